This design comes from an exercise in tuning for small area, a short achievable clock period and few clock cycles per item on the open sky130 flow, not from production work.
At most, simulation tests tie the RTL to the original design; equivalence was not proved.
Runs are listed by start time; runs that overlapped did not see each other's results, and the first one shown may already differ from the original design.
The series may have gaps, and a smaller design here may also do less where the tests do not look.
Only the layout flow was run in runs 3 and 4; the RTL was not checked for function there.
No activity file was given, so power comes from the tool's default toggle rates.

==> design.v <==
module sentdec_channel #(
    parameter SLOT_COUNT = 16
) (
    input  wire                    clk,
    input  wire                    rst,
    input  wire                    edge_en,
    input  wire [15:0]             t,
    input  wire [22:0]             q,
    output reg  [3:0]              st,
    output reg  [15:0]             cal,
    output reg  [3:0]              com_status,
    output reg  [11:0]             com_sig1,
    output reg  [11:0]             com_sig2,
    output reg  [31:0]             raw_snap,
    output reg  [31:0]             short_err,
    output reg  [31:0]             long_err,
    output reg  [31:0]             crc_err,
    output reg  [31:0]             sync_err,
    output reg  [31:0]             sync_cnt,
    output reg  [31:0]             frame_cnt,
    output reg  [SLOT_COUNT-1:0]   slow_flags,
    output reg  [4*SLOT_COUNT-1:0] slot_id,     
    output reg  [4*SLOT_COUNT-1:0] slot_data    
);
  localparam [3:0] ST_INIT   = 4'd0;
  localparam [3:0] ST_SYNC   = 4'd1;
  localparam [3:0] ST_STATUS = 4'd2;
  localparam [3:0] ST_CRC    = 4'd9;
  localparam [15:0] SYNC_MIN = 16'd135;
  localparam [15:0] SYNC_MAX = 16'd201;
  localparam [3:0]  CRC_SEED = 4'h5;
  function [3:0] crc_tab;
    input [3:0] c;
    begin
      case (c)
        4'd0:  crc_tab = 4'd0;
        4'd1:  crc_tab = 4'd13;
        4'd2:  crc_tab = 4'd7;
        4'd3:  crc_tab = 4'd10;
        4'd4:  crc_tab = 4'd14;
        4'd5:  crc_tab = 4'd3;
        4'd6:  crc_tab = 4'd9;
        4'd7:  crc_tab = 4'd4;
        4'd8:  crc_tab = 4'd1;
        4'd9:  crc_tab = 4'd12;
        4'd10: crc_tab = 4'd6;
        4'd11: crc_tab = 4'd11;
        4'd12: crc_tab = 4'd15;
        4'd13: crc_tab = 4'd2;
        4'd14: crc_tab = 4'd8;
        default: crc_tab = 4'd5;
      endcase
    end
  endfunction
  function [31:0] sat_inc;
    input [31:0] v;
    begin
      sat_inc = (v == 32'hFFFF_FFFF) ? v : v + 32'd1;
    end
  endfunction
  reg [27:0] nb;         
  reg [3:0]  crc;
  reg [8:0]  slow_sr;
  reg [3:0]  slow_cnt;
  reg [3:0]  slot_next;
  wire        in_window  = (t >= SYNC_MIN) && (t <= SYNC_MAX);
  wire [15:0] sync_diff  = (t > cal) ? (t - cal) : (cal - t);
  wire        in_band    = ({sync_diff, 6'd0} <= {6'd0, cal});    
  wire        is_short   = (q < 23'd12);
  wire        is_long    = (q > 23'd27);
  wire [3:0]  nib        = q[3:0] - 4'd12;                          
  wire [3:0]  k          = st - ST_STATUS;
  wire        slow_b     = nb[24];
  wire [8:0]  slow_m     = {slow_sr[7:0], slow_b};
  wire        slow_done  = (slow_cnt == 4'd8);
  wire        parity_ok  = ~(^slow_m);
  wire [3:0]  msg_id     = slow_m[8:5];
  wire [3:0]  msg_data   = slow_m[4:1];
  reg         id_hit;
  reg  [3:0]  hit_slot;
  integer     i;
  always @(*) begin
    id_hit   = 1'b0;
    hit_slot = 4'd0;
    for (i = SLOT_COUNT - 1; i >= 0; i = i - 1) begin
      if (slow_flags[i] && (slot_id[4*i +: 4] == msg_id)) begin
        id_hit   = 1'b1;
        hit_slot = i[3:0];
      end
    end
  end
  wire [3:0] pub_slot = id_hit ? hit_slot : slot_next;
  always @(posedge clk) begin
    if (rst) begin
      st         <= ST_INIT;
      cal        <= 16'd0;
      nb         <= 28'd0;
      crc        <= 4'd0;
      com_status <= 4'd0;
      com_sig1   <= 12'd0;
      com_sig2   <= 12'd0;
      raw_snap   <= 32'd0;
      short_err  <= 32'd0;
      long_err   <= 32'd0;
      crc_err    <= 32'd0;
      sync_err   <= 32'd0;
      sync_cnt   <= 32'd0;
      frame_cnt  <= 32'd0;
      slow_sr    <= 9'd0;
      slow_cnt   <= 4'd0;
      slow_flags <= {SLOT_COUNT{1'b0}};
      slot_id    <= {4*SLOT_COUNT{1'b0}};
      slot_data  <= {4*SLOT_COUNT{1'b0}};
      slot_next  <= 4'd0;
    end else if (edge_en) begin
      if (st == ST_INIT || st == ST_SYNC) begin
        if ((st == ST_INIT) ? in_window : in_band) begin
          cal      <= t;
          sync_cnt <= sat_inc(sync_cnt);
          crc      <= CRC_SEED;
          nb       <= 28'd0;
          st       <= ST_STATUS;
        end else begin
          sync_err <= sat_inc(sync_err);
          slow_sr  <= 9'd0;
          slow_cnt <= 4'd0;
        end
      end else if (is_short) begin
        short_err <= sat_inc(short_err);
        st        <= ST_SYNC;
        slow_sr   <= 9'd0;
        slow_cnt  <= 4'd0;
      end else if (is_long) begin
        long_err <= sat_inc(long_err);
        st       <= ST_SYNC;
        slow_sr  <= 9'd0;
        slow_cnt <= 4'd0;
      end else if (st != ST_CRC) begin
        nb[4*(6-k) +: 4] <= nib;
        crc              <= crc_tab(crc) ^ nib;
        st               <= st + 4'd1;
      end else begin
        raw_snap <= {nb, nib};
        st       <= ST_SYNC;
        if (nib == crc) begin
          com_status <= nb[27:24];
          com_sig1   <= nb[23:12];
          com_sig2   <= nb[11:0];
          frame_cnt  <= sat_inc(frame_cnt);
          if (slow_done) begin
            if (parity_ok) begin
              slot_data[4*pub_slot +: 4] <= msg_data;
              slot_id[4*pub_slot +: 4]   <= msg_id;
              slow_flags[pub_slot]       <= 1'b1;
              if (!id_hit)
                slot_next <= slot_next + 4'd1;
            end
            slow_sr  <= 9'd0;
            slow_cnt <= 4'd0;
          end else begin
            slow_sr  <= slow_m;
            slow_cnt <= slow_cnt + 4'd1;
          end
        end else begin
          crc_err  <= sat_inc(crc_err);
          slow_sr  <= 9'd0;
          slow_cnt <= 4'd0;
        end
      end
    end
  end
endmodule
module sentdec (
    input  wire        clk,
    input  wire        rst,
    input  wire        cmd_valid,
    output wire        cmd_ready,
    input  wire [31:0] cmd_word,
    output reg         rsp_valid,
    output reg  [31:0] rsp_data
);
  localparam CH_MAX     = 2;
  localparam SLOT_COUNT = 16;
  localparam [15:0] OPEN_THROTTLE   = 16'd435;
  localparam [15:0] CLOSED_THROTTLE = 16'd3665;
  localparam [15:0] THROTTLE_PREC   = 16'd1;
  localparam [7:0] OP_INIT             = 8'h01;
  localparam [7:0] OP_EDGE             = 8'h02;
  localparam [7:0] OP_GET_DATA         = 8'h10;
  localparam [7:0] OP_GET_FRAME        = 8'h11;
  localparam [7:0] OP_GET_SHORT_ERR    = 8'h20;
  localparam [7:0] OP_GET_LONG_ERR     = 8'h21;
  localparam [7:0] OP_GET_CRC_ERR      = 8'h22;
  localparam [7:0] OP_GET_SYNC_ERR     = 8'h23;
  localparam [7:0] OP_GET_SYNC_CNT     = 8'h24;
  localparam [7:0] OP_GET_FRAME_CNT    = 8'h25;
  localparam [7:0] OP_GET_ERR_PERCENT  = 8'h26;
  localparam [7:0] OP_GET_TICK_TIME_NS = 8'h27;
  localparam [7:0] OP_GET_RAW_NIBBLES  = 8'h28;
  localparam [7:0] OP_IS_RAW_DATA      = 8'h30;
  localparam [7:0] OP_SET_RAW          = 8'h31;
  localparam [7:0] OP_RESET_RAW        = 8'h32;
  localparam [7:0] OP_GET_OPEN_THR     = 8'h38;
  localparam [7:0] OP_GET_CLOSED_THR   = 8'h39;
  localparam [7:0] OP_GET_THR_PREC     = 8'h3A;
  localparam [7:0] OP_GET_SLOW_FLAGS   = 8'h40;
  localparam [7:0] OP_GET_SLOW_MSG     = 8'h41;
  localparam [7:0] OP_GET_SLOW_MSG_ID  = 8'h42;
  localparam [3:0] ST_INIT = 4'd0;
  localparam [3:0] ST_SYNC = 4'd1;
  localparam [1:0] S_IDLE = 2'd0;    
  localparam [1:0] S_EXEC = 2'd1;    
  localparam [1:0] S_DIV  = 2'd2;    
  localparam [1:0] S_FIN  = 2'd3;    
  reg [1:0]  fsm;
  reg [7:0]  op;
  reg [7:0]  ch;
  reg [15:0] arg;
  reg        initialized;
  reg        raw_mode;
  assign cmd_ready = (fsm == S_IDLE);
  wire                     ch_ok = (ch < CH_MAX);
  wire                     c     = ch[0];
  wire [CH_MAX-1:0]        edge_en;
  wire [CH_MAX*4-1:0] c_st;
  wire [CH_MAX*16-1:0] c_cal;
  wire [CH_MAX*4-1:0] c_com_status;
  wire [CH_MAX*12-1:0] c_com_sig1;
  wire [CH_MAX*12-1:0] c_com_sig2;
  wire [CH_MAX*32-1:0] c_raw_snap;
  wire [CH_MAX*32-1:0] c_short_err;
  wire [CH_MAX*32-1:0] c_long_err;
  wire [CH_MAX*32-1:0] c_crc_err;
  wire [CH_MAX*32-1:0] c_sync_err;
  wire [CH_MAX*32-1:0] c_sync_cnt;
  wire [CH_MAX*32-1:0] c_frame_cnt;
  wire [CH_MAX*SLOT_COUNT-1:0] c_slow_flags;
  wire [CH_MAX*4*SLOT_COUNT-1:0] c_slot_id;
  wire [CH_MAX*4*SLOT_COUNT-1:0] c_slot_data;
  reg  [40:0] div_quo;
  genvar g;
  generate
    for (g = 0; g < CH_MAX; g = g + 1) begin : chan
      sentdec_channel #(.SLOT_COUNT(SLOT_COUNT)) u_ch (
          .clk        (clk),
          .rst        (rst),
          .edge_en    (edge_en[g]),
          .t          (arg),
          .q          (div_quo[22:0]),
          .st         (c_st[4*g +: 4]),
          .cal        (c_cal[16*g +: 16]),
          .com_status (c_com_status[4*g +: 4]),
          .com_sig1   (c_com_sig1[12*g +: 12]),
          .com_sig2   (c_com_sig2[12*g +: 12]),
          .raw_snap   (c_raw_snap[32*g +: 32]),
          .short_err  (c_short_err[32*g +: 32]),
          .long_err   (c_long_err[32*g +: 32]),
          .crc_err    (c_crc_err[32*g +: 32]),
          .sync_err   (c_sync_err[32*g +: 32]),
          .sync_cnt   (c_sync_cnt[32*g +: 32]),
          .frame_cnt  (c_frame_cnt[32*g +: 32]),
          .slow_flags (c_slow_flags[SLOT_COUNT*g +: SLOT_COUNT]),
          .slot_id    (c_slot_id[4*SLOT_COUNT*g +: 4*SLOT_COUNT]),
          .slot_data  (c_slot_data[4*SLOT_COUNT*g +: 4*SLOT_COUNT])
      );
    end
  endgenerate
  wire edge_live  = (op == OP_EDGE) && initialized && ch_ok;
  wire edge_sync  = (c_st[4*c +: 4] == ST_INIT) || (c_st[4*c +: 4] == ST_SYNC);
  assign edge_en[0] = edge_live && (c == 1'b0) &&
                      (((fsm == S_EXEC) && edge_sync) || (fsm == S_FIN));
  assign edge_en[1] = edge_live && (c == 1'b1) &&
                      (((fsm == S_EXEC) && edge_sync) || (fsm == S_FIN));
  reg  [40:0] div_dvd;      
  reg  [31:0] div_dsr;      
  reg  [32:0] div_rem;      
  reg  [5:0]  div_cnt;      
  wire [33:0] div_shift = {div_rem, div_dvd[40]};
  wire        div_ge    = (div_shift >= {2'b00, div_dsr});
  wire [33:0] div_sub   = div_shift - {2'b00, div_dsr};
  wire [15:0] S         = c_cal[16*c +: 16];
  wire [22:0] cls_num   = 23'd112 * arg + S;                 
  wire [16:0] cls_den   = {S, 1'b0};                         
  wire [33:0] err_sum   = c_short_err[32*c +: 32] + c_long_err[32*c +: 32] + c_crc_err[32*c +: 32] + c_sync_err[32*c +: 32];
  wire [40:0] err_num   = err_sum * 7'd100;
  wire [31:0] err_den   = (c_frame_cnt[32*c +: 32] == 32'd0) ? 32'd1 : c_frame_cnt[32*c +: 32];
  wire [22:0] tick_num  = S * 7'd125;                        
  wire [31:0] err_pct   = (div_quo[40:32] != 9'd0) ? 32'hFFFF_FFFF : div_quo[31:0];
  wire [15:0] interp    = {c_com_status[4*c +: 4], c_com_sig1[12*c +: 12]};    
  reg  [31:0] read_val;
  always @(*) begin
    read_val = 32'd0;
    case (op)
      OP_GET_DATA:         if (ch_ok) read_val = raw_mode ? {20'd0, c_com_sig1[12*c +: 12]} : {16'd0, interp};
      OP_GET_FRAME:        if (ch_ok) read_val = {4'd0, c_com_status[4*c +: 4], c_com_sig1[12*c +: 12], c_com_sig2[12*c +: 12]};
      OP_GET_SHORT_ERR:    if (ch_ok) read_val = c_short_err[32*c +: 32];
      OP_GET_LONG_ERR:     if (ch_ok) read_val = c_long_err[32*c +: 32];
      OP_GET_CRC_ERR:      if (ch_ok) read_val = c_crc_err[32*c +: 32];
      OP_GET_SYNC_ERR:     if (ch_ok) read_val = c_sync_err[32*c +: 32];
      OP_GET_SYNC_CNT:     if (ch_ok) read_val = c_sync_cnt[32*c +: 32];
      OP_GET_FRAME_CNT:    if (ch_ok) read_val = c_frame_cnt[32*c +: 32];
      OP_GET_RAW_NIBBLES:  if (ch_ok) read_val = c_raw_snap[32*c +: 32];
      OP_IS_RAW_DATA:      read_val = {31'd0, raw_mode};
      OP_GET_OPEN_THR:     read_val = {16'd0, OPEN_THROTTLE};
      OP_GET_CLOSED_THR:   read_val = {16'd0, CLOSED_THROTTLE};
      OP_GET_THR_PREC:     read_val = {16'd0, THROTTLE_PREC};
      OP_GET_SLOW_FLAGS:   if (ch_ok) read_val = {16'd0, c_slow_flags[SLOT_COUNT*c +: SLOT_COUNT]};
      OP_GET_SLOW_MSG:     if (ch_ok && arg < SLOT_COUNT) read_val = {28'd0, c_slot_data[4*SLOT_COUNT*c + 4*arg[3:0] +: 4]};
      OP_GET_SLOW_MSG_ID:  if (ch_ok && arg < SLOT_COUNT) read_val = {28'd0, c_slot_id[4*SLOT_COUNT*c + 4*arg[3:0] +: 4]};
      default:             read_val = 32'd0;
    endcase
  end
  always @(posedge clk) begin
    if (rst) begin
      fsm         <= S_IDLE;
      op          <= 8'd0;
      ch          <= 8'd0;
      arg         <= 16'd0;
      initialized <= 1'b0;
      raw_mode    <= 1'b0;
      rsp_valid   <= 1'b0;
      rsp_data    <= 32'd0;
      div_dvd     <= 41'd0;
      div_dsr     <= 32'd0;
      div_rem     <= 33'd0;
      div_quo     <= 41'd0;
      div_cnt     <= 6'd0;
    end else begin
      rsp_valid <= 1'b0;
      case (fsm)
        S_IDLE: begin
          if (cmd_valid) begin
            op  <= cmd_word[31:24];
            ch  <= cmd_word[23:16];
            arg <= cmd_word[15:0];
            fsm <= S_EXEC;
          end
        end
        S_EXEC: begin
          div_rem <= 33'd0;
          div_quo <= 41'd0;
          if (op == OP_EDGE && edge_live && !edge_sync) begin
            div_dvd <= {cls_num, 18'd0};
            div_dsr <= {15'd0, cls_den};
            div_cnt <= 6'd23;
            fsm     <= S_DIV;
          end else if (op == OP_GET_ERR_PERCENT && ch_ok) begin
            div_dvd <= err_num;
            div_dsr <= err_den;
            div_cnt <= 6'd41;
            fsm     <= S_DIV;
          end else if (op == OP_GET_TICK_TIME_NS && ch_ok) begin
            div_dvd <= {tick_num, 18'd0};
            div_dsr <= 32'd7;
            div_cnt <= 6'd23;
            fsm     <= S_DIV;
          end else begin
            case (op)
              OP_INIT:      initialized <= 1'b1;
              OP_SET_RAW:   if (initialized) raw_mode <= 1'b1;
              OP_RESET_RAW: if (initialized) raw_mode <= 1'b0;
              default: ;
            endcase
            rsp_valid <= 1'b1;
            rsp_data  <= read_val;
            fsm       <= S_IDLE;
          end
        end
        S_DIV: begin
          div_rem <= div_ge ? div_sub[32:0] : div_shift[32:0];
          div_quo <= {div_quo[39:0], div_ge};
          div_dvd <= {div_dvd[39:0], 1'b0};
          div_cnt <= div_cnt - 6'd1;
          if (div_cnt == 6'd1)
            fsm <= S_FIN;
        end
        S_FIN: begin
          rsp_valid <= 1'b1;
          if (op == OP_GET_ERR_PERCENT)
            rsp_data <= err_pct;
          else if (op == OP_GET_TICK_TIME_NS)
            rsp_data <= div_quo[31:0];
          else
            rsp_data <= 32'd0;
          fsm <= S_IDLE;
        end
      endcase
    end
  end
endmodule
==> run.sh <==
#!/bin/bash
# synth_recipe.tcl (not shown) runs the flow's synth.tcl, then flattens the netlist and writes it again
# the make line also repeats each setting of config.mk as NAME=value (left out here)
make -C /OpenROAD-flow-scripts/flow DESIGN_CONFIG=/design/flow/config.mk WORK_HOME=/design/flow/orfs CLKGATE_MAP_FILE= SYNTH_SCRIPT=/design/flow/synth_recipe.tcl finish
==> config.mk <==
export PLATFORM = sky130hd
export DESIGN_NAME = sentdec
export DESIGN_NICKNAME = sentdec
export VERILOG_FILES = /design/flow/design.v
export SDC_FILE = /design/flow/constraint.sdc
export NUM_CORES = 4
export LEC_CHECK = 0
export CAP_MARGIN = 20
export CORE_MARGIN = 2
export CORE_UTILIZATION = 40
export PLACE_DENSITY = 0.6
export SLEW_MARGIN = 20
==> constraint.sdc <==
create_clock -name core_clock -period 10.0 [get_ports {clk}]
set_input_delay 2.0000 -clock core_clock [delete_from_list [all_inputs] [get_ports {clk}]]
set_output_delay 2.0000 -clock core_clock [all_outputs]
set_load 0.01 [all_outputs]
==> results of run 1 <==
-- sequential cells by signal (all words and copies together), names as in the netlist, 16 cells and up, named ones only --
register / count
chan.u_ch.short_err: 64
div_dvd: 39
arg: 16
chan.u_ch.cal: 32
chan.u_ch.sync_err: 64
chan.u_ch.com_sig2: 24
chan.u_ch.slot_id: 128
chan.u_ch.slow_flags: 32
chan.u_ch.slow_sr: 16
chan.u_ch.long_err: 64
div_dsr: 32
chan.u_ch.nb: 56
chan.u_ch.sync_cnt: 64
chan.u_ch.slot_data: 128
chan.u_ch.crc_err: 64
div_quo: 41
rsp_data: 32
chan.u_ch.com_sig1: 24
chan.u_ch.raw_snap: 64
chan.u_ch.frame_cnt: 64
div_rem: 33
-- cell usage in the layout, fill, tap and decap left out, types with 62 or more instances in the layout --
cell type,n
o21ai_0,337
nor3_1,174
nor2_1,944
mux4_2,80
nor4_1,62
nand2_1,1035
mux2_2,121
nand2b_1,115
clkdlybuf4s50_1,67
and3_1,121
a211oi_1,92
clkbuf_16,137
nand4_1,113
mux2i_1,288
a21o_1,87
inv_1,407
fa_1,169
o22ai_1,63
a22o_1,64
xor2_1,364
a21oi_1,734
or3_1,85
buf_4,117
ha_1,405
xnor2_1,278
nand3_1,265
dfxtp_1,1153
-- cells by family after synthesis --
group	count (synthesis)	synth area share
AOI/OAI and AO/OA	1791	0.153
muxes	489	0.0834
xor gates and xnor gates	642	0.0775
buffers and inverters	872	0.0466
and+or+nand+nor	3186	0.203
DFF	1156	0.319
adders and majority gates	577	0.117
-- how the worst max path moves through the flow --
stage	slack, ns	startpoint	cells past startpoint	endpoint
3_3_place_gp	1.17	ch[0]	32	div_dvd[40]
5_1_grt	0.36	ch[0]	29	div_dvd[40]
3_5_place_dp	1.20	ch[0]	32	div_dvd[37]
4_1_cts	1.17	ch[0]	32	div_dvd[37]
6_report	0.88	ch[0]	26	div_dvd[40]
2_1_floorplan	0.88	ch[0]	38	div_dvd[40]
-- worst max-delay path: stages (launching register included) --
cell and delay [ns]:
dfxtp_4 0.69, buf_4 0.60, buf_4 0.67, mux2_2 0.45, fa_1 0.53, ha_1 0.38, nand4_1 0.09, o21ai_0 0.59
a21oi_1 0.22, o21ai_0 0.19, a21oi_1 0.10, xnor2_1 0.38, ha_1 0.33, ha_1 0.28, inv_1 0.05, fa_1 0.53
inv_1 0.05, ha_1 0.24, nor3_1 0.17, o21ai_0 0.14, o31ai_1 0.69, o2111ai_1 0.30, a2111oi_0 0.67, o41ai_1 0.21
xor2_1 0.15, nand2_1 0.06, a211oi_1 0.21
-- routing by layer --
layer / routed length [um] / vias up / share of wire / GRT usage
met1: 108000 / 30800 / 0.44 / 0.353
met2: 112000 / 2021 / 0.45 / 0.416
li1: - / 30100 / - / -
met5: 41 / - / 0.00016 / 0
met4: 10800 / 6 / 0.043 / 0.110
met3: 17100 / 425 / 0.069 / 0.0451
-- power by group --
part | internal [W] | switching (W) | total (W)
registers | 0.00465 | 0.0000560 | 0.00471
clock network | 0.00301 | 0.00221 | 0.00521
logic | 0.000408 | 0.000684 | 0.00109
-- per-stage QoR --
step           std cells  hold WS, ns  utilization  total power [W]
6_report           11000        0.449        0.444           0.0110
5_1_grt            11000        0.461        0.444           0.0114
4_1_cts            11000        0.450        0.444           0.0111
3_5_place_dp       10800        0.440        0.418          0.00589
3_3_place_gp       10800        0.429        0.418          0.00588
2_1_floorplan       8713        0.420            -          0.00556
-- layout make-up --
class                   count  area (um^2)
inverters                 410         1540
repair buffers            191         1660
fillers                 17800       100000
diodes                      1         2.50
clock inverters            47          793
clock buffers             188         3900
flip-flops and latches   1156        23200
multi-input cells        6685        46100
well taps                2370         2970
-- cell usage after synthesis, drive strengths merged (17+ instances only) --
cell type,n
a22o,64
o22ai,63
buf,94
xnor2,278
a21oi,735
and4,31
xor2,364
a21o,87
fa,169
a22oi,40
mux4,80
nor3,175
nor2b,36
a221oi,60
mux2i,288
mux2,121
nor2,953
and2,50
dfxtp,1156
o211ai,31
inv,408
ha,408
nor4,75
or4,17
a211oi,96
nand4,113
nand2,1037
nand2b,116
o21ai,354
nand3,266
o21a,33
o21bai,28
clkbuf,368
and3,121
or2,43
or3,85
a31oi,40
==> flow_metrics.py, run 1 <==
metrics = {
    "critical_path": {
        "r2r_end": "div_dvd[40]",
        "arrival_ns": 9.86,
        "cp.required_ns": 10.74,
        "worstReg2RegStart": "ch[0]",
        "rrSetupSlack_ns": 0.88,
        "critPathKind": "reg -> reg",
        "cp-start-kind": "register",
        "worstPathMaxFanout": 49,
        "r2r_cells": 26,
        "endpoint_kind": "register",
    },
    "place": {
        "pre_cts_ws_ns": 1.20,
        "place_congestion": 0.994,
        "dp_hpwl_um": 189000,
        "port-buffer-count": 68,
        "place_area_mm2": 0.0754,
    },
    "sta": {
        "slew_violations": 0,
        "setup_slack_ns": 0.880,
        "worst_pin_slew_ns": 1.20,
        "setup_tns_ns": 0,
        "fin_crit_sh": 0.912,
        "fmax_mhz": 110,
        "setup-violations-final": 0,
        "skew_ns": 0.0624,
        "rsz0062_at_grt": "no",
        "timing.slew.headroom": 0.200,
        "hold_violations": 0,
        "fin_crit_ns": 9.12,
    },
    "logic_synthesis": {
        "async_flop_share": 0,
        "synth_seq_cells": 1156,
        "ys_warn_count": 2,
        "synth.cell_area_mm2": 0.0725,
        "synth.largest_area_cell": "dfxtp_1",
        "synth_top_area_share": 0.319,
        "synth_seq_area_share": 0.319,
        "synth-edff-count": 0,
        "synth_cells": 8713,
        "synth.area.top_cells": "dfxtp_1 (32%), ha_1 (7.0%), nand2_1 (5.4%)",
        "synthFlopType": "dfxtp_1",
        "synthDistinctLibCells": 105,
        "syn_area_per_cell_um2": 8.32,
        "syn-num-nets": 9325,
    },
    "clocking": {
        "cts_root_buf": "clkbuf_16",
        "cts.sinks": 1156,
        "cts_setup_buffers": 0,
        "cts_tree": "built",
        "clkLatencyLatePin_ns": 0.84,
        "cts_hold_buf": 0,
        "path_clk_slew_ns": 0.06,
        "cts_made_buffers": 136,
        "cts_resized": 0,
        "clockBufferDepth": 3,
        "htree_levels": 4,
    },
    "detailed_routing": {
        "num_vias": 63400,
        "routed_via_density": 5.74,
        "wl_per_cell_um": 22.5,
        "first_pass_iters": 13,
        "drt_iter0_markers": 5752,
        "final_antenna_net_count": 0,
        "routed_wl_um": 249000,
        "drc": 0,
    },
    "worst_hold_path": {
        "hold_depth": 2,
        "hold_path_end": "chan[0].u_ch.slot_data[59]",
        "hold_start": "chan[0].u_ch.slot_data[59]",
        "hp-class": "reg -> reg",
    },
    "global_route": {
        "first_global_vias": 60400,
        "antenna_found_initial": 10,
        "grt_overflow": 0,
        "grt_pass1_wl_um": 375000,
        "gr-usage-all-layers": 0.263,
        "grt_max_degree": 209,
    },
    "die": {
        "die_x_um": 430,
        "io_pins": 69,
        "row_count": 156,
        "die_h_um": 430,
        "initial_core_util": 0.402,
        "die-area_mm2": 0.185,
        "core_area_mm2": 0.180,
    },
    "final_layout": {
        "fin_nets": 9192,
        "syn_to_final_growth_pct": 10.5,
        "final_cell_area_mm2": 0.0801,
        "drive_gt1_frac": 0.0761,
    },
    "run": {
        "drv_cap": 0,
    },
    "power_and_ir_drop": {
        "power-per-cell-area_mw_per_mm2": 137,
        "p_leak_nw": 31.5,
        "peakVddDrop_mv": 0.124,
    },
    "status": {
        "status": "complete, no violations",
    },
}
Testbench counts, summed over its fixed seeds: cycles 461,812, ops 24,000.
==> run 2, diff against run 1 <==
==> design.v (replaced) <==
module sentdec_channel #(
    parameter SLOT_COUNT = 16
) (
    input  wire                    clk,
    input  wire                    rst,
    input  wire                    sync_ok,
    input  wire                    slow_clr,
    input  wire                    nib_en,
    input  wire                    crc_en,
    input  wire [2:0]              k,
    input  wire [3:0]              nib,
    output wire                    crc_match,
    output reg  [3:0]              com_status,
    output reg  [11:0]             com_sig1,
    output reg  [11:0]             com_sig2,
    output reg  [31:0]             raw_snap,
    output reg  [SLOT_COUNT-1:0]   slow_flags,
    output reg  [4*SLOT_COUNT-1:0] slot_id,
    output reg  [4*SLOT_COUNT-1:0] slot_data
);
  localparam [3:0] CRC_SEED = 4'h5;
  function [3:0] crc_tab;
    input [3:0] c;
    begin
      case (c)
        4'd0:  crc_tab = 4'd0;
        4'd1:  crc_tab = 4'd13;
        4'd2:  crc_tab = 4'd7;
        4'd3:  crc_tab = 4'd10;
        4'd4:  crc_tab = 4'd14;
        4'd5:  crc_tab = 4'd3;
        4'd6:  crc_tab = 4'd9;
        4'd7:  crc_tab = 4'd4;
        4'd8:  crc_tab = 4'd1;
        4'd9:  crc_tab = 4'd12;
        4'd10: crc_tab = 4'd6;
        4'd11: crc_tab = 4'd11;
        4'd12: crc_tab = 4'd15;
        4'd13: crc_tab = 4'd2;
        4'd14: crc_tab = 4'd8;
        default: crc_tab = 4'd5;
      endcase
    end
  endfunction
  reg [27:0] nb;
  reg [3:0]  crc;
  reg [7:0]  slow_sr;
  reg [3:0]  slow_cnt;
  reg [3:0]  slot_next;
  assign crc_match = (nib == crc);
  wire [8:0] slow_m    = {slow_sr, nb[24]};
  wire       slow_done = (slow_cnt == 4'd8);
  wire       parity_ok = ~(^slow_m);
  wire [3:0] msg_id    = slow_m[8:5];
  wire [3:0] msg_data  = slow_m[4:1];
  reg        id_hit;
  reg  [3:0] hit_slot;
  integer    i;
  always @(*) begin
    id_hit   = 1'b0;
    hit_slot = 4'd0;
    for (i = SLOT_COUNT - 1; i >= 0; i = i - 1) begin
      if (slow_flags[i] && (slot_id[4*i +: 4] == msg_id)) begin
        id_hit   = 1'b1;
        hit_slot = i[3:0];
      end
    end
  end
  wire [3:0] pub_slot = id_hit ? hit_slot : slot_next;
  wire       commit   = crc_en && crc_match;
  wire       publish  = commit && slow_done && parity_ok;
  always @(posedge clk) begin
    if (nib_en)
      nb[4*(6-k) +: 4] <= nib;
    if (sync_ok)
      crc <= CRC_SEED;
    else if (nib_en)
      crc <= crc_tab(crc) ^ nib;
  end
  always @(posedge clk) begin
    if (rst) begin
      com_status <= 4'd0;
      com_sig1   <= 12'd0;
      com_sig2   <= 12'd0;
      raw_snap   <= 32'd0;
      slow_sr    <= 8'd0;
      slow_cnt   <= 4'd0;
      slot_next  <= 4'd0;
    end else begin
      if (crc_en)
        raw_snap <= {nb, nib};
      if (commit) begin
        com_status <= nb[27:24];
        com_sig1   <= nb[23:12];
        com_sig2   <= nb[11:0];
      end
      if (slow_clr || (crc_en && !crc_match) || (commit && slow_done)) begin
        slow_sr  <= 8'd0;
        slow_cnt <= 4'd0;
      end else if (commit) begin
        slow_sr  <= slow_m[7:0];
        slow_cnt <= slow_cnt + 4'd1;
      end
      if (publish && !id_hit)
        slot_next <= slot_next + 4'd1;
    end
  end
  genvar g;
  generate
    for (g = 0; g < SLOT_COUNT; g = g + 1) begin : slot
      always @(posedge clk) begin
        if (rst) begin
          slow_flags[g]      <= 1'b0;
          slot_id[4*g +: 4]   <= 4'd0;
          slot_data[4*g +: 4] <= 4'd0;
        end else if (publish && pub_slot == g) begin
          slow_flags[g]      <= 1'b1;
          slot_id[4*g +: 4]   <= msg_id;
          slot_data[4*g +: 4] <= msg_data;
        end
      end
    end
  endgenerate
endmodule
module sentdec (
    input  wire        clk,
    input  wire        rst,
    input  wire        cmd_valid,
    output wire        cmd_ready,
    input  wire [31:0] cmd_word,
    output reg         rsp_valid,
    output reg  [31:0] rsp_data
);
  localparam SLOT_COUNT = 16;
  localparam [15:0] OPEN_THROTTLE   = 16'd435;
  localparam [15:0] CLOSED_THROTTLE = 16'd3665;
  localparam [15:0] THROTTLE_PREC   = 16'd1;
  localparam [7:0] OP_INIT             = 8'h01;
  localparam [7:0] OP_EDGE             = 8'h02;
  localparam [7:0] OP_GET_DATA         = 8'h10;
  localparam [7:0] OP_GET_FRAME        = 8'h11;
  localparam [7:0] OP_GET_ERR_PERCENT  = 8'h26;
  localparam [7:0] OP_GET_TICK_TIME_NS = 8'h27;
  localparam [7:0] OP_GET_RAW_NIBBLES  = 8'h28;
  localparam [7:0] OP_IS_RAW_DATA      = 8'h30;
  localparam [7:0] OP_SET_RAW          = 8'h31;
  localparam [7:0] OP_RESET_RAW        = 8'h32;
  localparam [7:0] OP_GET_OPEN_THR     = 8'h38;
  localparam [7:0] OP_GET_CLOSED_THR   = 8'h39;
  localparam [7:0] OP_GET_THR_PREC     = 8'h3A;
  localparam [7:0] OP_GET_SLOW_FLAGS   = 8'h40;
  localparam [7:0] OP_GET_SLOW_MSG     = 8'h41;
  localparam [7:0] OP_GET_SLOW_MSG_ID  = 8'h42;
  localparam [3:0] ST_INIT   = 4'd0;
  localparam [3:0] ST_SYNC   = 4'd1;
  localparam [3:0] ST_STATUS = 4'd2;
  localparam [3:0] ST_CRC    = 4'd9;
  localparam [15:0] SYNC_MIN = 16'd135;
  localparam [15:0] SYNC_MAX = 16'd201;
  localparam [3:0] RC_ZERO  = 4'd0;
  localparam [3:0] RC_DATA  = 4'd1;
  localparam [3:0] RC_FRAME = 4'd2;
  localparam [3:0] RC_CNT   = 4'd3;
  localparam [3:0] RC_ERR   = 4'd4;
  localparam [3:0] RC_TICK  = 4'd5;
  localparam [3:0] RC_RAW   = 4'd6;
  localparam [3:0] RC_ISRAW = 4'd7;
  localparam [3:0] RC_OPEN  = 4'd8;
  localparam [3:0] RC_CLOSE = 4'd9;
  localparam [3:0] RC_PREC  = 4'd10;
  localparam [3:0] RC_FLAGS = 4'd11;
  localparam [3:0] RC_MSG   = 4'd12;
  localparam [3:0] RC_ID    = 4'd13;
  localparam [2:0] A_NONE  = 3'd0;
  localparam [2:0] A_SYNC  = 3'd1;    
  localparam [2:0] A_SERR  = 3'd2;    
  localparam [2:0] A_SHORT = 3'd3;
  localparam [2:0] A_LONG  = 3'd4;
  localparam [2:0] A_NIB   = 3'd5;
  localparam [2:0] A_CRC   = 3'd6;
  localparam [2:0] K_SHORT = 3'd0;
  localparam [2:0] K_LONG  = 3'd1;
  localparam [2:0] K_CRC   = 3'd2;
  localparam [2:0] K_SERR  = 3'd3;
  localparam [2:0] K_SYNC  = 3'd4;
  localparam [2:0] K_FRAME = 3'd5;
  integer i;
  reg        initialized;
  reg [3:0]  st0, st1;
  reg [15:0] cal0, cal1;
  reg        ready_q;
  reg        r_v;
  reg [7:0]  r_op;
  reg        r_chok;
  reg        r_c;
  reg [15:0] r_arg;
  wire       lop_done;
  wire       in_long = ((cmd_word[31:24] == OP_GET_ERR_PERCENT) ||
                        (cmd_word[31:24] == OP_GET_TICK_TIME_NS)) &&
                       (cmd_word[23:17] == 7'd0);
  wire       accept  = cmd_valid && ready_q;
  assign cmd_ready = ready_q;
  always @(posedge clk) begin
    if (rst) begin
      ready_q <= 1'b1;
      r_v     <= 1'b0;
    end else begin
      r_v <= accept;
      if (accept && in_long)
        ready_q <= 1'b0;
      else if (lop_done)
        ready_q <= 1'b1;
    end
    r_op   <= cmd_word[31:24];
    r_chok <= (cmd_word[23:17] == 7'd0);
    r_c    <= cmd_word[16];
    r_arg  <= cmd_word[15:0];
  end
  reg        f_v, f_edge, f_init, f_setraw, f_clrraw, f_c, f_chok;
  reg [3:0]  f_rc;
  reg [2:0]  f_ct;
  reg [3:0]  f_slot;
  reg [15:0] f_t, f_S;
  reg [20:0] f_Y;
  reg        f_short, f_long, f_band, f_win;
  wire [3:0] stF      = f_c ? st1 : st0;
  wire       f_live   = f_v && f_edge && f_chok && initialized;
  wire       f_sync   = (stF == ST_INIT) || (stF == ST_SYNC);
  wire       f_accept = f_live && ((stF == ST_INIT) ? f_win : ((stF == ST_SYNC) && f_band));
  wire [15:0] t1 = r_arg;
  wire [15:0] S1 = (f_accept && (f_c == r_c)) ? f_t : (r_c ? cal1 : cal0);
  wire [25:0] Y1   = 26'd112 * t1 - 26'd23 * S1;           
  wire [25:0] Z1   = 26'd112 * t1 - 26'd55 * S1;           
  wire [16:0] lo1  = {1'b0, S1} - {7'd0, S1[15:6]};
  wire [16:0] hi1  = {1'b0, S1} + {7'd0, S1[15:6]};
  wire        band1 = ({1'b0, t1} >= lo1) && ({1'b0, t1} <= hi1);    
  wire        win1  = (t1 >= SYNC_MIN) && (t1 <= SYNC_MAX);
  reg  [3:0]  rc1;
  always @(*) begin
    rc1 = RC_ZERO;
    case (r_op)
      OP_GET_DATA:         if (r_chok) rc1 = RC_DATA;
      OP_GET_FRAME:        if (r_chok) rc1 = RC_FRAME;
      8'h20, 8'h21, 8'h22, 8'h23, 8'h24, 8'h25:
                           if (r_chok) rc1 = RC_CNT;
      OP_GET_ERR_PERCENT:  if (r_chok) rc1 = RC_ERR;
      OP_GET_TICK_TIME_NS: if (r_chok) rc1 = RC_TICK;
      OP_GET_RAW_NIBBLES:  if (r_chok) rc1 = RC_RAW;
      OP_IS_RAW_DATA:      rc1 = RC_ISRAW;
      OP_GET_OPEN_THR:     rc1 = RC_OPEN;
      OP_GET_CLOSED_THR:   rc1 = RC_CLOSE;
      OP_GET_THR_PREC:     rc1 = RC_PREC;
      OP_GET_SLOW_FLAGS:   if (r_chok) rc1 = RC_FLAGS;
      OP_GET_SLOW_MSG:     if (r_chok && r_arg[15:4] == 12'd0) rc1 = RC_MSG;
      OP_GET_SLOW_MSG_ID:  if (r_chok && r_arg[15:4] == 12'd0) rc1 = RC_ID;
      default:             rc1 = RC_ZERO;
    endcase
  end
  always @(posedge clk) begin
    if (rst)
      f_v <= 1'b0;
    else
      f_v <= r_v;
    f_edge   <= (r_op == OP_EDGE);
    f_init   <= (r_op == OP_INIT);
    f_setraw <= (r_op == OP_SET_RAW);
    f_clrraw <= (r_op == OP_RESET_RAW);
    f_c      <= r_c;
    f_chok   <= r_chok;
    f_rc     <= rc1;
    f_ct     <= r_op[2:0];
    f_slot   <= r_arg[3:0];
    f_t      <= t1;
    f_S      <= S1;
    f_Y      <= Y1[20:0];
    f_short  <= Y1[25];
    f_long   <= ~Z1[25];
    f_band   <= band1;
    f_win    <= win1;
  end
  reg  [2:0] actF;
  always @(*) begin
    if (!f_live)          actF = A_NONE;
    else if (f_sync)      actF = f_accept ? A_SYNC : A_SERR;
    else if (f_short)     actF = A_SHORT;
    else if (f_long)      actF = A_LONG;
    else if (stF != ST_CRC) actF = A_NIB;
    else                  actF = A_CRC;
  end
  reg  [3:0] st_next;
  always @(*) begin
    case (actF)
      A_SYNC:                 st_next = ST_STATUS;
      A_SHORT, A_LONG, A_CRC: st_next = ST_SYNC;
      A_NIB:                  st_next = stF + 4'd1;
      default:                st_next = stF;
    endcase
  end
  wire [21:0] dF1 = {1'b0, f_Y} - {3'd0, f_S, 3'd0};
  wire [21:0] dF2 = {1'b0, f_Y} - {2'd0, f_S, 4'd0};
  wire [21:0] dF3 = {1'b0, f_Y} - {2'd0, f_S, 4'd0} - {3'd0, f_S, 3'd0};
  wire [1:0]  hbF = !dF3[21] ? 2'd3 : !dF2[21] ? 2'd2 : !dF1[21] ? 2'd1 : 2'd0;
  wire [18:0] Y2F = !dF3[21] ? dF3[18:0] : !dF2[21] ? dF2[18:0] : !dF1[21] ? dF1[18:0] : f_Y[18:0];
  reg        p_v, p_c, p_rawen, p_rawval;
  reg [2:0]  p_act, p_k, p_ct;
  reg [3:0]  p_rc, p_slot;
  reg [15:0] p_S;
  reg [18:0] p_Y2;
  reg [1:0]  p_hb;
  always @(posedge clk) begin
    if (rst) begin
      initialized <= 1'b0;
      st0  <= ST_INIT;
      st1  <= ST_INIT;
      cal0 <= 16'd0;
      cal1 <= 16'd0;
      p_v  <= 1'b0;
    end else begin
      p_v <= f_v;
      if (f_v && f_init)
        initialized <= 1'b1;
      if (f_live) begin
        if (f_c) st1 <= st_next; else st0 <= st_next;
      end
      if (f_accept) begin
        if (f_c) cal1 <= f_t; else cal0 <= f_t;
      end
    end
    p_act    <= actF;
    p_k      <= stF[2:0] - 3'd2;
    p_c      <= f_c;
    p_rc     <= f_rc;
    p_ct     <= f_ct;
    p_slot   <= f_slot;
    p_rawen  <= (f_setraw || f_clrraw) && initialized;
    p_rawval <= f_setraw;
    p_S      <= f_S;
    p_Y2     <= Y2F;
    p_hb     <= hbF;
  end
  wire        gP1 = ({1'b0, p_Y2} >= {2'd0, p_S, 1'b0});
  wire        gP2 = ({1'b0, p_Y2} >= {1'b0, p_S, 2'b0});
  wire        gP3 = ({1'b0, p_Y2} >= ({1'b0, p_S, 2'b0} + {2'd0, p_S, 1'b0}));
  wire [1:0]  lbP = gP3 ? 2'd3 : gP2 ? 2'd2 : gP1 ? 2'd1 : 2'd0;
  reg        e_v, e_c, e_rawen, e_rawval;
  reg [2:0]  e_act, e_k, e_ct;
  reg [3:0]  e_rc, e_slot, e_nib;
  always @(posedge clk) begin
    if (rst)
      e_v <= 1'b0;
    else
      e_v <= p_v;
    e_act    <= p_act;
    e_k      <= p_k;
    e_c      <= p_c;
    e_rc     <= p_rc;
    e_ct     <= p_ct;
    e_slot   <= p_slot;
    e_rawen  <= p_rawen;
    e_rawval <= p_rawval;
    e_nib    <= {p_hb, lbP};
  end
  wire [1:0]  crc_match;
  wire [3:0]  c_com_status [0:1];
  wire [11:0] c_com_sig1   [0:1];
  wire [11:0] c_com_sig2   [0:1];
  wire [31:0] c_raw_snap   [0:1];
  wire [15:0] c_slow_flags [0:1];
  wire [63:0] c_slot_id    [0:1];
  wire [63:0] c_slot_data  [0:1];
  genvar g;
  generate
    for (g = 0; g < 2; g = g + 1) begin : chan
      wire on = e_v && (e_c == g);
      sentdec_channel #(.SLOT_COUNT(SLOT_COUNT)) u_ch (
          .clk        (clk),
          .rst        (rst),
          .sync_ok    (on && (e_act == A_SYNC)),
          .slow_clr   (on && ((e_act == A_SERR) || (e_act == A_SHORT) || (e_act == A_LONG))),
          .nib_en     (on && (e_act == A_NIB)),
          .crc_en     (on && (e_act == A_CRC)),
          .k          (e_k),
          .nib        (e_nib),
          .crc_match  (crc_match[g]),
          .com_status (c_com_status[g]),
          .com_sig1   (c_com_sig1[g]),
          .com_sig2   (c_com_sig2[g]),
          .raw_snap   (c_raw_snap[g]),
          .slow_flags (c_slow_flags[g]),
          .slot_id    (c_slot_id[g]),
          .slot_data  (c_slot_data[g])
      );
    end
  endgenerate
  reg  [31:0] cnt [0:11];       
  reg         lop_busy, lop_div, lop_tick, lop_c;
  reg  [2:0]  lop_ph;
  reg  [5:0]  lop_cnt;
  reg  [40:0] A;
  reg  [31:0] R;
  wire        e_match = e_c ? crc_match[1] : crc_match[0];
  reg  [2:0]  ksel;
  always @(*) begin
    if (lop_busy)
      ksel = lop_div ? K_FRAME : lop_ph;
    else
      case (e_act)
        A_SYNC:  ksel = K_SYNC;
        A_SERR:  ksel = K_SERR;
        A_SHORT: ksel = K_SHORT;
        A_LONG:  ksel = K_LONG;
        A_CRC:   ksel = e_match ? K_FRAME : K_CRC;
        default: ksel = (e_rc == RC_CNT) ? e_ct : K_SHORT;
      endcase
  end
  wire        csel = lop_busy ? lop_c : e_c;
  wire [31:0] cnt_q = csel ? cnt[6 + ksel] : cnt[ksel];
  wire [31:0] cnt_inc = (&cnt_q) ? cnt_q : cnt_q + 32'd1;
  wire        cnt_we = e_v && (e_act != A_NONE) && (e_act != A_NIB);
  always @(posedge clk) begin
    if (rst) begin
      for (i = 0; i < 12; i = i + 1)
        cnt[i] <= 32'd0;
    end else begin
      for (i = 0; i < 6; i = i + 1) begin
        if (cnt_we && !e_c && ksel == i) cnt[i]     <= cnt_inc;
        if (cnt_we &&  e_c && ksel == i) cnt[6 + i] <= cnt_inc;
      end
    end
  end
  wire        lop_start = e_v && ((e_rc == RC_ERR) || (e_rc == RC_TICK));
  wire [38:0] add_b     = (lop_tick || lop_ph[2]) ? {A[36:0], 2'b00} : {7'd0, cnt_q};
  wire [38:0] add_s     = A[38:0] + add_b;
  wire [31:0] dsr      = (cnt_q == 32'd0) ? 32'd1 : cnt_q;
  wire        skip8    = (lop_cnt >= 6'd8) && ({R, A[40:33]} < {8'd0, dsr});
  wire [32:0] dshift   = {R, A[40]};
  wire [33:0] dsub     = {1'b0, dshift} - {2'b00, dsr};
  wire        dge      = ~dsub[33];
  reg  [2:0]  r7;
  reg  [7:0]  q7;
  reg  [3:0]  v7;
  integer j;
  always @(*) begin
    r7 = R[2:0];
    for (j = 7; j >= 0; j = j - 1) begin
      v7    = {r7, A[16 + j]};
      q7[j] = (v7 >= 4'd7);
      r7    = q7[j] ? (v7 - 4'd7) : v7[2:0];
    end
  end
  assign lop_done = lop_busy && lop_div && (lop_cnt == 6'd0);
  wire [31:0] lop_res = lop_tick ? {8'd0, A[23:0]} :
                        ((A[40:32] != 9'd0) ? 32'hFFFF_FFFF : A[31:0]);
  always @(posedge clk) begin
    if (rst) begin
      lop_busy <= 1'b0;
    end else if (lop_start) begin
      lop_busy <= 1'b1;
      lop_div  <= 1'b0;
      lop_tick <= (e_rc == RC_TICK);
      lop_c    <= e_c;
      lop_ph   <= (e_rc == RC_TICK) ? 3'd3 : 3'd1;
      A        <= (e_rc == RC_TICK) ? {25'd0, (e_c ? cal1 : cal0)} : {9'd0, cnt_q};
    end else if (lop_busy) begin
      if (!lop_div) begin
        lop_ph <= lop_ph + 3'd1;
        if (lop_ph == 3'd5) begin
          A       <= lop_tick ? {2'b00, add_s} : {add_s, 2'b00};
          R       <= 32'd0;
          lop_cnt <= lop_tick ? 6'd3 : 6'd41;
          lop_div <= 1'b1;
        end else begin
          A <= {2'b00, add_s};
        end
      end else if (lop_done) begin
        lop_busy <= 1'b0;
      end else if (lop_tick) begin
        A[23:0] <= {A[15:0], q7};
        R[2:0]  <= r7;
        lop_cnt <= lop_cnt - 6'd1;
      end else if (skip8) begin
        R       <= {R[23:0], A[40:33]};
        A       <= {A[32:0], 8'd0};
        lop_cnt <= lop_cnt - 6'd8;
      end else begin
        R       <= dge ? dsub[31:0] : dshift[31:0];
        A       <= {A[39:0], dge};
        lop_cnt <= lop_cnt - 6'd1;
      end
    end
  end
  reg raw_mode;
  always @(posedge clk) begin
    if (rst)
      raw_mode <= 1'b0;
    else if (e_v && e_rawen)
      raw_mode <= e_rawval;
  end
  wire [3:0]  sts  = c_com_status[e_c];
  wire [11:0] sg1  = c_com_sig1[e_c];
  wire [11:0] sg2  = c_com_sig2[e_c];
  wire [63:0] sids = c_slot_id[e_c];
  wire [63:0] sdat = c_slot_data[e_c];
  reg  [31:0] read_val;
  always @(*) begin
    case (e_rc)
      RC_DATA:  read_val = raw_mode ? {20'd0, sg1} : {16'd0, sts, sg1};
      RC_FRAME: read_val = {4'd0, sts, sg1, sg2};
      RC_CNT:   read_val = cnt_q;
      RC_RAW:   read_val = c_raw_snap[e_c];
      RC_ISRAW: read_val = {31'd0, raw_mode};
      RC_OPEN:  read_val = {16'd0, OPEN_THROTTLE};
      RC_CLOSE: read_val = {16'd0, CLOSED_THROTTLE};
      RC_PREC:  read_val = {16'd0, THROTTLE_PREC};
      RC_FLAGS: read_val = {16'd0, c_slow_flags[e_c]};
      RC_MSG:   read_val = {28'd0, sdat[4*e_slot +: 4]};
      RC_ID:    read_val = {28'd0, sids[4*e_slot +: 4]};
      default:  read_val = 32'd0;
    endcase
  end
  always @(posedge clk) begin
    if (rst)
      rsp_valid <= 1'b0;
    else
      rsp_valid <= (e_v && !lop_start) || lop_done;
    rsp_data <= lop_done ? lop_res : read_val;
  end
endmodule
==> run 2 against run 1 <==
Effect of this change:
- still clean on timing, DRC and antenna
- highest routed layer unchanged
- synthesized cell count decreased by 1.6%
- largest power group unchanged
- die area increased by 1.1%
- sequential power increased by 11%
- critical path type unchanged
- largest cell class unchanged
==> flow_metrics.py, run 2 <==
metrics = {
    "detailed_routing": {
        "num_vias": 64200,
        "drc": 0,
        "first_pass_iters": 6,
        "drt_iter0_markers": 6937,
        "final_antenna_net_count": 0,
        "routed_wl_um": 258000,
        "routed_via_density": 5.89,
        "wl_per_cell_um": 23.6,
    },
    "worst_hold_path": {
        "hold_start": "f_rc[0]",
        "hp-class": "reg -> reg",
        "hold_depth": 0,
    },
    "logic_synthesis": {
        "netlist_top_cells_count": "dfxtp_1 (1094), nand2_1 (1046), nor2_1 (1039), a21oi_1 (708), o21ai_0 (494)",
        "ys_warn_count": 4,
        "synth_cells": 8572,
        "synth-edff-count": 141,
        "synthFlopType": "dfxtp_1",
        "synthDistinctLibCells": 121,
        "synth_most_common_cell": "dfxtp_1",
        "synth_top_area_share": 0.299,
        "synth.area.top_cells": "dfxtp_1 (30%), ha_1 (7.4%), edfxtp_1 (5.8%)",
        "syn_area_per_cell_um2": 8.56,
        "syn-num-nets": 9163,
        "synth_seq_cells": 1235,
        "synth.largest_area_cell": "dfxtp_1",
        "synth.cell_area_mm2": 0.0733,
        "async_flop_share": 0,
        "synth_seq_area_share": 0.356,
    },
    "final_layout": {
        "largest_reg_flops": 384,
        "fin_nets": 9001,
        "final_common_cell": "dfxtp_1",
        "regMostFlops": "cnt",
        "drive_gt1_frac": 0.0880,
        "reg_top3": "cnt x384, chan.u_ch.slot_data x128, chan.u_ch.slot_id x128",
        "final_core_util": 0.443,
        "final_cell_mix": "dfxtp_1 (1085), nand2_1 (1045), nor2_1 (1028)",
        "fillCellCount": 17800,
        "syn_to_final_growth_pct": 10.4,
    },
    "critical_path": {
        "endpoint_kind": "register",
        "slowest_stage": "nor3_2",
        "worstReg2RegStart": "e_rc[1]",
        "slowest_delay_ns": 1.01,
        "cp-start-kind": "register",
        "crit_path_frequent_cell": "o21ai_0",
        "worstPathMaxFanout": 21,
        "arrival_ns": 9.91,
        "r2r_cells": 36,
        "startpoint": "e_rc[1]",
        "critPathKind": "reg -> reg",
        "cp.required_ns": 10.64,
    },
    "sta": {
        "setup_slack_ns": 0.727,
        "fmax_mhz": 108,
        "fin_crit_sh": 0.927,
        "rsz0062_at_grt": "no",
        "setup-violations-final": 0,
        "skew_ns": 0.0416,
        "slew_violations": 0,
        "hold_violations": 0,
        "worst_pin_slew_ns": 1.21,
        "timing.slew.headroom": 0.187,
        "setup_tns_ns": 0,
        "fin_crit_ns": 9.27,
    },
    "clocking": {
        "htree_levels": 4,
        "path_clk_slew_ns": 0.06,
        "clockBufferDepth": 3,
        "cts_setup_buffers": 0,
        "cts_resized": 0,
        "clkLatencyLatePin_ns": 0.82,
        "cts_made_buffers": 142,
        "cts_tree": "built",
        "cts_hold_buf": 0,
        "cts.sinks": 1235,
        "cts_root_buf": "clkbuf_16",
    },
    "die": {
        "die_h_um": 432,
        "die_x_um": 432,
        "die-area_mm2": 0.187,
        "row_count": 157,
        "io_pins": 69,
        "initial_core_util": 0.401,
        "core_area_mm2": 0.183,
    },
    "status": {
        "status": "complete, no violations",
    },
    "global_route": {
        "first_global_vias": 62100,
        "gr-usage-all-layers": 0.270,
        "grt_max_degree": 165,
        "grt_overflow": 0,
        "antenna_found_initial": 4,
        "grt_pass1_wl_um": 390000,
    },
    "power_and_ir_drop": {
        "fin_total_pwr_w": 0.0128,
        "peakVddDrop_mv": 0.195,
        "power-per-cell-area_mw_per_mm2": 158,
        "p_leak_nw": 32.3,
    },
    "place": {
        "place_congestion": 0.973,
        "dp_hpwl_um": 174000,
        "pre_cts_ws_ns": 0.972,
        "port-buffer-count": 68,
    },
    "run": {
        "drv_cap": 0,
    },
}
[run 2: power breakdown]
| part | switching, W | internal, W | total, W |
|---|---|---|---|
| clock network | 0.00223 | 0.00302 | 0.00525 |
| registers | 0.000132 | 0.00511 | 0.00524 |
| logic | 0.00134 | 0.000964 | 0.00230 |
[run 2: critical path: cells and delay by family, from the launching register on]
family,cells,cell delay [ns]
AOI/OAI and AO/OA,18,4.08
buffers and inverters,6,1.18
and+or+nand+nor,8,2.08
adders and majority gates,3,0.93
DFF,1,0.64
muxes,1,0.15
[run 2: final timing paths]
path              slack (ns)  endpoint
setup / recovery        0.73      R[3]
hold / removal          0.29   p_rc[0]
setup reg to reg        0.73      R[3]
hold reg to reg         0.29   p_rc[0]
[run 2: kinds of logic (layout without fill, tap and decap cells)]
logic type | Yosys count | in the layout | share of synthesized area
buffers and inverters | 936 | 884 | 0.0536
AOI/OAI and AO/OA | 2081 | 2081 | 0.181
other | 0 | 3 | 0
muxes | 510 | 510 | 0.0851
xor gates and xnor gates | 367 | 367 | 0.0449
and+or+nand+nor | 2887 | 2887 | 0.172
adders and majority gates | 556 | 556 | 0.107
DFF | 1235 | 1235 | 0.356
[run 2: stage by stage]
| stage | std cells | hold WS (ns) | cell area, um^2 |
|---|---|---|---|
| finish | 10900 | 0.289 | 81000 |
| global route | 10900 | 0.309 | 81000 |
| CTS | 10900 | 0.302 | 80900 |
| detailed placement | 10600 | 0.315 | 76300 |
| global placement | 10600 | 0.313 | 76200 |
| floorplan | 8572 | 0.310 | 73300 |
[run 2: metal layers]
metal  global-route usage  share of wire  wire, um
met1                0.348           0.41    105000
met2                0.425           0.44    114000
met3               0.0478          0.084     21700
met4                0.155          0.065     16900
met5                    0       0.000039        10
[run 2: area by class of cell]
cell class	count	area (um^2)	share of cell area
diodes	3	7.51	0.0000927
clock buffers	209	4150	0.0513
clock inverters	45	469	0.00579
inverters	367	1390	0.0171
multi-input cells	6401	43600	0.538
flip-flops and latches	1235	26100	0.323
well taps	2385	2980	0.0368
repair buffers	263	2250	0.0278
Testbench counts for the RTL of run 2, summed over its fixed seeds: cycles 31,215, ops 24,000.
==> run 3, diff against run 2 <==
==> design.v (replaced) <==
module sentdec_channel #(
    parameter SLOT_COUNT = 16
) (
    input  wire                    clk,
    input  wire                    rst,
    input  wire                    sync_ok,
    input  wire                    nib_en,
    input  wire [2:0]              k,
    input  wire [3:0]              nib,
    output wire                    crc_match,
    input  wire                    slow_clr,
    input  wire                    crc_en,
    input  wire                    e_match,
    input  wire [3:0]              e_nib,
    output reg                     com_valid,
    output reg  [3:0]              com_status,
    output reg  [11:0]             com_sig1,
    output reg  [11:0]             com_sig2,
    output reg                     raw_valid,
    output reg  [31:0]             raw_snap,
    output reg  [SLOT_COUNT-1:0]   slow_flags,
    output reg  [4*SLOT_COUNT-1:0] slot_id,
    output reg  [4*SLOT_COUNT-1:0] slot_data
);
  localparam [3:0] CRC_SEED = 4'h5;
  function [3:0] crc_tab;
    input [3:0] c;
    begin
      case (c)
        4'd0:  crc_tab = 4'd0;
        4'd1:  crc_tab = 4'd13;
        4'd2:  crc_tab = 4'd7;
        4'd3:  crc_tab = 4'd10;
        4'd4:  crc_tab = 4'd14;
        4'd5:  crc_tab = 4'd3;
        4'd6:  crc_tab = 4'd9;
        4'd7:  crc_tab = 4'd4;
        4'd8:  crc_tab = 4'd1;
        4'd9:  crc_tab = 4'd12;
        4'd10: crc_tab = 4'd6;
        4'd11: crc_tab = 4'd11;
        4'd12: crc_tab = 4'd15;
        4'd13: crc_tab = 4'd2;
        4'd14: crc_tab = 4'd8;
        default: crc_tab = 4'd5;
      endcase
    end
  endfunction
  reg [27:0] nb;
  reg [3:0]  crc;
  reg [7:0]  slow_sr;
  reg [3:0]  slow_cnt;
  reg [3:0]  slot_next;
  assign crc_match = (nib == crc);
  always @(posedge clk) begin
    if (nib_en)
      nb[4*(6-k) +: 4] <= nib;
    if (sync_ok)
      crc <= CRC_SEED;
    else if (nib_en)
      crc <= crc_tab(crc) ^ nib;
  end
  wire [8:0] slow_m    = {slow_sr, nb[24]};
  wire       slow_done = (slow_cnt == 4'd8);
  wire       parity_ok = ~(^slow_m);
  wire [3:0] msg_id    = slow_m[8:5];
  wire [3:0] msg_data  = slow_m[4:1];
  reg        id_hit;
  reg  [3:0] hit_slot;
  integer    i;
  always @(*) begin
    id_hit   = 1'b0;
    hit_slot = 4'd0;
    for (i = SLOT_COUNT - 1; i >= 0; i = i - 1) begin
      if (slow_flags[i] && (slot_id[4*i +: 4] == msg_id)) begin
        id_hit   = 1'b1;
        hit_slot = i[3:0];
      end
    end
  end
  wire [3:0] pub_slot = id_hit ? hit_slot : slot_next;
  wire       commit   = crc_en && e_match;
  wire       publish  = commit && slow_done && parity_ok;
  always @(posedge clk) begin
    if (crc_en)
      raw_snap <= {nb, e_nib};
    if (commit) begin
      com_status <= nb[27:24];
      com_sig1   <= nb[23:12];
      com_sig2   <= nb[11:0];
    end
  end
  always @(posedge clk) begin
    if (rst) begin
      com_valid <= 1'b0;
      raw_valid <= 1'b0;
      slow_sr   <= 8'd0;
      slow_cnt  <= 4'd0;
      slot_next <= 4'd0;
    end else begin
      if (crc_en)
        raw_valid <= 1'b1;
      if (commit)
        com_valid <= 1'b1;
      if (slow_clr || (crc_en && !e_match) || (commit && slow_done)) begin
        slow_sr  <= 8'd0;
        slow_cnt <= 4'd0;
      end else if (commit) begin
        slow_sr  <= slow_m[7:0];
        slow_cnt <= slow_cnt + 4'd1;
      end
      if (publish && !id_hit)
        slot_next <= slot_next + 4'd1;
    end
  end
  genvar g;
  generate
    for (g = 0; g < SLOT_COUNT; g = g + 1) begin : slot
      always @(posedge clk) begin
        if (rst)
          slow_flags[g] <= 1'b0;
        else if (publish && pub_slot == g)
          slow_flags[g] <= 1'b1;
      end
      always @(posedge clk) begin
        if (publish && pub_slot == g) begin
          slot_id[4*g +: 4]   <= msg_id;
          slot_data[4*g +: 4] <= msg_data;
        end
      end
    end
  endgenerate
endmodule
module sentdec (
    input  wire        clk,
    input  wire        rst,
    input  wire        cmd_valid,
    output wire        cmd_ready,
    input  wire [31:0] cmd_word,
    output reg         rsp_valid,
    output reg  [31:0] rsp_data
);
  localparam SLOT_COUNT = 16;
  localparam [15:0] OPEN_THROTTLE   = 16'd435;
  localparam [15:0] CLOSED_THROTTLE = 16'd3665;
  localparam [15:0] THROTTLE_PREC   = 16'd1;
  localparam [7:0] OP_INIT             = 8'h01;
  localparam [7:0] OP_EDGE             = 8'h02;
  localparam [7:0] OP_GET_DATA         = 8'h10;
  localparam [7:0] OP_GET_FRAME        = 8'h11;
  localparam [7:0] OP_GET_ERR_PERCENT  = 8'h26;
  localparam [7:0] OP_GET_TICK_TIME_NS = 8'h27;
  localparam [7:0] OP_GET_RAW_NIBBLES  = 8'h28;
  localparam [7:0] OP_IS_RAW_DATA      = 8'h30;
  localparam [7:0] OP_SET_RAW          = 8'h31;
  localparam [7:0] OP_RESET_RAW        = 8'h32;
  localparam [7:0] OP_GET_OPEN_THR     = 8'h38;
  localparam [7:0] OP_GET_CLOSED_THR   = 8'h39;
  localparam [7:0] OP_GET_THR_PREC     = 8'h3A;
  localparam [7:0] OP_GET_SLOW_FLAGS   = 8'h40;
  localparam [7:0] OP_GET_SLOW_MSG     = 8'h41;
  localparam [7:0] OP_GET_SLOW_MSG_ID  = 8'h42;
  localparam [3:0] ST_INIT   = 4'd0;
  localparam [3:0] ST_SYNC   = 4'd1;
  localparam [3:0] ST_STATUS = 4'd2;
  localparam [3:0] ST_CRC    = 4'd9;
  localparam [15:0] SYNC_MIN = 16'd135;
  localparam [15:0] SYNC_MAX = 16'd201;
  localparam [3:0] RC_ZERO  = 4'd0;
  localparam [3:0] RC_DATA  = 4'd1;
  localparam [3:0] RC_FRAME = 4'd2;
  localparam [3:0] RC_CNT   = 4'd3;
  localparam [3:0] RC_ERR   = 4'd4;
  localparam [3:0] RC_TICK  = 4'd5;
  localparam [3:0] RC_RAW   = 4'd6;
  localparam [3:0] RC_ISRAW = 4'd7;
  localparam [3:0] RC_OPEN  = 4'd8;
  localparam [3:0] RC_CLOSE = 4'd9;
  localparam [3:0] RC_PREC  = 4'd10;
  localparam [3:0] RC_FLAGS = 4'd11;
  localparam [3:0] RC_MSG   = 4'd12;
  localparam [3:0] RC_ID    = 4'd13;
  localparam [2:0] A_NONE  = 3'd0;
  localparam [2:0] A_SYNC  = 3'd1;    
  localparam [2:0] A_SERR  = 3'd2;    
  localparam [2:0] A_SHORT = 3'd3;
  localparam [2:0] A_LONG  = 3'd4;
  localparam [2:0] A_NIB   = 3'd5;
  localparam [2:0] A_CRC   = 3'd6;
  localparam [2:0] K_SHORT = 3'd0;
  localparam [2:0] K_LONG  = 3'd1;
  localparam [2:0] K_CRC   = 3'd2;
  localparam [2:0] K_SERR  = 3'd3;
  localparam [2:0] K_SYNC  = 3'd4;
  localparam [2:0] K_FRAME = 3'd5;
  integer i;
  reg rst_q;
  always @(posedge clk)
    rst_q <= rst;
  reg        initialized;
  reg [3:0]  st0, st1;
  reg [1:0]  st_init, st_sync;     
  reg [15:0] cal0, cal1;
  reg [20:0] cal23_0, cal23_1;     
  reg        ready_q;
  reg        r_v;
  reg [7:0]  r_op;
  reg        r_chok;
  reg        r_c;
  reg [15:0] r_arg;
  wire       lop_raise;
  wire       in_long = ((cmd_word[31:24] == OP_GET_ERR_PERCENT) ||
                        (cmd_word[31:24] == OP_GET_TICK_TIME_NS)) &&
                       (cmd_word[23:17] == 7'd0);
  wire       accept  = cmd_valid && ready_q;
  assign cmd_ready = ready_q;
  always @(posedge clk) begin
    if (rst) begin
      ready_q <= 1'b1;
      r_v     <= 1'b0;
    end else begin
      r_v <= accept;
      if (accept && in_long)
        ready_q <= 1'b0;
      else if (lop_raise)
        ready_q <= 1'b1;
    end
    r_op   <= cmd_word[31:24];
    r_chok <= (cmd_word[23:17] == 7'd0);
    r_c    <= cmd_word[16];
    r_arg  <= cmd_word[15:0];
  end
  reg        f_v, f_edge, f_init, f_setraw, f_clrraw, f_c, f_chok;
  reg [3:0]  f_rc;
  reg [2:0]  f_ct;
  reg [3:0]  f_slot;
  reg [15:0] f_t, f_S;
  reg [22:0] f_Y;
  reg        f_short, f_band, f_win;
  reg        f_live;               
  reg        f_same;               
  reg [20:0] f_t23;                
  wire [3:0] stF      = f_c ? st1 : st0;
  wire       f_sync   = f_c ? (st_init[1] | st_sync[1]) : (st_init[0] | st_sync[0]);
  wire       f_ok     = f_c ? ((st_init[1] & f_win) | (st_sync[1] & f_band))
                            : ((st_init[0] & f_win) | (st_sync[0] & f_band));
  wire       f_accept = f_live & f_ok;
  wire        fwd   = f_live & f_same & f_ok;
  wire [15:0] t1    = r_arg;
  wire [15:0] S1    = fwd ? f_t   : (r_c ? cal1 : cal0);
  wire [20:0] S23_1 = fwd ? f_t23 : (r_c ? cal23_1 : cal23_0);
  wire [20:0] t23   = {1'b0, t1, 4'b0} + {2'b0, t1, 3'b0} - {5'b0, t1};
  wire [18:0] t7  = {t1, 3'b0} - {3'b0, t1};                   
  wire [24:0] Y1  = {2'b0, t7, 4'b0} - {4'b0, S23_1};
  wire [17:0] bt  = {2'b0, t1};
  wire [17:0] bs  = {2'b0, S1};
  wire [17:0] b6  = {8'b0, S1[15:6]};
  wire [17:0] lsa = bt ^ b6 ^ ~bs;
  wire [17:0] lca = {(bt[16:0] & b6[16:0]) | (bt[16:0] & ~bs[16:0]) | (b6[16:0] & ~bs[16:0]), 1'b1};
  wire [17:0] lo  = lsa + lca;                                  
  wire [17:0] hsa = bs ^ b6 ^ ~bt;
  wire [17:0] hca = {(bs[16:0] & b6[16:0]) | (bs[16:0] & ~bt[16:0]) | (b6[16:0] & ~bt[16:0]), 1'b1};
  wire [17:0] hi  = hsa + hca;                                  
  wire        band1 = ~lo[17] & ~hi[17];
  wire        win1  = (t1 >= SYNC_MIN) && (t1 <= SYNC_MAX);
  reg  [3:0]  rc1;
  always @(*) begin
    rc1 = RC_ZERO;
    case (r_op)
      OP_GET_DATA:         if (r_chok) rc1 = RC_DATA;
      OP_GET_FRAME:        if (r_chok) rc1 = RC_FRAME;
      8'h20, 8'h21, 8'h22, 8'h23, 8'h24, 8'h25:
                           if (r_chok) rc1 = RC_CNT;
      OP_GET_ERR_PERCENT:  if (r_chok) rc1 = RC_ERR;
      OP_GET_TICK_TIME_NS: if (r_chok) rc1 = RC_TICK;
      OP_GET_RAW_NIBBLES:  if (r_chok) rc1 = RC_RAW;
      OP_IS_RAW_DATA:      rc1 = RC_ISRAW;
      OP_GET_OPEN_THR:     rc1 = RC_OPEN;
      OP_GET_CLOSED_THR:   rc1 = RC_CLOSE;
      OP_GET_THR_PREC:     rc1 = RC_PREC;
      OP_GET_SLOW_FLAGS:   if (r_chok) rc1 = RC_FLAGS;
      OP_GET_SLOW_MSG:     if (r_chok && r_arg[15:4] == 12'd0) rc1 = RC_MSG;
      OP_GET_SLOW_MSG_ID:  if (r_chok && r_arg[15:4] == 12'd0) rc1 = RC_ID;
      default:             rc1 = RC_ZERO;
    endcase
  end
  always @(posedge clk) begin
    if (rst)
      f_v <= 1'b0;
    else
      f_v <= r_v;
    f_edge   <= (r_op == OP_EDGE);
    f_init   <= (r_op == OP_INIT);
    f_setraw <= (r_op == OP_SET_RAW);
    f_clrraw <= (r_op == OP_RESET_RAW);
    f_c      <= r_c;
    f_chok   <= r_chok;
    f_rc     <= rc1;
    f_ct     <= r_op[2:0];
    f_slot   <= r_arg[3:0];
    f_t      <= t1;
    f_S      <= S1;
    f_Y      <= Y1[22:0];
    f_short  <= Y1[24];
    f_band   <= band1;
    f_win    <= win1;
    f_t23    <= t23;
    f_live   <= !rst && r_v && (r_op == OP_EDGE) && r_chok && (initialized || (f_v && f_init));
    f_same   <= (r_c == cmd_word[16]);
  end
  wire        f_long = (f_Y >= {2'd0, f_S, 5'd0});
  wire [21:0] dF3    = {1'b0, f_Y[20:0]} - {2'd0, f_S, 4'd0};
  wire        b3F    = ~dF3[21];
  wire [19:0] Y3F    = b3F ? dF3[19:0] : f_Y[19:0];           
  reg  [2:0] actF;
  always @(*) begin
    if (!f_live)            actF = A_NONE;
    else if (f_sync)        actF = f_accept ? A_SYNC : A_SERR;
    else if (f_short)       actF = A_SHORT;
    else if (f_long)        actF = A_LONG;
    else if (stF != ST_CRC) actF = A_NIB;
    else                    actF = A_CRC;
  end
  reg  [3:0] st_next;
  always @(*) begin
    case (actF)
      A_SYNC:                 st_next = ST_STATUS;
      A_SHORT, A_LONG, A_CRC: st_next = ST_SYNC;
      A_NIB:                  st_next = stF + 4'd1;
      default:                st_next = stF;
    endcase
  end
  reg        p_v, p_c, p_rawen, p_rawval;
  reg [2:0]  p_act, p_k, p_ct;
  reg [3:0]  p_rc, p_slot;
  reg [15:0] p_S;
  reg [19:0] p_Y;
  reg        p_b3;
  wire [15:0] cal_d = rst_q ? 16'd0 : f_t;
  always @(posedge clk) begin
    if (rst_q || (f_accept && !f_c)) cal0 <= cal_d;
    if (rst_q || (f_accept &&  f_c)) cal1 <= cal_d;
    if (f_accept && !f_c) cal23_0 <= f_t23;
    if (f_accept &&  f_c) cal23_1 <= f_t23;
  end
  always @(posedge clk) begin
    if (rst)
      p_v <= 1'b0;
    else
      p_v <= f_v;
  end
  always @(posedge clk) begin
    if (rst_q) begin
      initialized <= 1'b0;
      st0  <= ST_INIT;
      st1  <= ST_INIT;
      st_init <= 2'b11;
      st_sync <= 2'b00;
    end else begin
      if (f_v && f_init)
        initialized <= 1'b1;
      if (f_live) begin
        if (f_c) st1 <= st_next; else st0 <= st_next;
        st_init[f_c] <= (st_next == ST_INIT);
        st_sync[f_c] <= (st_next == ST_SYNC);
      end
    end
    p_act    <= actF;
    p_k      <= stF[2:0] - 3'd2;
    p_c      <= f_c;
    p_rc     <= f_rc;
    p_ct     <= f_ct;
    p_slot   <= f_slot;
    p_rawen  <= (f_setraw || f_clrraw) && initialized;
    p_rawval <= f_setraw;
    p_S      <= f_S;
    p_Y      <= Y3F;
    p_b3     <= b3F;
  end
  wire [20:0] dP2 = {1'b0, p_Y} - {2'd0, p_S, 3'd0};
  wire        b2P = ~dP2[20];
  wire [18:0] Y2P = b2P ? dP2[18:0] : p_Y[18:0];             
  reg        q_v, q_c, q_rawen, q_rawval;
  reg [2:0]  q_act, q_k, q_ct;
  reg [3:0]  q_rc, q_slot;
  reg [15:0] q_S;
  reg [18:0] q_Y;
  reg [1:0]  q_hb;
  always @(posedge clk) begin
    if (rst)
      q_v <= 1'b0;
    else
      q_v <= p_v;
    q_act    <= p_act;
    q_k      <= p_k;
    q_c      <= p_c;
    q_rc     <= p_rc;
    q_ct     <= p_ct;
    q_slot   <= p_slot;
    q_rawen  <= p_rawen;
    q_rawval <= p_rawval;
    q_S      <= p_S;
    q_Y      <= Y2P;
    q_hb     <= {p_b3, b2P};
  end
  wire        g1Q = ({1'b0, q_Y} >= {2'd0, q_S, 1'b0});
  wire        g2Q = ({1'b0, q_Y} >= {1'b0, q_S, 2'b0});
  wire        g3Q = ({1'b0, q_Y} >= ({1'b0, q_S, 2'b0} + {2'd0, q_S, 1'b0}));
  wire [3:0]  nibP = {q_hb, g2Q, g3Q | (g1Q & ~g2Q)};
  wire [1:0]  crc_match;
  wire        p_match = q_c ? crc_match[1] : crc_match[0];
  reg        e_v, e_c, e_rawen, e_rawval, e_match;
  reg [2:0]  e_act;
  reg [3:0]  e_rc, e_slot, e_nib;
  always @(posedge clk) begin
    if (rst)
      e_v <= 1'b0;
    else
      e_v <= q_v;
    e_act    <= q_act;
    e_c      <= q_c;
    e_rc     <= q_rc;
    e_slot   <= q_slot;
    e_rawen  <= q_rawen;
    e_rawval <= q_rawval;
    e_nib    <= nibP;
    e_match  <= p_match;
  end
  wire [1:0]  c_com_valid, c_raw_valid;
  wire [3:0]  c_com_status [0:1];
  wire [11:0] c_com_sig1   [0:1];
  wire [11:0] c_com_sig2   [0:1];
  wire [31:0] c_raw_snap   [0:1];
  wire [15:0] c_slow_flags [0:1];
  wire [63:0] c_slot_id    [0:1];
  wire [63:0] c_slot_data  [0:1];
  genvar g;
  generate
    for (g = 0; g < 2; g = g + 1) begin : chan
      wire p_on = q_v && (q_c == g);
      wire e_on = e_v && (e_c == g);
      sentdec_channel #(.SLOT_COUNT(SLOT_COUNT)) u_ch (
          .clk        (clk),
          .rst        (rst_q),
          .sync_ok    (p_on && (q_act == A_SYNC)),
          .nib_en     (p_on && (q_act == A_NIB)),
          .k          (q_k),
          .nib        (nibP),
          .crc_match  (crc_match[g]),
          .slow_clr   (e_on && ((e_act == A_SERR) || (e_act == A_SHORT) || (e_act == A_LONG))),
          .crc_en     (e_on && (e_act == A_CRC)),
          .e_match    (e_match),
          .e_nib      (e_nib),
          .com_valid  (c_com_valid[g]),
          .com_status (c_com_status[g]),
          .com_sig1   (c_com_sig1[g]),
          .com_sig2   (c_com_sig2[g]),
          .raw_valid  (c_raw_valid[g]),
          .raw_snap   (c_raw_snap[g]),
          .slow_flags (c_slow_flags[g]),
          .slot_id    (c_slot_id[g]),
          .slot_data  (c_slot_data[g])
      );
    end
  endgenerate
  reg  [31:0] cnt0 [0:5];
  reg  [31:0] cnt1 [0:5];
  reg  [3:0]  msel;
  reg         lop_busy, lop_div, lop_tick, lop_c, lop_raised, lop_fz;
  reg  [2:0]  lop_ph;
  reg  [5:0]  lop_cnt;
  reg  [40:0] A;
  reg  [31:0] R;
  wire        lop_start = e_v && ((e_rc == RC_ERR) || (e_rc == RC_TICK));
  reg  [31:0] cnt_q;
  always @(*) begin
    case (msel)
      4'd0:    cnt_q = cnt0[0];
      4'd1:    cnt_q = cnt0[1];
      4'd2:    cnt_q = cnt0[2];
      4'd3:    cnt_q = cnt0[3];
      4'd4:    cnt_q = cnt0[4];
      4'd5:    cnt_q = cnt0[5];
      4'd8:    cnt_q = cnt1[0];
      4'd9:    cnt_q = cnt1[1];
      4'd10:   cnt_q = cnt1[2];
      4'd11:   cnt_q = cnt1[3];
      4'd12:   cnt_q = cnt1[4];
      4'd13:   cnt_q = cnt1[5];
      default: cnt_q = 32'd0;
    endcase
  end
  wire [31:0] cnt_inc = (&cnt_q) ? cnt_q : cnt_q + 32'd1;
  wire [31:0] cnt_d   = rst_q ? 32'd0 : cnt_inc;
  wire        cnt_we  = e_v && (e_act != A_NONE) && (e_act != A_NIB);
  always @(posedge clk) begin
    for (i = 0; i < 6; i = i + 1) begin
      if (rst_q || (cnt_we && msel == i))     cnt0[i] <= cnt_d;
      if (rst_q || (cnt_we && msel == 8 + i)) cnt1[i] <= cnt_d;
    end
  end
  reg  [2:0] ksel_p;
  always @(*) begin
    case (q_act)
      A_SYNC:  ksel_p = K_SYNC;
      A_SERR:  ksel_p = K_SERR;
      A_SHORT: ksel_p = K_SHORT;
      A_LONG:  ksel_p = K_LONG;
      A_CRC:   ksel_p = p_match ? K_FRAME : K_CRC;
      default: ksel_p = (q_rc == RC_CNT) ? q_ct : K_SHORT;
    endcase
  end
  always @(posedge clk) begin
    if (lop_start)
      msel <= {e_c, 3'd1};
    else if (lop_busy && !lop_div && (lop_ph == 3'd1 || lop_ph == 3'd2))
      msel <= {lop_c, lop_ph + 3'd1};
    else
      msel <= {q_c, ksel_p};
  end
  wire [38:0] add_b = (lop_tick || lop_ph[2]) ? {A[36:0], 2'b00} : {7'd0, cnt_q};
  wire [38:0] add_s = A[38:0] + add_b;
  wire [31:0] frm   = lop_c ? cnt1[5] : cnt0[5];
  wire [31:0] dsr   = {frm[31:1], frm[0] | lop_fz};           
  wire        skip8 = (lop_cnt >= 6'd8) && ({R, A[40:33]} < {8'd0, dsr});
  wire [32:0] dshift = {R, A[40]};
  wire [33:0] dsub   = {1'b0, dshift} - {2'b00, dsr};
  wire        dge    = ~dsub[33];
  reg  [2:0]  r7;
  reg  [7:0]  q7;
  reg  [3:0]  v7;
  integer j;
  always @(*) begin
    r7 = R[2:0];
    for (j = 7; j >= 0; j = j - 1) begin
      v7    = {r7, A[16 + j]};
      q7[j] = (v7 >= 4'd7);
      r7    = q7[j] ? (v7 - 4'd7) : v7[2:0];
    end
  end
  reg  [40:0] A_nx;
  reg  [31:0] R_nx;
  reg  [5:0]  cnt_nx;
  always @(*) begin
    A_nx   = A;
    R_nx   = R;
    cnt_nx = lop_cnt;
    if (lop_tick) begin
      A_nx[23:0] = {A[15:0], q7};
      R_nx[2:0]  = r7;
      cnt_nx     = lop_cnt - 6'd1;
    end else if (skip8) begin
      R_nx   = {R[23:0], A[40:33]};
      A_nx   = {A[32:0], 8'd0};
      cnt_nx = lop_cnt - 6'd8;
    end else begin
      R_nx   = dge ? dsub[31:0] : dshift[31:0];
      A_nx   = {A[39:0], dge};
      cnt_nx = lop_cnt - 6'd1;
    end
  end
  wire        lop_fin = lop_busy && lop_div && (cnt_nx == 6'd0);
  wire [31:0] lop_res = lop_tick ? {8'd0, A_nx[23:0]} :
                        ((A_nx[40:32] != 9'd0) ? 32'hFFFF_FFFF : A_nx[31:0]);
  assign lop_raise = lop_busy && !lop_raised &&
                     ((lop_tick ? (!lop_div && lop_ph == 3'd3)
                                : (lop_div && lop_cnt <= 6'd6)) || lop_fin);
  always @(posedge clk) begin
    if (rst) begin
      lop_busy <= 1'b0;
    end else if (lop_start) begin
      lop_busy   <= 1'b1;
      lop_div    <= 1'b0;
      lop_raised <= 1'b0;
      lop_tick   <= (e_rc == RC_TICK);
      lop_c      <= e_c;
      lop_ph     <= (e_rc == RC_TICK) ? 3'd3 : 3'd1;
      A          <= (e_rc == RC_TICK) ? {25'd0, (e_c ? cal1 : cal0)} : {9'd0, cnt_q};
    end else if (lop_busy) begin
      if (lop_raise)
        lop_raised <= 1'b1;
      if (!lop_div) begin
        lop_ph <= lop_ph + 3'd1;
        lop_fz <= (frm == 32'd0);
        if (lop_ph == 3'd5) begin
          A       <= lop_tick ? {2'b00, add_s} : {add_s, 2'b00};
          R       <= 32'd0;
          lop_cnt <= lop_tick ? 6'd3 : 6'd41;
          lop_div <= 1'b1;
        end else begin
          A <= {2'b00, add_s};
        end
      end else begin
        A       <= A_nx;
        R       <= R_nx;
        lop_cnt <= cnt_nx;
        if (lop_fin)
          lop_busy <= 1'b0;
      end
    end
  end
  reg raw_mode;
  always @(posedge clk) begin
    if (rst_q)
      raw_mode <= 1'b0;
    else if (e_v && e_rawen)
      raw_mode <= e_rawval;
  end
  wire        cv   = c_com_valid[e_c];
  wire [3:0]  sts  = c_com_status[e_c];
  wire [11:0] sg1  = c_com_sig1[e_c];
  wire [11:0] sg2  = c_com_sig2[e_c];
  wire [15:0] flg  = c_slow_flags[e_c];
  wire [63:0] sids = c_slot_id[e_c];
  wire [63:0] sdat = c_slot_data[e_c];
  wire        sfl  = flg[e_slot];
  reg  [31:0] read_val;
  always @(*) begin
    case (e_rc)
      RC_DATA:  read_val = !cv ? 32'd0 : raw_mode ? {20'd0, sg1} : {16'd0, sts, sg1};
      RC_FRAME: read_val = !cv ? 32'd0 : {4'd0, sts, sg1, sg2};
      RC_CNT:   read_val = cnt_q;
      RC_RAW:   read_val = c_raw_valid[e_c] ? c_raw_snap[e_c] : 32'd0;
      RC_ISRAW: read_val = {31'd0, raw_mode};
      RC_OPEN:  read_val = {16'd0, OPEN_THROTTLE};
      RC_CLOSE: read_val = {16'd0, CLOSED_THROTTLE};
      RC_PREC:  read_val = {16'd0, THROTTLE_PREC};
      RC_FLAGS: read_val = {16'd0, flg};
      RC_MSG:   read_val = {28'd0, sfl ? sdat[4*e_slot +: 4] : 4'd0};
      RC_ID:    read_val = {28'd0, sfl ? sids[4*e_slot +: 4] : 4'd0};
      default:  read_val = 32'd0;
    endcase
  end
  always @(posedge clk) begin
    if (rst)
      rsp_valid <= 1'b0;
    else
      rsp_valid <= (e_v && !lop_start) || lop_fin;
    rsp_data <= lop_fin ? lop_res : read_val;
  end
endmodule
--- a/config.mk
+++ b/config.mk
@@ -6,7 +6,9 @@
 export NUM_CORES = 4
 export LEC_CHECK = 0
+export ABC_AREA = 1
 export CAP_MARGIN = 20
 export CORE_MARGIN = 2
 export CORE_UTILIZATION = 40
 export PLACE_DENSITY = 0.6
+export SETUP_SLACK_MARGIN = 5
 export SLEW_MARGIN = 20
==> run 3 against run 2 <==
Effect of this change:
- wire length fell by 14%
- synthesized area fell by 6.7%
- count of clock-buffer cells in the layout fell by 19
- synthesized cell count fell by 18%
- largest power group is now sequential cells
- critical endpoint is now rsp_data[2]
- design area fell by 3.5%
- final cell count fell by 13%
- flip-flop and latch count rose by 135
- via count fell by 16%
- core utilization rose by 1.7 points
==> flow_metrics.py, run 3 <==
metrics = {
    "logic_synthesis": {
        "synth.largest_area_cell": "edfxtp_1",
        "syn_area_per_cell_um2": 9.76,
        "synth_most_common_cell": "nand2_1",
        "netlist_top_cells_count": "nand2_1 (1201), edfxtp_1 (977), inv_1 (667), nor2_1 (618), o21ai_0 (597)",
        "ys_warn_count": 6,
        "synthDistinctLibCells": 79,
        "synth_cells": 7011,
        "synth.area.top_cells": "edfxtp_1 (43%), dfxtp_1 (12%), nand2_1 (6.6%)",
        "synthFlopType": "edfxtp_1",
        "synth_seq_area_share": 0.544,
        "synth-edff-count": 977,
        "syn-num-nets": 7422,
        "async_flop_share": 0,
        "synth_seq_cells": 1370,
        "synth.cell_area_mm2": 0.0684,
        "synth_top_area_share": 0.429,
    },
    "place": {
        "dp.cells": 9125,
        "pre_cts_ws_ns": 3.70,
        "port-buffer-count": 68,
        "place_congestion": 0.965,
        "dp_hpwl_um": 157000,
    },
    "detailed_routing": {
        "routed_wl_um": 222000,
        "num_vias": 53700,
        "wl_per_cell_um": 23.5,
        "final_antenna_net_count": 0,
        "routed_via_density": 5.67,
        "drt_iter0_markers": 6256,
        "drc": 0,
        "first_pass_iters": 13,
    },
    "power_and_ir_drop": {
        "seqPwrFrac": 0.466,
        "p_clk_frac": 0.395,
        "swShare": 0.267,
        "p_leak_nw": 31.1,
        "p_int_w": 0.0104,
        "combPwrFrac": 0.139,
        "switchingPower_w": 0.00381,
        "power-per-cell-area_mw_per_mm2": 182,
        "peakVddDrop_mv": 0.180,
    },
    "final_layout": {
        "final_cells": 9461,
        "multi_input_area_mm2": 0.0285,
        "reg_top3": "cnt0 x192, cnt1 x192",
        "final_common_cell": "nand2_1",
        "final_cell_mix": "nand2_1 (1178), edfxtp_1 (977), inv_1 (655)",
        "final-seq-area_mm2": 0.0372,
        "fillCellCount": 15900,
        "fin_nets": 7538,
        "drive_gt1_frac": 0.0940,
        "syn_to_final_growth_pct": 14.2,
    },
    "critical_path": {
        "cp.required_ns": 10.63,
        "cpLargestDelayFamily": "compound AO/OA/AOI/OAI gates",
        "arrival_ns": 5.67,
        "slowest_delay_ns": 0.86,
        "cp-start-kind": "register",
        "critPathKind": "reg -> reg",
        "slowest_stage": "a2111oi_0",
        "endpoint_kind": "register",
        "cp_num_buf_inv": 3,
        "path_cells": "buf_12 > inv_4 > buf_6 > nand2_1 > o21ai_0 > a21oi_1 > o221ai_1 > nand2_1 > o21ai_0 > o21ai_0 > a2111oi_0 > a22oi_1",
        "worstPathMaxFanout": 160,
        "crit_path_frequent_cell": "o21ai_0",
    },
    "clocking": {
        "cts_root_buf": "clkbuf_16",
        "cts.sinks": 1370,
        "clkLatencyLatePin_ns": 0.80,
        "cts_tree": "built",
        "clockBufferDepth": 3,
        "htree_levels": 4,
        "cts_made_buffers": 148,
        "path_clk_slew_ns": 0.06,
    },
    "global_route": {
        "antenna_found_initial": 5,
        "use_met2": 0.403,
        "grt_use_met3": 0.0422,
        "busiest_layer": "met2",
        "grt_overflow": 0,
        "first_global_vias": 50900,
        "grt_max_degree": 161,
        "met1_usage": 0.329,
        "gr-usage-all-layers": 0.248,
        "grt_pass1_wl_um": 327000,
    },
    "sta": {
        "slew_violations": 0,
        "worst_hold_slack_ns": 0.312,
        "skew_ns": 0.0275,
        "setup-violations-final": 0,
        "fin_crit_ns": 5.04,
        "setup_slack_ns": 4.96,
        "timing.slew.headroom": 0.102,
        "fmax_mhz": 198,
        "fin_crit_sh": 0.504,
        "setup_tns_ns": 0,
        "worst_pin_slew_ns": 1.31,
        "rsz0062_at_grt": "yes",
        "hold_violations": 0,
    },
    "die": {
        "die_x_um": 418,
        "row_count": 151,
        "die_h_um": 418,
        "die-area_mm2": 0.174,
        "io_pins": 69,
        "core_area_mm2": 0.170,
        "initial_core_util": 0.403,
    },
    "status": {
        "status": "complete, no violations",
    },
    "run": {
        "drv_cap": 0,
    },
    "worst_hold_path": {
        "hp-class": "reg -> reg",
    },
}
run 3: per-stage QoR:
step                instance area (um^2)   util  power, W
detailed placement                 71700  0.423   0.00868
global route                       78100  0.460    0.0148
floorplan                          68400      -   0.00807
global placement                   71700  0.422   0.00863
finish                             78100  0.461    0.0142
CTS                                77400  0.456    0.0143
run 3: worst register-to-register path, cell delays in order (launching register included):
cell and delay (ns):
dfxtp_4 0.47, buf_12 0.25, inv_4 0.98, buf_6 0.55, nand2_1 0.26, o21ai_0 0.28
a21oi_1 0.17, o221ai_1 0.27, nand2_1 0.23, o21ai_0 0.17, o21ai_0 0.20, a2111oi_0 0.86
a22oi_1 0.20
run 3: worst paths after layout:
check         start          end  slack (ns)  cells past startpoint
max             e_c  rsp_data[2]        4.96                     12
min          p_k[1]       q_k[1]        0.31                      0
max reg2reg     e_c  rsp_data[2]        4.96                     12
min reg2reg  p_k[1]       q_k[1]        0.31                      0
run 3: final cells by class:
class / count / share of cell area
Sequential cell: 1370 / 0.476
Multi-Input combinational cell: 4674 / 0.364
Clock buffer: 190 / 0.0516
Tap cell: 2218 / 0.0355
Inverter: 696 / 0.0340
Timing Repair Buffer: 235 / 0.0264
Clock inverter: 74 / 0.0115
Timing Repair inverter: 2 / 0.000192
Antenna cell: 2 / 0.0000641
run 3: cells by family (layout without fill, tap and decap cells):
kind of cell | Yosys count | after routing | share of synthesized area
flip-flops | 1370 | 1370 | 0.544
adder cells (fa/ha/maj) | 376 | 376 | 0.0732
AO/OA/AOI/OAI | 1689 | 1689 | 0.149
XOR/XNOR | 223 | 223 | 0.0286
other | 0 | 2 | 0
buffers and inverters | 969 | 1197 | 0.0558
AND/OR/NAND/NOR | 2360 | 2362 | 0.146
multiplexers | 24 | 24 | 0.00353
run 3: per-layer routing:
layer / wire length (um) / up-vias / share of wire
met4: 9940 / 6 / 0.045
met5: 53 / - / 0.00024
met3: 17500 / 452 / 0.079
met1: 91300 / 25900 / 0.41
met2: 104000 / 2384 / 0.47
li1: - / 25000 / -
run 3: repair_timing:
item                       4_1_cts  5_1_grt
resized for setup               97      141
cloned                           2        3
setup endpoints to repair      443      327
setup buffers                   43       22
pin swaps                       34       36
hold buffers                     0        0
run 3: power by group through the flow:
| stage | registers (W) | logic (W) | clock network [W] |
|---|---|---|---|
| 2_1_floorplan | 0.00665 | 0.00142 | 0 |
| 3_3_place_gp | 0.00675 | 0.00188 | 0 |
| 3_5_place_dp | 0.00676 | 0.00192 | 0 |
| 4_1_cts | 0.00664 | 0.00195 | 0.00568 |
| 5_1_grt | 0.00667 | 0.00223 | 0.00589 |
| 6_report | 0.00664 | 0.00198 | 0.00562 |
==> run 4, diff against run 3 <==
--- a/design.v
+++ b/design.v
@@ -250,6 +250,6 @@
   wire [15:0] S1    = fwd ? f_t   : (r_c ? cal1 : cal0);
   wire [20:0] S23_1 = fwd ? f_t23 : (r_c ? cal23_1 : cal23_0);
-  wire [20:0] t23   = {1'b0, t1, 4'b0} + {2'b0, t1, 3'b0} - {5'b0, t1};
   wire [18:0] t7  = {t1, 3'b0} - {3'b0, t1};                   
+  wire [20:0] t23 = {1'b0, t1, 4'b0} + {2'b0, t7};             
   wire [24:0] Y1  = {2'b0, t7, 4'b0} - {4'b0, S23_1};
   wire [17:0] bt  = {2'b0, t1};
@@ -471,5 +471,5 @@
   reg  [5:0]  lop_cnt;
   reg  [40:0] A;
-  reg  [31:0] R;
+  wire [31:0] R = rsp_data;
   wire        lop_start = e_v && ((e_rc == RC_ERR) || (e_rc == RC_TICK));
   reg  [31:0] cnt_q;
@@ -523,18 +523,17 @@
   wire [31:0] frm   = lop_c ? cnt1[5] : cnt0[5];
   wire [31:0] dsr   = {frm[31:1], frm[0] | lop_fz};           
-  wire        skip8 = (lop_cnt >= 6'd8) && ({R, A[40:33]} < {8'd0, dsr});
+  wire        skip8 = (lop_cnt >= 6'd9) && ({R, A[40:33]} < {8'd0, dsr});
   wire [32:0] dshift = {R, A[40]};
   wire [33:0] dsub   = {1'b0, dshift} - {2'b00, dsr};
   wire        dge    = ~dsub[33];
-  reg  [2:0]  r7;
+  reg  [6:0]  r7;
   reg  [7:0]  q7;
-  reg  [3:0]  v7;
   integer j;
   always @(*) begin
-    r7 = R[2:0];
+    r7 = R[6:0];
     for (j = 7; j >= 0; j = j - 1) begin
-      v7    = {r7, A[16 + j]};
-      q7[j] = (v7 >= 4'd7);
-      r7    = q7[j] ? (v7 - 4'd7) : v7[2:0];
+      q7[j] = A[16 + j] ? (r7[3] | r7[4] | r7[5] | r7[6]) : (r7[4] | r7[5] | r7[6]);
+      r7    = A[16 + j] ? {r7[6], r7[2], r7[5], r7[1], r7[4], r7[0], r7[3]}
+                        : {r7[3], r7[6], r7[2], r7[5], r7[1], r7[4], r7[0]};
     end
   end
@@ -548,5 +547,5 @@
     if (lop_tick) begin
       A_nx[23:0] = {A[15:0], q7};
-      R_nx[2:0]  = r7;
+      R_nx[6:0]  = r7;
       cnt_nx     = lop_cnt - 6'd1;
     end else if (skip8) begin
@@ -560,10 +559,10 @@
     end
   end
-  wire        lop_fin = lop_busy && lop_div && (cnt_nx == 6'd0);
+  wire        lop_fin = lop_busy && lop_div && (lop_cnt == 6'd1);
   wire [31:0] lop_res = lop_tick ? {8'd0, A_nx[23:0]} :
                         ((A_nx[40:32] != 9'd0) ? 32'hFFFF_FFFF : A_nx[31:0]);
   assign lop_raise = lop_busy && !lop_raised &&
-                     ((lop_tick ? (!lop_div && lop_ph == 3'd3)
-                                : (lop_div && lop_cnt <= 6'd6)) || lop_fin);
+                     (lop_tick ? (!lop_div && lop_ph == 3'd3)
+                               : (lop_div && lop_cnt <= 6'd6));
   always @(posedge clk) begin
     if (rst) begin
@@ -585,5 +584,4 @@
         if (lop_ph == 3'd5) begin
           A       <= lop_tick ? {2'b00, add_s} : {add_s, 2'b00};
-          R       <= 32'd0;
           lop_cnt <= lop_tick ? 6'd3 : 6'd41;
           lop_div <= 1'b1;
@@ -593,5 +591,4 @@
       end else begin
         A       <= A_nx;
-        R       <= R_nx;
         lop_cnt <= cnt_nx;
         if (lop_fin)
@@ -637,5 +634,12 @@
     else
       rsp_valid <= (e_v && !lop_start) || lop_fin;
-    rsp_data <= lop_fin ? lop_res : read_val;
+    if (lop_fin)
+      rsp_data <= lop_res;
+    else if (lop_busy && lop_div)
+      rsp_data <= R_nx;
+    else if (lop_busy && lop_ph == 3'd5)
+      rsp_data <= {31'd0, lop_tick};
+    else
+      rsp_data <= read_val;
   end
 endmodule
==> run 4 against run 3 <==
Effect of this change:
- final cell count is 2.2% higher
- sequential power shrank 2%
- synthesized cell count rose by 3.8%
- power down 2.7%
- register-to-register slack improved by 0.18 ns
- clock skew grew 0.033 ns
- clock power decreased by 4.1%
- global-route usage rose by 1.1 points
==> flow_metrics.py, run 4 <==
metrics = {
    "final_layout": {
        "fin_nets": 7714,
        "reg_top3": "cnt0 x192, cnt1 x192",
        "syn_to_final_growth_pct": 12.3,
        "drive_gt1_frac": 0.0679,
        "final_common_cell": "nand2_1",
        "final_cell_mix": "nand2_1 (1404), edfxtp_1 (970), inv_1 (651)",
    },
    "critical_path": {
        "cp.required_ns": 10.66,
        "worstPathMaxFanout": 65,
        "endpoint_kind": "register",
        "worstReg2RegStart": "lop_c",
        "path_cells": "clkbuf_8 > o21ai_1 > ha_1 > nand3_1 > inv_1 > nand2_1 > nand3_1 > a21oi_4 > nand2_4 > nand2_8 > nor2_1 > a221oi_1 > o21ai_0 > nand2_1",
        "cpLargestDelayFamily": "compound AO/OA/AOI/OAI gates",
        "critPathKind": "reg -> reg",
        "r2r_cells": 14,
        "rrSetupSlack_ns": 5.14,
        "r2r_end": "rsp_data[28]",
        "cp-start-kind": "register",
        "cp_num_buf_inv": 2,
        "slowest_delay_ns": 0.97,
        "slowest_stage": "a221oi_1",
        "arrival_ns": 5.52,
    },
    "clocking": {
        "cts_tree": "built",
        "cts_hold_buf": 0,
        "htree_levels": 4,
        "cts_made_buffers": 144,
        "clockBufferDepth": 3,
        "cts_root_buf": "clkbuf_16",
        "path_clk_slew_ns": 0.06,
        "cts.sinks": 1338,
        "clkLatencyLatePin_ns": 0.81,
    },
    "global_route": {
        "antenna_found_initial": 9,
        "grt_overflow": 0,
        "first_global_vias": 52200,
        "grt_max_degree": 171,
        "grt_pass1_wl_um": 340000,
        "gr-usage-all-layers": 0.259,
    },
    "sta": {
        "setup-violations-final": 0,
        "timing.slew.headroom": 0.165,
        "skew_ns": 0.0608,
        "slew_violations": 0,
        "fmax_mhz": 206,
        "rsz0062_at_grt": "no",
        "hold_violations": 0,
        "setup_slack_ns": 5.14,
        "fin_crit_sh": 0.486,
        "setup_tns_ns": 0,
        "worst_pin_slew_ns": 1.25,
        "fin_crit_ns": 4.86,
    },
    "logic_synthesis": {
        "async_flop_share": 0,
        "synthFlopType": "edfxtp_1",
        "synth_top_area_share": 0.426,
        "synth_seq_area_share": 0.533,
        "syn-num-nets": 7665,
        "syn_area_per_cell_um2": 9.40,
        "synth_cells": 7279,
        "synth_seq_cells": 1338,
        "synthDistinctLibCells": 68,
        "netlist_top_cells_count": "nand2_1 (1411), edfxtp_1 (970), inv_1 (658), o21ai_0 (640), nor2_1 (620)",
        "synth-edff-count": 970,
        "synth.area.top_cells": "edfxtp_1 (43%), dfxtp_1 (11%), nand2_1 (7.7%)",
        "synth_most_common_cell": "nand2_1",
        "synth.cell_area_mm2": 0.0684,
        "synth.largest_area_cell": "edfxtp_1",
        "ys_warn_count": 6,
    },
    "place": {
        "dp_hpwl_um": 163000,
        "port-buffer-count": 68,
        "pre_cts_ws_ns": 3.98,
        "place_congestion": 0.993,
    },
    "die": {
        "core_area_mm2": 0.170,
        "die_x_um": 418,
        "die-area_mm2": 0.174,
        "initial_core_util": 0.403,
        "io_pins": 69,
        "row_count": 151,
        "die_h_um": 418,
    },
    "worst_hold_path": {
        "hp-class": "reg -> reg",
        "hold_start": "p_rc[2]",
        "hold_depth": 0,
        "hold_path_end": "q_rc[2]",
    },
    "detailed_routing": {
        "final_antenna_net_count": 0,
        "drt_iter0_markers": 6287,
        "routed_wl_um": 231000,
        "num_vias": 55300,
        "routed_via_density": 5.72,
        "wl_per_cell_um": 23.9,
        "first_pass_iters": 6,
        "drc": 0,
    },
    "power_and_ir_drop": {
        "power-per-cell-area_mw_per_mm2": 180,
        "p_leak_nw": 30.9,
        "peakVddDrop_mv": 0.185,
        "fin_total_pwr_w": 0.0139,
    },
    "run": {
        "drv_cap": 0,
    },
    "status": {
        "status": "complete, no violations",
    },
}
run 4: cell count changes in the layout (fill, tap and decap cells not counted), sizes merged, moves of 25 or more:
| cell | delta |
|---|---|
| a21oi | +38 |
| a22o | -47 |
| buf | -49 |
| dfxtp | -25 |
| nand2 | +203 |
| nand3 | +104 |
| nand4 | +35 |
| o21ai | +41 |
run 4: metal layers:
layer,wire (um),track usage,vias up
met2,102000,0.401,2486
met3,19700,0.0476,497
met1,99100,0.359,26700
li1,-,-,25600
met5,101,0,-
met4,10300,0.104,10
run 4: final cells by class:
cell class	count	area (um^2)
multi-input combinational	4974	28500
antenna	3	7.51
clock inverter	82	855
tap	2218	2780
clock buffer	185	3880
fill	16000	92800
timing repair buffer	187	1730
sequential	1338	36500
inverter	683	2600
run 4: cell families after synthesis:
kind of cell | share of synthesized area
multiplexers | 0.00373
XOR/XNOR | 0.0302
AO/OA/AOI/OAI | 0.143
adder cells (fa/ha/maj) | 0.0673
AND/OR/NAND/NOR | 0.166
buffers and inverters | 0.0566
flip-flops | 0.533
run 4: how the worst max path moves through the flow:
stage | from | endpoint | cells past startpoint
global route | f_c | f_band | 24
global placement | msel[3] | A[36] | 29
detailed placement | msel[3] | A[36] | 29
finish | lop_c | rsp_data[28] | 14
floorplan | f_c | f_band | 21
CTS | msel[2] | A[36] | 30
run 4: stage by stage:
step           std cells  hold WS [ns]   util  cell area [um^2]
4_1_cts             9660         0.320  0.451             76600
3_5_place_dp        9382         0.312  0.422             71600
2_1_floorplan       7279         0.310      -             68400
3_3_place_gp        9382         0.311  0.422             71600
6_report            9670         0.317  0.453             76800
5_1_grt             9668         0.329  0.453             76800
run 4: report_power, final:
group / total (W) / switching, W / internal, W
clock: 0.00539 / 0.00232 / 0.00306
sequential: 0.00651 / 0.000236 / 0.00628
combinational: 0.00195 / 0.00123 / 0.000725
run 4: timing repair:
item | in CTS | in global routing
gates cloned | 6 | 1
endpoints found under the setup margin | 438 | 59
setup buffers | 5 | 6
gates resized for setup | 37 | 67
pin swaps | 4 | 5
run 4: worst reg2reg max path, delay by kind of cell, from the launching register on:
kind	cells	cell delay (ns)
simple gates	7	1.24
buf+inv	2	0.37
flops	1	0.37
compound gates	4	2.35
fa+ha+maj	1	0.38
==> run 5, diff against run 4 <==
--- a/design.v
+++ b/design.v
@@ -516,4 +516,6 @@
     else if (lop_busy && !lop_div && (lop_ph == 3'd1 || lop_ph == 3'd2))
       msel <= {lop_c, lop_ph + 3'd1};
+    else if (lop_busy && !lop_fin)
+      msel <= {lop_c, K_FRAME};
     else
       msel <= {q_c, ksel_p};
@@ -521,6 +523,5 @@
   wire [38:0] add_b = (lop_tick || lop_ph[2]) ? {A[36:0], 2'b00} : {7'd0, cnt_q};
   wire [38:0] add_s = A[38:0] + add_b;
-  wire [31:0] frm   = lop_c ? cnt1[5] : cnt0[5];
-  wire [31:0] dsr   = {frm[31:1], frm[0] | lop_fz};           
+  wire [31:0] dsr   = {cnt_q[31:1], cnt_q[0] | lop_fz};       
   wire        skip8 = (lop_cnt >= 6'd9) && ({R, A[40:33]} < {8'd0, dsr});
   wire [32:0] dshift = {R, A[40]};
@@ -546,5 +547,5 @@
     cnt_nx = lop_cnt;
     if (lop_tick) begin
-      A_nx[23:0] = {A[15:0], q7};
+      A_nx       = {A[32:0], q7};
       R_nx[6:0]  = r7;
       cnt_nx     = lop_cnt - 6'd1;
@@ -581,5 +582,5 @@
       if (!lop_div) begin
         lop_ph <= lop_ph + 3'd1;
-        lop_fz <= (frm == 32'd0);
+        lop_fz <= (cnt_q == 32'd0);
         if (lop_ph == 3'd5) begin
           A       <= lop_tick ? {2'b00, add_s} : {add_s, 2'b00};
==> run 5 against run 4 <==
Effect of this change:
- core utilization up 0.97 points
- worst setup slack worse by 0.022 ns
- clock power up 1%
- synthesized area down 1.4%
- count of clock-buffer cells in the layout is 11 higher
- design area increased by 0.78%
- non-clock buffer count grew 59
- critical path depth up 11
- clock skew decreased by 0.011 ns
- power up 1.1%
- flip-flop and latch count unchanged
- final cell count shrank 1.3%
- critical endpoint is now A[27]
- largest power group unchanged
- highest routed layer unchanged
==> flow_metrics.py, run 5 <==
metrics = {
    "status": {
        "status": "complete, no violations",
    },
    "critical_path": {
        "arrival_ns": 5.44,
        "critPathKind": "reg -> reg",
        "endpoint_kind": "register",
        "worstPathMaxFanout": 25,
        "cp.required_ns": 10.56,
        "cp-start-kind": "register",
    },
    "global_route": {
        "met1_usage": 0.353,
        "use_met2": 0.418,
        "grt_max_degree": 154,
        "busiest_layer": "met2",
        "grt_overflow": 0,
        "grt_use_met3": 0.0504,
        "gr-usage-all-layers": 0.262,
        "first_global_vias": 51800,
        "grt_pass1_wl_um": 339000,
        "antenna_found_initial": 4,
    },
    "logic_synthesis": {
        "synth_seq_area_share": 0.541,
        "synth-edff-count": 970,
        "synth_most_common_cell": "nand2_1",
        "synth.cell_area_mm2": 0.0675,
        "async_flop_share": 0,
        "synthDistinctLibCells": 70,
        "syn_area_per_cell_um2": 9.50,
        "netlist_top_cells_count": "nand2_1 (1401), edfxtp_1 (970), inv_1 (671), o21ai_0 (590), nor2_1 (587)",
        "synthFlopType": "edfxtp_1",
        "synth.largest_area_cell": "edfxtp_1",
        "synth_cells": 7103,
        "synth_seq_cells": 1338,
        "ys_warn_count": 6,
        "synth.area.top_cells": "edfxtp_1 (43%), dfxtp_1 (11%), nand2_1 (7.8%)",
        "synth_top_area_share": 0.432,
        "syn-num-nets": 7490,
    },
    "place": {
        "port-buffer-count": 68,
        "dp_hpwl_um": 163000,
        "place_congestion": 0.988,
    },
    "detailed_routing": {
        "drc": 0,
        "routed_wl_um": 233000,
        "drt_iter0_markers": 5848,
        "routed_via_density": 5.73,
        "num_vias": 54700,
        "first_pass_iters": 6,
        "wl_per_cell_um": 24.5,
        "final_antenna_net_count": 0,
    },
    "power_and_ir_drop": {
        "swShare": 0.273,
        "p_clk_frac": 0.389,
        "combPwrFrac": 0.147,
        "p_leak_nw": 31.4,
        "peakVddDrop_mv": 0.178,
        "switchingPower_w": 0.00383,
        "power-per-cell-area_mw_per_mm2": 181,
        "seqPwrFrac": 0.464,
        "p_int_w": 0.0102,
    },
    "final_layout": {
        "syn_to_final_growth_pct": 14.8,
        "final_cell_mix": "nand2_1 (1382), edfxtp_1 (970), inv_1 (654)",
        "final_common_cell": "nand2_1",
        "drive_gt1_frac": 0.0865,
        "final_core_util": 0.463,
        "fin_nets": 7611,
        "reg_top3": "cnt0 x192, cnt1 x192",
    },
    "sta": {
        "fmax_mhz": 205,
        "fin_crit_ns": 4.88,
        "skew_ns": 0.0500,
        "rsz0062_at_grt": "yes",
        "timing.slew.headroom": 0.215,
        "fin_crit_sh": 0.488,
        "slew_violations": 0,
        "setup_tns_ns": 0,
        "hold_violations": 0,
        "worst_pin_slew_ns": 1.16,
        "setup-violations-final": 0,
    },
    "clocking": {
        "clkLatencyLatePin_ns": 0.81,
        "cts.sinks": 1338,
        "path_clk_slew_ns": 0.06,
        "cts_root_buf": "clkbuf_16",
        "clockBufferDepth": 3,
        "cts_made_buffers": 145,
        "cts_tree": "built",
        "htree_levels": 4,
    },
    "die": {
        "die-area_mm2": 0.172,
        "core_area_mm2": 0.167,
        "initial_core_util": 0.403,
        "io_pins": 69,
        "row_count": 150,
        "die_x_um": 415,
        "die_h_um": 415,
    },
    "run": {
        "drv_cap": 0,
    },
    "worst_hold_path": {
        "hp-class": "reg -> reg",
    },
}
-- run 5: critical path: stages, from the launching register on --
cell,delay [ns]
dfxtp_4,0.40
inv_2,0.12
nor2_4,0.05
buf_8,0.18
nand2_4,0.11
clkinvlp_4,0.18
buf_8,0.22
a22o_1,0.22
a21oi_1,0.13
nand3_1,0.15
buf_4,0.24
nand2_1,0.06
o21ai_0,0.11
ha_1,0.39
nand2_1,0.13
o21ai_1,0.34
a21oi_4,0.09
o21bai_1,0.23
a21oi_1,0.19
o31ai_4,0.42
nand3_1,0.17
nor2_1,0.12
nor2_1,0.06
xnor2_1,0.16
nand2_1,0.07
nand4_1,0.07
-- run 5: path summary, 6_finish.rpt --
kind | endpoint | slack [ns] | from | depth (start not counted)
max | A[27] | 5.12 | msel[0] | 25
min | q_hb[1] | 0.31 | p_b3 | 0
max reg2reg | A[27] | 5.12 | msel[0] | 25
min reg2reg | q_hb[1] | 0.31 | p_b3 | 0
-- run 5: power groups by stage --
stage	Sequential, W	Clock [W]	Combinational (W)
global route	0.00653	0.00575	0.00231
finish	0.00650	0.00545	0.00206
global placement	0.00661	0	0.00192
floorplan	0.00651	0	0.00143
CTS	0.00650	0.00552	0.00201
detailed placement	0.00662	0	0.00197
-- run 5: per-stage QoR --
stage	hold slack, ns	cells	total power, W	worst slack, ns	instance area (um^2)
2_1_floorplan	0.310	7103	0.00795	5.07	67500
5_1_grt	0.311	9544	0.0146	4.94	77400
3_5_place_dp	0.312	9198	0.00859	3.28	70800
6_report	0.311	9546	0.0140	5.12	77400
3_3_place_gp	0.311	9196	0.00853	3.37	70800
4_1_cts	0.309	9493	0.0140	4.99	76500
-- run 5: area by class of cell --
| type | count | area [um^2] |
|---|---|---|
| inverters | 683 | 2620 |
| well taps | 2204 | 2760 |
| repair buffers | 246 | 2300 |
| diodes | 3 | 7.51 |
| repair inverters | 2 | 17.5 |
| fillers | 15900 | 90000 |
| clock buffers | 196 | 3970 |
| multi-input cells | 4808 | 28400 |
| flip-flops and latches | 1338 | 36500 |
| clock inverters | 66 | 838 |
-- run 5: kinds of logic after synthesis --
group / share of synthesized area
adders and majority gates: 0.0684
AOI/OAI and AO/OA: 0.144
and+or+nand+nor: 0.156
xor gates and xnor gates: 0.0302
muxes: 0.00388
buffers and inverters: 0.0558
DFF: 0.541
-- run 5: layer usage --
layer  vias up  part of all wire
met4         4             0.041
li1      25200                 -
met3       445             0.087
met2      2489              0.45
met1     26600              0.42
met5         -          0.000094
-- run 5: what timing repair did --
item / 4_1_cts / 5_1_grt
cloned: 9 / 6
setup buffers: 24 / 41
endpoints found under the setup margin: 443 / 257
pin swaps: 15 / 27
hold buffers: 0 / 0
gates resized for setup: 150 / 108
Testbench counts for the RTL of run 5, summed over its fixed seeds: cycles 29,262, ops 24,000.
==> run 6, diff against run 5 <==
--- a/config.mk
+++ b/config.mk
@@ -9,6 +9,6 @@
 export CAP_MARGIN = 20
 export CORE_MARGIN = 2
-export CORE_UTILIZATION = 40
-export PLACE_DENSITY = 0.6
+export CORE_UTILIZATION = 60
+export PLACE_DENSITY = 0.72
 export SETUP_SLACK_MARGIN = 5
 export SLEW_MARGIN = 20
==> run 6 against run 5 <==
Effect of this change:
- fmax up 0.22%
- design area down 2.2%
- clock power down 3%
- power down 1.4%
- hold slack better by 0.0013 ns
- via count up 1.1%
==> flow_metrics.py, run 6 <==
metrics = {
    "status": {
        "status": "complete, no violations",
    },
    "logic_synthesis": {
        "ys_warn_count": 6,
        "synth.area.top_cells": "edfxtp_1 (43%), dfxtp_1 (11%), nand2_1 (7.8%)",
        "syn_area_per_cell_um2": 9.50,
        "async_flop_share": 0,
        "synth.cell_area_mm2": 0.0675,
        "synthFlopType": "edfxtp_1",
        "synth_seq_cells": 1338,
        "netlist_top_cells_count": "nand2_1 (1401), edfxtp_1 (970), inv_1 (671), o21ai_0 (590), nor2_1 (587)",
        "synth-edff-count": 970,
        "synth_most_common_cell": "nand2_1",
        "synth_top_area_share": 0.432,
        "syn-num-nets": 7490,
        "synthDistinctLibCells": 70,
        "synth_cells": 7103,
        "synth.largest_area_cell": "edfxtp_1",
        "synth_seq_area_share": 0.541,
    },
    "critical_path": {
        "worstPathMaxFanout": 13,
        "cp.required_ns": 10.59,
        "arrival_ns": 5.46,
        "critPathKind": "reg -> reg",
        "cp-start-kind": "register",
        "endpoint_kind": "register",
    },
    "place": {
        "place_congestion": 1.03,
        "dp.cells": 8469,
        "dp_hpwl_um": 154000,
        "port-buffer-count": 68,
        "pre_cts_ws_ns": 3.48,
    },
    "final_layout": {
        "final_common_cell": "nand2_1",
        "final_cell_mix": "nand2_1 (1389), edfxtp_1 (970), inv_1 (666)",
        "final_cells": 8774,
        "drive_gt1_frac": 0.0753,
        "syn_to_final_growth_pct": 12.3,
        "reg_top3": "cnt0 x192, cnt1 x192",
        "final_core_util": 0.676,
        "fin_nets": 7551,
        "fillCellCount": 8754,
    },
    "power_and_ir_drop": {
        "power-per-cell-area_mw_per_mm2": 182,
        "peakVddDrop_mv": 0.185,
        "combPwrFrac": 0.147,
        "p_leak_nw": 31.1,
        "p_clk_frac": 0.382,
        "switchingPower_w": 0.00375,
        "seqPwrFrac": 0.471,
        "swShare": 0.272,
        "p_int_w": 0.0101,
    },
    "die": {
        "die-area_mm2": 0.115,
        "initial_core_util": 0.602,
        "io_pins": 69,
        "row_count": 123,
        "die_x_um": 339,
        "die_h_um": 339,
        "core_area_mm2": 0.112,
    },
    "sta": {
        "setup-violations-final": 0,
        "skew_ns": 0.0319,
        "setup_slack_ns": 5.13,
        "fin_crit_sh": 0.487,
        "fmax_mhz": 205,
        "slew_violations": 0,
        "rsz0062_at_grt": "yes",
        "fin_crit_ns": 4.87,
        "setup_tns_ns": 0,
        "timing.slew.headroom": 0.152,
        "worst_pin_slew_ns": 1.27,
        "hold_violations": 0,
    },
    "clocking": {
        "clkLatencyLatePin_ns": 0.78,
        "clockBufferDepth": 3,
        "cts_tree": "built",
        "cts.sinks": 1338,
        "cts_root_buf": "clkbuf_16",
        "cts_hold_buf": 0,
        "cts_made_buffers": 139,
        "htree_levels": 4,
        "path_clk_slew_ns": 0.06,
    },
    "detailed_routing": {
        "num_vias": 55300,
        "drc": 0,
        "routed_via_density": 6.30,
        "wl_per_cell_um": 25.2,
        "first_pass_iters": 7,
        "final_antenna_net_count": 0,
        "drt_iter0_markers": 7239,
        "routed_wl_um": 221000,
    },
    "global_route": {
        "grt_pass1_wl_um": 324000,
        "grt_overflow": 0,
        "antenna_found_initial": 10,
        "gr-usage-all-layers": 0.373,
        "grt_max_degree": 196,
        "first_global_vias": 52000,
    },
    "worst_hold_path": {
        "hp-class": "reg -> reg",
    },
    "run": {
        "drv_cap": 0,
    },
}
## run 6: cell count changes in the layout (fill, tap and decap cells not counted), moves of 9 or more
| cell | previous run | this run |
|---|---|---|
| inv_1 | 654 | 666 |
| a221oi_1 | 68 | 59 |
| buf_4 | 152 | 107 |
| a21oi_2 | 32 | 19 |
| a221oi_2 | 11 | 20 |
| o21ai_0 | 568 | 558 |
| nor2_1 | 550 | 559 |
| a21oi_1 | 483 | 497 |
## run 6: final timing paths
path | startpoint | end | slack [ns] | cells past startpoint
setup reg to reg | msel[0] | A[23] | 5.13 | 22
hold reg to reg | q_slot[1] | e_slot[1] | 0.31 | 0
hold / removal | q_slot[1] | e_slot[1] | 0.31 | 0
setup / recovery | msel[0] | A[23] | 5.13 | 22
## run 6: through the flow
stage / power, W / hold slack [ns] / cell area (um^2)
final: 0.0138 / 0.312 / 75800
after global routing: 0.0143 / 0.314 / 75800
after CTS: 0.0138 / 0.307 / 75100
after detailed placement: 0.00855 / 0.312 / 69700
after global placement: 0.00848 / 0.312 / 69700
after floorplan: 0.00795 / 0.310 / 67500
## run 6: cell type report
class                   instances  area (um^2)  area share
flip-flops and latches       1338        36500       0.482
multi-input cells            4804        28200       0.373
clock buffers                 188         3890      0.0513
inverters                     683         2590      0.0342
repair buffers                198         1900      0.0251
well taps                    1500         1880      0.0248
clock inverters                62          753     0.00994
diodes                          1         2.50   0.0000330
## run 6: timing repair
action / in CTS / in global routing
hold endpoints to repair: 0 / 0
setup buffers: 24 / 18
setup endpoints to repair: 520 / 356
pin swaps: 15 / 15
gates resized for setup: 119 / 86
cloned: 4 / 6
## run 6: logic make-up (layout without fill, tap and decap cells)
group | after synthesis | after routing | synth area share
flops | 1338 | 1338 | 0.541
mux | 26 | 26 | 0.00388
compound gates | 1640 | 1640 | 0.144
xor+xnor | 233 | 233 | 0.0302
fa+ha+maj | 352 | 352 | 0.0684
simple gates | 2547 | 2553 | 0.156
buf+inv | 967 | 1131 | 0.0558
other cells | 0 | 1 | 0
## run 6: critical path, stage by stage (launching register included)
cell and delay [ns]:
dfxtp_2 0.38, inv_2 0.18, nor2_4 0.07, buf_12 0.14
buf_4 0.21, nand3_1 0.09, nand2_1 0.10, a221oi_1 0.42
nand3_2 0.25, nand2_1 0.26, o21ai_0 0.19, ha_1 0.40
nand2_1 0.10, o21ai_1 0.32, a21oi_4 0.08, o21bai_1 0.23
a21oi_1 0.16, o31ai_2 0.28, nand3_1 0.19, nand2_1 0.11
xor2_1 0.31, nand2_1 0.11, o2111ai_1 0.11
## run 6: metal layers
layer / up-vias / part of all wire / global-route usage
met5: - / 0.00022 / 0
met4: 8 / 0.065 / 0.207
met3: 652 / 0.11 / 0.0705
met2: 3335 / 0.45 / 0.584
met1: 26200 / 0.38 / 0.491
li1: 25100 / - / -
## run 6: power groups by stage
| stage | Sequential, W | Clock (W) | Combinational [W] |
|---|---|---|---|
| floorplan | 0.00651 | 0 | 0.00143 |
| global placement | 0.00660 | 0 | 0.00188 |
| detailed placement | 0.00661 | 0 | 0.00194 |
| CTS | 0.00650 | 0.00531 | 0.00198 |
| global route | 0.00653 | 0.00552 | 0.00226 |
| finish | 0.00650 | 0.00528 | 0.00203 |

-- afterwards: timing with drivers on the ports --
How much do the figures lean on ideal ports? The routed layouts below were timed once more, with nothing changed but the port constraints. Step 1 assumes that a clkbuf_16 drives the clock port and a buf_2 every other input. Step 2 times the ports against the registers' clock, not the clock port: input delays grow and output delays shrink by t, the midpoint of the rising clock arrivals with the driver on. Slacks: ideal / step 1 / step 2; pairs: ideal / step 1.
| run | t, ns | setup slack, ns | hold slack, ns | worst setup path at the end | slew at the worst register clock pin (ns) |
|---|---|---|---|---|---|
| run 1 | 0.899 | 0.880 / 0.880 / 0.880 | 0.449 / 0.449 / 0.449 | register to register | 0.07 / 0.07 |
| run 2 | 0.873 | 0.727 / 0.727 / 0.727 | 0.289 / 0.289 / 0.289 | register to register | 0.07 / 0.07 |
| run 3 | 0.857 | 4.960 / 4.960 / 4.960 | 0.312 / 0.312 / 0.312 | register to register | 0.07 / 0.07 |
| run 4 | 0.872 | 5.140 / 5.140 / 5.104 | 0.317 / 0.317 / 0.317 | input to register | 0.07 / 0.07 |
| run 5 | 0.871 | 5.117 / 5.117 / 5.117 | 0.311 / 0.311 / 0.311 | register to register | 0.07 / 0.07 |
| run 6 | 0.829 | 5.128 / 5.128 / 5.128 | 0.312 / 0.312 / 0.312 | register to register | 0.07 / 0.07 |
After both steps every run listed still meets setup and hold. The setup slack of run 4, which loses most, moves by 0.000 ns with the drivers and by -0.036 ns with both steps.
